This design comes from an exercise in tuning for a short achievable clock period and few clock cycles on the open sky130 flow, not from production work. The RTL was checked by simulation tests, not by an equivalence proof against the original design. The runs stand in the order in which they began. Some may have run side by side, so a run need not build on the results above it, and the first need not be the original design. The series may have gaps, and a smaller design here may also do less where the tests do not look. No activity file was given, so power comes from the tool's default toggle rates.

$ cat flow/design.v
module oshw_core #(
    parameter integer MEM_CAPACITY = 2000,
    parameter integer ADDR_W       = 11,
    parameter integer USER_BASE    = 1000,
    parameter integer TT_STRIDE    = 20,
    parameter integer MAX_THREADS  = 4,
    parameter integer BLOCK_TICKS  = 100,
    parameter integer HARD_CAP     = 100000,
    parameter integer SOFT_CAP     = 100
) (
    input  wire              clk,
    input  wire              rst,
    input  wire              tick_valid,
    output wire              tick_ready,
    output wire              tick_done,
    output reg               mem_req,
    output reg               mem_we,
    output reg  [ADDR_W-1:0] mem_addr,
    output reg  [31:0]       mem_wdata,
    input  wire [72:0]       mem_rdata,
    input  wire              mem_ack,
    output wire              out_valid,
    output wire [31:0]       out_data,
    output reg               halted,
    output reg  [4:0]        halt_cause,
    output reg  [32:0]       fault_addr,
    output reg  [31:0]       fault_pc,
    output reg               fault_pc_valid,
    output reg  [7:0]        fault_opc,
    output reg               fault_opc_valid,
    output reg  [31:0]       fault_tid,
    output reg               fault_tid_valid
);
    localparam [4:0] C_OOB = 5'd1, C_PROT = 5'd2, C_CAD = 5'd3, C_UNK = 5'd4,
                     C_MAL = 5'd5, C_OVF = 5'd6, C_TID = 5'd7,
                     C_ALLDONE = 5'd16, C_NOREADY = 5'd17, C_HARDCAP = 5'd18;
    localparam [1:0] RC_IMPL = 2'd0,    
                     RC_OPER = 2'd1,    
                     RC_FETCH = 2'd2,   
                     RC_USERA = 2'd3;   
    localparam integer WB_N = 8;
    localparam [6:0]
        S_IDLE   = 7'd0,  S_RD     = 7'd1,  S_WD     = 7'd2,  S_BLK1   = 7'd3,
        S_DEC    = 7'd4,  S_COMMIT = 7'd5,  S_FIN    = 7'd6,  S_DONE   = 7'd7,
        S_FAULT  = 7'd8,
        S_CPY1   = 7'd10, S_CPYI1  = 7'd11, S_CPYI2  = 7'd12, S_ADD1   = 7'd13,
        S_AD1    = 7'd14, S_AD2    = 7'd15, S_SB1    = 7'd16, S_SB2    = 7'd17,
        S_JIF1   = 7'd18, S_JMPT   = 7'd19,
        S_PU1    = 7'd20, S_PU2    = 7'd21, S_PU3    = 7'd22, S_PU4    = 7'd23,
        S_PO1    = 7'd24, S_PO2    = 7'd25, S_PO3    = 7'd26, S_PO4    = 7'd27,
        S_CA1    = 7'd28, S_CA2    = 7'd29, S_CA3    = 7'd30, S_CA4    = 7'd31,
        S_CA5    = 7'd32,
        S_RE1    = 7'd33, S_RE2    = 7'd34, S_RE3    = 7'd35, S_RE4    = 7'd36,
        S_RE5    = 7'd37,
        S_US1    = 7'd38, S_US2    = 7'd39, S_PR1    = 7'd40, S_PR2    = 7'd41,
        S_Y1     = 7'd42, S_Y2     = 7'd43, S_Y3     = 7'd44,
        S_S6_1   = 7'd45, S_S6_3   = 7'd46,
        S_P1     = 7'd50, S_P2     = 7'd51, S_P3     = 7'd52, S_P4     = 7'd53,
        S_T1     = 7'd54, S_T2     = 7'd55, S_T3     = 7'd56,
        S_SL1    = 7'd57, S_SL2    = 7'd58, S_SL3    = 7'd59,
        S_SW0    = 7'd60, S_SW1    = 7'd61, S_SW2    = 7'd62, S_SW3    = 7'd63,
        S_SW4    = 7'd64, S_SW5    = 7'd65, S_SWSET  = 7'd66, S_SW7    = 7'd67,
        S_SW8    = 7'd68, S_SW9    = 7'd69, S_SET    = 7'd70;
    reg [6:0]  state;
    reg [6:0]  rd_ret;        
    reg [6:0]  p_ret;         
    reg [1:0]  rd_cls;
    reg [33:0] rd_addr;       
    reg [72:0] rd_cell;       
    reg [31:0] rd_val;        
    reg [31:0] pc0;           
    reg        pc0_valid;
    reg [7:0]  opc;
    reg [31:0] opa, opb;
    reg        opc_valid;
    reg [31:0] t1;            
    reg [31:0] cid;           
    reg [31:0] ttb;           
    reg [31:0] cur;           
    reg [2:0]  sel_j;
    reg [31:0] nsel;          
    reg        mode_user, mode_n;
    reg [6:0]  block, block_n;
    reg        out_pend;
    reg [31:0] out_word;
    reg        halt_pend;
    reg [4:0]  halt_pend_cause;
    reg        evict;
    reg [4:0]  f_cause;
    reg [32:0] f_addr;
    reg [16:0] wd_ticks;
    reg [31:0] wd_last_pc;
    reg        wd_last_valid;
    reg [6:0]  wd_repeat;
    reg              wb_v [0:WB_N-1];
    reg [ADDR_W-1:0] wb_a [0:WB_N-1];
    reg [31:0]       wb_d [0:WB_N-1];
    reg [3:0]        wb_cnt;
    reg [3:0]        cm_idx;
    function [33:0] sx;                      
        input [31:0] w;
        sx = {{2{w[31]}}, w};
    endfunction
    function in_bounds;
        input [33:0] a;
        in_bounds = !a[33] && ($signed(a) < MEM_CAPACITY);
    endfunction
    function fits32;
        input [33:0] v;
        fits32 = (v[33:31] == 3'b000) || (v[33:31] == 3'b111);
    endfunction
    function valid_tid;
        input [31:0] i;
        valid_tid = ($signed(i) >= 1) && ($signed(i) <= MAX_THREADS);
    endfunction
    function [33:0] slot_addr;
        input [31:0] base;
        input [31:0] i;
        input [4:0]  k;
        slot_addr = sx(base) + ($signed(sx(i)) - 1) * TT_STRIDE + k;
    endfunction
    wire rd_bounds_ok = in_bounds(rd_addr);
    wire rd_below_ub  = $signed(rd_addr) < USER_BASE;
    wire rd_prot      = ((rd_cls == RC_OPER || rd_cls == RC_FETCH) && mode_n && rd_below_ub) ||
                        ((rd_cls == RC_USERA) && rd_below_ub);
    wire rd_tagchk    = (rd_cls != RC_FETCH);
    reg        rd_hit;
    reg [31:0] rd_hit_d;
    integer k;
    always @(*) begin
        rd_hit   = 1'b0;
        rd_hit_d = 32'd0;
        for (k = 0; k < WB_N; k = k + 1)
            if (wb_v[k] && wb_a[k] == rd_addr[ADDR_W-1:0]) begin
                rd_hit   = 1'b1;
                rd_hit_d = wb_d[k];
            end
    end
    reg        wr_en;
    reg        wr_oper;       
    reg [33:0] wr_addr;
    reg [33:0] wr_val;
    always @(*) begin
        wr_en   = 1'b0;
        wr_oper = 1'b0;
        wr_addr = 34'd0;
        wr_val  = 34'd0;
        case (state)
            S_SET:  begin wr_en = 1; wr_oper = 1; wr_addr = sx(opb); wr_val = sx(opa); end
            S_CPY1, S_CPYI2:
                    begin wr_en = 1; wr_oper = 1; wr_addr = sx(opb); wr_val = sx(rd_val); end
            S_ADD1: begin wr_en = 1; wr_oper = 1; wr_addr = sx(opa); wr_val = sx(rd_val) + sx(opb); end
            S_AD2:  begin wr_en = 1; wr_oper = 1; wr_addr = sx(opa); wr_val = sx(t1) + sx(rd_val); end
            S_SB2:  begin wr_en = 1; wr_oper = 1; wr_addr = sx(opb); wr_val = sx(t1) - sx(rd_val); end
            S_PO4:  begin wr_en = 1; wr_oper = 1; wr_addr = sx(opa); wr_val = sx(rd_val); end
            S_PU2:  begin wr_en = 1; wr_oper = 1; wr_addr = sx(rd_val); wr_val = sx(t1); end
            S_CA2:  begin wr_en = 1; wr_oper = 1; wr_addr = sx(t1); wr_val = sx(rd_val) + 34'd1; end
            S_PU4, S_CA4:
                    begin wr_en = 1; wr_addr = 34'd1; wr_val = sx(rd_val) - 34'd1; end
            S_PO1, S_RE2:
                    begin wr_en = 1; wr_addr = 34'd1; wr_val = sx(rd_val) + 34'd1; end
            S_JMPT: begin wr_en = 1; wr_addr = 34'd0; wr_val = sx(opb); end
            S_CA5:  begin wr_en = 1; wr_addr = 34'd0; wr_val = sx(opa); end
            S_US2:  begin wr_en = 1; wr_addr = 34'd0; wr_val = sx(t1); end
            S_RE5:  begin wr_en = 1; wr_addr = 34'd0; wr_val = sx(rd_val); end
            S_PR2, S_Y1, S_S6_1:
                    begin wr_en = 1; wr_addr = 34'd0; wr_val = sx(rd_val) + 34'd1; end
            S_BLK1, S_S6_3:
                    begin wr_en = 1; wr_addr = 34'd3; wr_val = sx(rd_val) + 34'd1; end
            S_P3:   begin wr_en = 1; wr_addr = slot_addr(ttb, cid, 5'd4); wr_val = sx(rd_val); end
            S_P4:   begin wr_en = 1; wr_addr = slot_addr(ttb, cid, 5'd5); wr_val = sx(rd_val); end
            S_T2:   begin wr_en = 1; wr_addr = slot_addr(rd_val, cid, 5'd3); wr_val = 34'd0; end
            S_T3:   begin wr_en = 1; wr_addr = 34'd5; wr_val = sx(rd_val) - 34'd1; end
            S_SW3:  begin wr_en = 1; wr_addr = slot_addr(ttb, cid, 5'd4); wr_val = sx(rd_val); end
            S_SW4:  begin wr_en = 1; wr_addr = slot_addr(ttb, cid, 5'd5); wr_val = sx(rd_val); end
            S_SW5:  begin wr_en = 1; wr_addr = slot_addr(ttb, cid, 5'd3); wr_val = 34'd1; end
            S_SWSET:begin wr_en = 1; wr_addr = 34'd4; wr_val = sx(nsel); end
            S_SW7:  begin wr_en = 1; wr_addr = 34'd0; wr_val = sx(rd_val); end
            S_SW8:  begin wr_en = 1; wr_addr = 34'd1; wr_val = sx(rd_val); end
            S_SW9:  begin wr_en = 1; wr_addr = slot_addr(ttb, nsel, 5'd3); wr_val = 34'd2; end
            default: ;
        endcase
    end
    wire wr_bounds_ok = in_bounds(wr_addr);
    wire wr_prot      = wr_oper && mode_n && ($signed(wr_addr) < USER_BASE);
    wire wr_range_ok  = fits32(wr_val);
    wire wr_fault     = wr_en && (!wr_bounds_ok || wr_prot || !wr_range_ok);
    wire [4:0]  wr_fcause = !wr_bounds_ok ? C_OOB : wr_prot ? C_PROT : C_OVF;
    reg        wb_hit;
    reg [3:0]  wb_hit_idx;
    always @(*) begin
        wb_hit     = 1'b0;
        wb_hit_idx = 4'd0;
        for (k = 0; k < WB_N; k = k + 1)
            if (wb_v[k] && wb_a[k] == wr_addr[ADDR_W-1:0]) begin
                wb_hit     = 1'b1;
                wb_hit_idx = k[3:0];
            end
    end
    wire rd_bus = (state == S_RD) && rd_bounds_ok && !rd_prot && !rd_hit;
    wire [3:0] cm_last = wb_cnt;
    always @(*) begin
        mem_req   = 1'b0;
        mem_we    = 1'b0;
        mem_addr  = {ADDR_W{1'b0}};
        mem_wdata = 32'd0;
        if (rd_bus) begin
            mem_req  = 1'b1;
            mem_addr = rd_addr[ADDR_W-1:0];
        end else if (state == S_COMMIT && cm_idx != cm_last) begin
            mem_req   = 1'b1;
            mem_we    = 1'b1;
            mem_addr  = wb_a[cm_idx[2:0]];
            mem_wdata = wb_d[cm_idx[2:0]];
        end else if (state == S_FAULT) begin
            mem_req  = 1'b1;
            mem_addr = 4;
        end
    end
    assign tick_ready = (state == S_IDLE);
    assign tick_done  = (state == S_DONE);
    assign out_valid  = (state == S_DONE) && out_pend;
    assign out_data   = out_word;
    wire        cell_tag = rd_cell[72];
    wire [7:0]  cell_opc = rd_cell[71:64];
    wire [31:0] cell_a   = rd_cell[63:32];
    wire [31:0] cell_b   = rd_cell[31:0];
    task rd_call;
        input [33:0] a;
        input [1:0]  cls;
        input [6:0]  ret;
        begin
            rd_addr <= a;
            rd_cls  <= cls;
            rd_ret  <= ret;
            state   <= S_RD;
        end
    endtask
    task raise;
        input [4:0]  cause;
        input [32:0] a;
        begin
            f_cause <= cause;
            f_addr  <= a;
            state   <= S_FAULT;
        end
    endtask
    wire [16:0] wd_ticks_inc = wd_ticks + 17'd1;
    wire        wd_same      = wd_last_valid && (wd_last_pc == rd_val);
    wire [6:0]  wd_rep_n     = wd_same ? wd_repeat + 7'd1 : 7'd0;
    wire [33:0] sel_sum  = sx(cur) - 34'd1 + {31'd0, sel_j};
    wire [31:0] sel_id   = {30'd0, sel_sum[1:0]} + 32'd1;
    integer m;
    always @(posedge clk) begin
        if (rst) begin
            state           <= S_IDLE;
            halted          <= 1'b0;
            halt_cause      <= 5'd0;
            fault_addr      <= 33'd0;
            fault_pc        <= 32'd0;
            fault_pc_valid  <= 1'b0;
            fault_opc       <= 8'd0;
            fault_opc_valid <= 1'b0;
            fault_tid       <= 32'd0;
            fault_tid_valid <= 1'b0;
            mode_user       <= 1'b0;
            block           <= 7'd0;
            wd_ticks        <= 17'd0;
            wd_last_pc      <= 32'd0;
            wd_last_valid   <= 1'b0;
            wd_repeat       <= 7'd0;
            out_pend        <= 1'b0;
            wb_cnt          <= 4'd0;
            for (m = 0; m < WB_N; m = m + 1) wb_v[m] <= 1'b0;
        end else begin
            if (wr_fault) begin
                raise(wr_fcause, wr_addr[32:0]);
            end else begin
            case (state)
            S_IDLE: begin
                out_pend <= 1'b0;
                if (tick_valid) begin
                    if (halted) begin
                        state <= S_DONE;
                    end else if (wd_ticks_inc > HARD_CAP) begin
                        wd_ticks   <= wd_ticks_inc;
                        halted     <= 1'b1;
                        halt_cause <= C_HARDCAP;
                        state      <= S_DONE;
                    end else begin
                        wd_ticks  <= wd_ticks_inc;
                        wb_cnt    <= 4'd0;
                        for (m = 0; m < WB_N; m = m + 1) wb_v[m] <= 1'b0;
                        mode_n    <= mode_user;
                        block_n   <= block;
                        halt_pend <= 1'b0;
                        evict     <= 1'b0;
                        pc0_valid <= 1'b0;
                        opc_valid <= 1'b0;
                        rd_call(34'd0, RC_IMPL, S_WD);
                    end
                end
            end
            S_RD: begin
                if (!rd_bounds_ok) begin
                    raise(C_OOB, rd_addr[32:0]);
                end else if (rd_prot) begin
                    raise(C_PROT, rd_addr[32:0]);
                end else if (rd_hit) begin
                    rd_val  <= rd_hit_d;
                    rd_cell <= {41'd0, rd_hit_d};
                    state   <= rd_ret;
                end else if (mem_ack) begin
                    if (rd_tagchk && mem_rdata[72]) begin
                        raise(C_CAD, rd_addr[32:0]);
                    end else begin
                        rd_val  <= mem_rdata[31:0];
                        rd_cell <= mem_rdata;
                        state   <= rd_ret;
                    end
                end
            end
            S_WD: begin
                pc0       <= rd_val;
                pc0_valid <= 1'b1;
                wd_repeat <= wd_rep_n;
                if (!wd_same) begin
                    wd_last_pc    <= rd_val;
                    wd_last_valid <= 1'b1;
                end
                if (wd_rep_n > SOFT_CAP) begin
                    evict <= 1'b1;
                    rd_call(34'd4, RC_IMPL, S_T1);               
                end else if (block != 7'd0) begin
                    block_n <= block - 7'd1;
                    rd_call(34'd3, RC_IMPL, S_BLK1);
                end else begin
                    rd_call(sx(rd_val), RC_FETCH, S_DEC);
                end
            end
            S_BLK1: state <= S_COMMIT;                              
            S_DEC: begin
                opc <= cell_opc;
                opa <= cell_a;
                opb <= cell_b;
                if (!cell_tag || cell_opc == 8'h00) begin
                    rd_call(34'd4, RC_IMPL, S_T1);               
                end else begin
                    opc_valid <= 1'b1;
                    case (cell_opc)
                    8'h01, 8'h02, 8'h03, 8'h04, 8'h05, 8'h06, 8'h07: begin
                        case (cell_opc)
                        8'h01: state <= S_SET;
                        8'h02: rd_call(sx(cell_a), RC_OPER, S_CPY1);
                        8'h03: rd_call(sx(cell_a), RC_OPER, S_CPYI1);
                        8'h04: rd_call(sx(cell_a), RC_OPER, S_ADD1);
                        8'h05: rd_call(sx(cell_a), RC_OPER, S_AD1);
                        8'h06: rd_call(sx(cell_a), RC_OPER, S_SB1);
                        default: rd_call(sx(cell_a), RC_OPER, S_JIF1);
                        endcase
                    end
                    8'h08, 8'h09, 8'h0A, 8'h0D, 8'h10: begin
                        if (cell_b != 32'd0)
                            raise(C_MAL, {pc0[31], pc0});
                        else case (cell_opc)
                        8'h08: rd_call(sx(cell_a), RC_OPER, S_PU1);
                        8'h09: rd_call(34'd1, RC_IMPL, S_PO1);
                        8'h0A: rd_call(34'd1, RC_IMPL, S_CA1);
                        8'h0D: rd_call(sx(cell_a), RC_USERA, S_US1);
                        default: rd_call(sx(cell_a), RC_OPER, S_PR1);
                        endcase
                    end
                    8'h0B, 8'h0C, 8'h11, 8'h12: begin
                        if (cell_a != 32'd0 || cell_b != 32'd0)
                            raise(C_MAL, {pc0[31], pc0});
                        else case (cell_opc)
                        8'h0B: begin p_ret <= S_RE1; rd_call(34'd4, RC_IMPL, S_P1); end
                        8'h12: rd_call(34'd0, RC_IMPL, S_Y1);
                        default: rd_call(34'd4, RC_IMPL, S_T1);    
                        endcase
                    end
                    8'hFE:   raise(C_MAL, {pc0[31], pc0});
                    default: raise(C_UNK, {pc0[31], pc0});
                    endcase
                end
            end
            S_SET:   rd_call(34'd0, RC_IMPL, S_S6_1);
            S_CPY1:  rd_call(34'd0, RC_IMPL, S_S6_1);
            S_CPYI1: rd_call(sx(rd_val), RC_OPER, S_CPYI2);
            S_CPYI2: rd_call(34'd0, RC_IMPL, S_S6_1);
            S_ADD1:  rd_call(34'd0, RC_IMPL, S_S6_1);
            S_AD1:   begin t1 <= rd_val; rd_call(sx(opb), RC_OPER, S_AD2); end
            S_AD2:   rd_call(34'd0, RC_IMPL, S_S6_1);
            S_SB1:   begin t1 <= rd_val; rd_call(sx(opb), RC_OPER, S_SB2); end
            S_SB2:   rd_call(34'd0, RC_IMPL, S_S6_1);
            S_JIF1: begin
                if ($signed(rd_val) <= 0) begin
                    p_ret <= S_JMPT;
                    rd_call(34'd4, RC_IMPL, S_P1);
                end else begin
                    rd_call(34'd0, RC_IMPL, S_S6_1);
                end
            end
            S_JMPT: state <= S_COMMIT;
            S_PU1: begin t1 <= rd_val; rd_call(34'd1, RC_IMPL, S_PU2); end
            S_PU2: rd_call(34'd1, RC_IMPL, S_PU4);                 
            S_PU4: rd_call(34'd0, RC_IMPL, S_S6_1);                
            S_PO1: rd_call(34'd1, RC_IMPL, S_PO3);                 
            S_PO3: rd_call(sx(rd_val), RC_OPER, S_PO4);
            S_PO4: rd_call(34'd0, RC_IMPL, S_S6_1);
            S_CA1: begin t1 <= rd_val; rd_call(34'd0, RC_IMPL, S_CA2); end
            S_CA2: rd_call(34'd1, RC_IMPL, S_CA4);                 
            S_CA4: begin p_ret <= S_CA5; rd_call(34'd4, RC_IMPL, S_P1); end
            S_CA5: state <= S_COMMIT;
            S_RE1: rd_call(34'd1, RC_IMPL, S_RE2);
            S_RE2: rd_call(34'd1, RC_IMPL, S_RE4);
            S_RE4: rd_call(sx(rd_val), RC_OPER, S_RE5);
            S_RE5: state <= S_COMMIT;
            S_US1: begin
                t1     <= rd_val;
                mode_n <= 1'b1;
                p_ret  <= S_US2;
                rd_call(34'd4, RC_IMPL, S_P1);
            end
            S_US2: state <= S_COMMIT;
            S_PR1: begin t1 <= rd_val; rd_call(34'd0, RC_IMPL, S_PR2); end
            S_PR2: begin
                out_pend <= 1'b1;
                out_word <= t1;
                block_n  <= BLOCK_TICKS;
                state    <= S_COMMIT;
            end
            S_Y1: begin p_ret <= S_Y2; rd_call(34'd4, RC_IMPL, S_P1); end
            S_Y2: rd_call(34'd4, RC_IMPL, S_Y3);
            S_Y3: begin cur <= rd_val; rd_call(34'd6, RC_IMPL, S_SL1); end
            S_S6_1: rd_call(34'd3, RC_IMPL, S_S6_3);
            S_S6_3: state <= S_COMMIT;
            S_P1: begin
                if (!valid_tid(rd_val)) begin
                    raise(C_TID, sx(rd_val));
                end else begin
                    cid <= rd_val;
                    rd_call(34'd6, RC_IMPL, S_P2);
                end
            end
            S_P2: begin ttb <= rd_val; rd_call(34'd0, RC_IMPL, S_P3); end
            S_P3: rd_call(34'd1, RC_IMPL, S_P4);
            S_P4: state <= p_ret;
            S_T1: begin
                if (!valid_tid(rd_val)) begin
                    raise(C_TID, sx(rd_val));
                end else begin
                    cid <= rd_val;
                    cur <= rd_val;
                    rd_call(34'd6, RC_IMPL, S_T2);
                end
            end
            S_T2: begin                                             
                ttb <= rd_val;
                rd_call(34'd5, RC_IMPL, S_T3);
            end
            S_T3: begin
                if ($signed(sx(rd_val) - 34'd1) <= 0) begin
                    halt_pend       <= 1'b1;
                    halt_pend_cause <= C_ALLDONE;
                    state           <= S_COMMIT;
                end else begin
                    rd_call(34'd6, RC_IMPL, S_SL1);
                end
            end
            S_SL1: begin
                ttb   <= rd_val;
                sel_j <= 3'd1;
                state <= S_SL2;
            end
            S_SL2: rd_call(slot_addr(ttb, sel_id, 5'd3), RC_IMPL, S_SL3);
            S_SL3: begin
                if (rd_val == 32'd1) begin
                    nsel  <= sel_id;
                    rd_call(34'd4, RC_IMPL, S_SW1);
                end else if (sel_j == MAX_THREADS) begin
                    nsel  <= 32'd0;
                    rd_call(34'd4, RC_IMPL, S_SW1);
                end else begin
                    sel_j <= sel_j + 3'd1;
                    state <= S_SL2;
                end
            end
            S_SW1: begin
                cid <= rd_val;
                if (valid_tid(rd_val))
                    rd_call(slot_addr(ttb, rd_val, 5'd3), RC_IMPL, S_SW2);
                else
                    state <= S_SWSET;
            end
            S_SW2: begin
                if (rd_val == 32'd2) rd_call(34'd0, RC_IMPL, S_SW3);
                else                 state <= S_SWSET;
            end
            S_SW3: rd_call(34'd1, RC_IMPL, S_SW4);
            S_SW4: state <= S_SW5;
            S_SW5: state <= S_SWSET;
            S_SWSET: begin
                if (valid_tid(nsel)) begin
                    rd_call(slot_addr(ttb, nsel, 5'd4), RC_IMPL, S_SW7);
                end else begin
                    halt_pend       <= 1'b1;
                    halt_pend_cause <= C_NOREADY;
                    state           <= S_COMMIT;
                end
            end
            S_SW7: rd_call(slot_addr(ttb, nsel, 5'd5), RC_IMPL, S_SW8);
            S_SW8: state <= S_SW9;
            S_SW9: state <= S_COMMIT;
            S_COMMIT: begin
                if (cm_idx == cm_last) begin
                    state <= S_FIN;
                end else if (mem_ack) begin
                    cm_idx <= cm_idx + 4'd1;
                end
            end
            S_FIN: begin
                mode_user <= mode_n;
                block     <= block_n;
                if (halt_pend) begin
                    halted     <= 1'b1;
                    halt_cause <= halt_pend_cause;
                end
                if (evict) begin
                    wd_repeat     <= 7'd0;
                    wd_last_valid <= 1'b0;
                end
                state <= S_DONE;
            end
            S_FAULT: begin
                if (mem_ack) begin
                    halted          <= 1'b1;
                    halt_cause      <= f_cause;
                    fault_addr      <= f_addr;
                    fault_pc        <= pc0_valid ? pc0 : 32'd0;
                    fault_pc_valid  <= pc0_valid;
                    fault_opc       <= opc_valid ? opc : 8'd0;
                    fault_opc_valid <= opc_valid;
                    fault_tid       <= mem_rdata[72] ? 32'd0 : mem_rdata[31:0];
                    fault_tid_valid <= !mem_rdata[72];
                    out_pend        <= 1'b0;
                    state           <= S_DONE;
                end
            end
            S_DONE: state <= S_IDLE;
            default: state <= S_IDLE;
            endcase
            end
            if (state != S_COMMIT) cm_idx <= 4'd0;
            if (wr_en && !wr_fault) begin
                if (wb_hit) begin
                    wb_d[wb_hit_idx[2:0]] <= wr_val[31:0];
                end else begin
                    wb_v[wb_cnt[2:0]] <= 1'b1;
                    wb_a[wb_cnt[2:0]] <= wr_addr[ADDR_W-1:0];
                    wb_d[wb_cnt[2:0]] <= wr_val[31:0];
                    wb_cnt            <= wb_cnt + 4'd1;
                end
                if (wr_addr == 34'd6) ttb <= wr_val[31:0];
            end
        end
    end
endmodule
$ cat flow/run.sh
#!/bin/bash
# synth_recipe.tcl (not shown) runs the flow's synth.tcl, then flattens the netlist and writes it again
# the make line also repeats each setting of config.mk as NAME=value (left out here)
make -C /OpenROAD-flow-scripts/flow DESIGN_CONFIG=/design/flow/config.mk WORK_HOME=/design/flow/orfs CLKGATE_MAP_FILE= SYNTH_SCRIPT=/design/flow/synth_recipe.tcl finish
$ cat flow/config.mk
export PLATFORM = sky130hd
export DESIGN_NAME = oshw_core
export DESIGN_NICKNAME = oshw_core
export VERILOG_FILES = /design/flow/design.v
export SDC_FILE = /design/flow/constraint.sdc
export NUM_CORES = 4
export LEC_CHECK = 0
export CAP_MARGIN = 20
export CORE_MARGIN = 2
export CORE_UTILIZATION = 40
export PLACE_DENSITY = 0.6
export SLEW_MARGIN = 20
$ cat flow/constraint.sdc
create_clock -name core_clock -period 12.0 [get_ports {clk}]
set_input_delay 2.4000 -clock core_clock [delete_from_list [all_inputs] [get_ports {clk}]]
set_output_delay 2.4000 -clock core_clock [all_outputs]
set_load 0.01 [all_outputs]
==> flow_summary.json, run 1 <==
{
  "drv_cap": 0,
  "final-hold-violation-count": 0,
  "pin_count": 271,
  "fill_cells": 16160,
  "reg2reg_depth": 39,
  "hold_slack_ps": 449.8,
  "drcViolationCount": 0,
  "crit_arrival_ps": 11840,
  "cts.reportedPaths.clkPinSlew_ps": 60,
  "placed_area_um2": 74160,
  "synthFlopType": "edfxtp_1",
  "synth_area_um2": 68140,
  "cts-root-buf": "clkbuf_16",
  "synth.distinct_cells": 122,
  "yosysSeqAreaShare_pct": 39.35,
  "synth_edf_count": 759,
  "worstMarginPinSlew_ps": 1161,
  "syn_inst": 7182,
  "syn_area_per_cell_um2": 9.487,
  "worst_path_most_repeated_cell": "a21oi_1",
  "clock_skew_ps": 51.46,
  "core-area_um2": 169300,
  "die_area_um2": 173700,
  "slew_violations": 0,
  "finalCriticalPeriod_ps": 11380,
  "numCtsBuffers": 111,
  "hold_class": "reg -> reg",
  "yosys_register_bits": 960,
  "grtUsageTotal_pct": 33.14,
  "cp_max_fo": 12,
  "cellPowerDensity_nw_per_um2": 137.2,
  "place_ws_ps": 748.9,
  "cts-htree-levels": 3,
  "setup_viol": 0,
  "finalWeightedCongestion": 1.016,
  "holdBufCountCts": 0,
  "cts_tree": "built",
  "synth_nets": 7639,
  "vias": 63100,
  "die_w_um": 416.7,
  "async_reset_ff_share_pct": 0,
  "period_share_pct": 94.80,
  "clock_latency_ps": 800,
  "ant_nets": 0,
  "ir_worst_vdd_uv": 152.9,
  "dp_hpwl_mm": 224.8,
  "rows": 151,
  "start_util_pct": 40.25,
  "wl_mm": 298.5,
  "rsz0062_at_grt": "false",
  "status": "timing/DRC/antenna clean",
  "port_buffers": 269,
  "power_leakage_uw": 0.02803,
  "endpoint_kind": "flop",
  "nNetsFinal": 7845,
  "worst_slack_ps": 624.2,
  "wl_per_cell_um": 30.74,
  "min_path_cells": 2,
  "clockBufferDepth": 3,
  "die_h_um": 416.7,
  "ys_warn_count": 1,
  "max-slew-margin-rel_pct": 22.57,
  "slowest_delay_ps": 590,
  "r2r_start": "cid[0]",
  "gr-total-overflow": 0,
  "crit_required_ps": 12460,
  "cp_slowest_cell": "or4_4",
  "grt_pass1_vias": 58500,
  "worstSetupStartpoint": "cid[0]",
  "post-route-util_pct": 46.09,
  "area_growth_pct": 14.50,
  "antenna_found_initial": 11,
  "start_kind": "flop",
  "drtIter0Drc": 9025,
  "hold_start": "fault_pc[28]",
  "fmax_mhz": 87.91,
  "final_area_um2": 78020,
  "crit_type": "reg -> reg",
  "grt_pass1_wl_mm": 421.4,
  "drive_gt1_share_pct": 9.698,
  "tns_ps": 0,
  "post_drt_via_cell_ratio": 6.500,
  "dr.pass1.iters": 13,
  "cts_sinks": 960,
  "grt_start_max_net_pins": 79
}
-- critical path, delay by kind of cell (launching register included) --
| kind | cells | cell delay (ps) |
|---|---|---|
| flip-flops | 1 | 450 |
| XOR/XNOR | 2 | 440 |
| AO/OA/AOI/OAI | 19 | 4440 |
| AND/OR/NAND/NOR | 9 | 3420 |
| buffers and inverters | 5 | 990 |
| adder cells (fa/ha/maj) | 4 | 1260 |
-- state kept, by name, summed over array words and instances (netlist names), 32 cells and up, named ones only --
signal,cells
rd_addr,34
pc0,32
out_word,32
rd_cell,73
opa,32
t1,32
ttb,32
wb_d,256
f_addr,33
wb_a,88
fault_addr,33
wd_last_pc,32
fault_tid,32
opb,32
fault_pc,32
cid,32
-- cells by family after synthesis --
logic type | count (synthesis) | synth area share [%]
and+or+nand+nor | 2417 | 17.03
AOI/OAI and AO/OA | 1944 | 18.95
DFF | 960 | 39.35
xor gates and xnor gates | 637 | 8.208
buffers and inverters | 591 | 3.810
adders and majority gates | 380 | 7.066
muxes | 252 | 5.573
other | 1 | 0.005503
-- metal layers --
layer,vias up,global-route usage [%],wire length [µm]
met2,3845,51.43,131800
met3,792,5.848,27780
met5,-,0,62
met1,30980,43.71,118700
met4,8,18.56,20180
li1,27470,-,-
-- cell type report --
cell class | instances | area (µm²) | area share, %
multi-input cells | 5631 | 39160 | 50.19
flip-flops and latches | 960 | 26820 | 34.38
repair buffers | 519 | 4821 | 6.179
clock buffers | 149 | 3064 | 3.927
well taps | 2218 | 2775 | 3.557
clock inverters | 62 | 747.0 | 0.9574
inverters | 165 | 619.3 | 0.7938
diodes | 4 | 10.01 | 0.01283
-- stage by stage --
stage | power [µW] | std cells
global route | 11000 | 9704
detailed placement | 7078 | 9492
finish | 10710 | 9708
CTS | 10640 | 9703
global placement | 7060 | 9491
floorplan | 5765 | 7182
-- final timing paths --
path                                      to  slack (ps)
worst max-delay path              block_n[0]         620
worst min-delay path            fault_pc[28]         450
worst max register to register    block_n[0]         620
worst min register to register  fault_pc[28]         450
-- placed cells by master, fill, tap and decap left out, drive strengths merged, types with 91 or more instances in the layout --
cell,n
nor4,95
a21o,116
xnor2,445
nor2,542
a21oi,544
o211ai,95
inv,168
ha,372
clkbuf,149
a211oi,91
clkdlybuf4s50,268
buf,251
nand4,116
dfxtp,201
edfxtp,759
nand2,840
nand3,199
o21ai,420
nor3,157
xor2,191
mux2i,97
-- report_power, final --
part,switching (µW),internal [µW]
combinational,1890,941
clock,1520,2060
sequential,319,3980
total,3720,6980
-- cells in the mapped netlist, drive strengths merged, types with 160 or more instances --
library cell  instances  share of area, %
nand2               840               4.6
edfxtp              759                33
a21oi               544               4.0
nor2                542               3.0
xnor2               445               5.7
o21ai               420               3.1
ha                  372               6.8
clkbuf              291               1.6
dfxtp               201               5.9
nand3               199               1.5
xor2                191               2.5
inv                 160              0.88
-- timing repair --
| item | CTS | global route |
|---|---|---|
| setup endpoints to repair | 0 | 214 |
| setup buffers | 0 | 1 |
| resized for setup | 0 | 0 |
Testbench counts, summed over its fixed seeds: cycles 207,532.
==> run 2: changes to the inputs <==
--- a/flow/design.v
+++ b/flow/design.v
@@ -40,4 +40,8 @@
                      RC_USERA = 2'd3;   
     localparam integer WB_N = 8;
+    localparam [2:0] M_INIT = 3'd0, M_READY = 3'd1, M_WR = 3'd2, M_DONE = 3'd3,
+                     M_SLOW = 3'd4, M_SW = 3'd5;
+    localparam [1:0] RK_IR = 2'd0, RK_OP1 = 2'd1, RK_OP2 = 2'd2, RK_SPEC = 2'd3;
+    localparam [2:0] P_ATC = 3'd0, P_SCAN = 3'd1, P_OWN = 3'd2, P_N4 = 3'd3, P_N5 = 3'd4;
     localparam [6:0]
         S_IDLE   = 7'd0,  S_RD     = 7'd1,  S_WD     = 7'd2,  S_BLK1   = 7'd3,
@@ -61,6 +65,11 @@
         S_SW0    = 7'd60, S_SW1    = 7'd61, S_SW2    = 7'd62, S_SW3    = 7'd63,
         S_SW4    = 7'd64, S_SW5    = 7'd65, S_SWSET  = 7'd66, S_SW7    = 7'd67,
-        S_SW8    = 7'd68, S_SW9    = 7'd69, S_SET    = 7'd70;
-    reg [6:0]  state;
+        S_SW8    = 7'd68, S_SW9    = 7'd69, S_SET    = 7'd70,
+        S_RDC    = 7'd71;
+    reg [2:0]  ms;            
+    reg [2:0]  fill_idx;
+    reg        tr_r, td_r, ov_r;    
+    reg [1:0]  rk;            
+    reg [6:0]  state;         
     reg [6:0]  rd_ret;        
     reg [6:0]  p_ret;         
@@ -69,4 +78,6 @@
     reg [72:0] rd_cell;       
     reg [31:0] rd_val;        
+    reg        rv_le0, rv_le1, rv_eq1, rv_eq2, rv_tid, rv_wds;    
+    reg        cb_nz, cab_nz;                                     
     reg [31:0] pc0;           
     reg        pc0_valid;
@@ -98,4 +109,45 @@
     reg [3:0]        wb_cnt;
     reg [3:0]        cm_idx;
+    reg [31:0] c0, c1, c3, c4, c5, c6;
+    reg        g0, g1, g3, g4, g5, g6;
+    reg        ir_v, op1_v, op2_v;
+    reg [7:0]  ir_opc;
+    reg [31:0] ir_a, ir_b;
+    reg        ir_set, ir_cpy, ir_cpyi, ir_add, ir_addi, ir_subi, ir_jif,
+               ir_push, ir_pop, ir_call, ir_ret, ir_prn, ir_user;
+    reg        ir_yld, ir_hlt, ir_ff;    
+    wire       ir_yield = ir_yld && ir_ab_zero;
+    wire       ir_term  = ir_ff || (ir_hlt && ir_ab_zero);
+    reg        ir_a_ua;       
+    reg        prn_r;         
+    reg        ir_sp;         
+    reg [1:0]  ir_need;       
+    reg        ir_a_rd, ir_a_wr, ir_b_rd, ir_b_wr, ir_b_zero, ir_ab_zero;
+    reg [31:0] op1, op2;
+    reg [33:0] alu_y;         
+    reg        alu_c;         
+    reg        op1_tag, op2_tag, op1_le0, op1_rd;
+    reg        pc_ok_r, tic_ok_r, spw_ok_r, sp1_ok_r, slot_ok_r, ret_ok_r;
+    reg [31:0] pc1_r, tic1_r, spm1_r, spp1_r;
+    reg [ADDR_W-1:0] slot4_r, slot5_r;
+    reg        wd_same_r, wd_cap_r;
+    reg [ADDR_W-1:0] wq_a [0:5];
+    reg [31:0]       wq_d [0:5];
+    reg [2:0]        wq_n;        
+    reg [ADDR_W-1:0] npc_r;       
+    reg        dl_wd;             
+    reg [1:0]  dl_k;              
+    reg              k4_v, k5_v;
+    reg [ADDR_W-1:0] k4_a, k5_a;
+    reg [31:0]       k4, k5;
+    reg              skip4_r, skip4p_r, skip5_r, skip5m_r, sp_hit_r;
+    reg [2:0]        yph;
+    reg              sw_term;
+    reg [1:0]        sw_cur0, sw_j, sw_nidx;
+    reg [31:0]       sw_atcm1, sw_npc, sw_own;
+    reg              sw_ok_r;
+    reg [ADDR_W-1:0] sb3_r [0:3];
+    reg [ADDR_W-1:0] sb4_r [0:3];
+    reg [ADDR_W-1:0] sb5_r [0:3];
     function [33:0] sx;                      
         input [31:0] w;
@@ -118,5 +170,19 @@
         input [31:0] i;
         input [4:0]  k;
-        slot_addr = sx(base) + ($signed(sx(i)) - 1) * TT_STRIDE + k;
+        slot_addr = sx(base) + {27'd0, ({5'd0, i[1:0] - 2'd1} * TT_STRIDE + {2'd0, k})};
+    endfunction
+    function w_inb;                          
+        input [31:0] w;
+        w_inb = !w[31] && ($signed(w) < MEM_CAPACITY);
+    endfunction
+    function w_rd_ok;                        
+        input [31:0] w;
+        input        md;
+        w_rd_ok = w_inb(w) && !(md && ($signed(w) < USER_BASE));
+    endfunction
+    function w_wr_ok;                        
+        input [31:0] w;
+        input        md;
+        w_wr_ok = w_rd_ok(w, md) && ($signed(w) >= 7);
     endfunction
     wire rd_bounds_ok = in_bounds(rd_addr);
@@ -127,4 +193,9 @@
     reg        rd_hit;
     reg [31:0] rd_hit_d;
+    reg        rd_ok_r, rd_prot_r, rd_hit_r;    
+    reg [31:0] rd_hit_d_r;
+    reg        wph, wph2;                        
+    reg        wr_en_r, wr_oper_r;
+    reg [33:0] wr_addr_r, wr_val_r;
     integer k;
     always @(*) begin
@@ -139,52 +210,65 @@
     reg        wr_en;
     reg        wr_oper;       
-    reg [33:0] wr_addr;
-    reg [33:0] wr_val;
+    reg [33:0] wa_b, wv_a, wv_b;
+    reg [6:0]  wa_o;
+    reg        wv_c;
+    function [6:0] soff;
+        input [31:0] i;
+        input [2:0]  k;
+        soff = {5'd0, i[1:0] - 2'd1} * TT_STRIDE + {4'd0, k};
+    endfunction
     always @(*) begin
         wr_en   = 1'b0;
         wr_oper = 1'b0;
-        wr_addr = 34'd0;
-        wr_val  = 34'd0;
+        wa_b    = 34'd0;
+        wa_o    = 7'd0;
+        wv_a    = 34'd0;
+        wv_b    = 34'd0;
+        wv_c    = 1'b0;
         case (state)
-            S_SET:  begin wr_en = 1; wr_oper = 1; wr_addr = sx(opb); wr_val = sx(opa); end
+            S_SET:  begin wr_en = 1; wr_oper = 1; wa_b = sx(opb); wv_a = sx(opa); end
             S_CPY1, S_CPYI2:
-                    begin wr_en = 1; wr_oper = 1; wr_addr = sx(opb); wr_val = sx(rd_val); end
-            S_ADD1: begin wr_en = 1; wr_oper = 1; wr_addr = sx(opa); wr_val = sx(rd_val) + sx(opb); end
-            S_AD2:  begin wr_en = 1; wr_oper = 1; wr_addr = sx(opa); wr_val = sx(t1) + sx(rd_val); end
-            S_SB2:  begin wr_en = 1; wr_oper = 1; wr_addr = sx(opb); wr_val = sx(t1) - sx(rd_val); end
-            S_PO4:  begin wr_en = 1; wr_oper = 1; wr_addr = sx(opa); wr_val = sx(rd_val); end
-            S_PU2:  begin wr_en = 1; wr_oper = 1; wr_addr = sx(rd_val); wr_val = sx(t1); end
-            S_CA2:  begin wr_en = 1; wr_oper = 1; wr_addr = sx(t1); wr_val = sx(rd_val) + 34'd1; end
+                    begin wr_en = 1; wr_oper = 1; wa_b = sx(opb); wv_a = sx(rd_val); end
+            S_ADD1: begin wr_en = 1; wr_oper = 1; wa_b = sx(opa); wv_a = sx(rd_val); wv_b = sx(opb); end
+            S_AD2:  begin wr_en = 1; wr_oper = 1; wa_b = sx(opa); wv_a = sx(t1); wv_b = sx(rd_val); end
+            S_SB2:  begin wr_en = 1; wr_oper = 1; wa_b = sx(opb); wv_a = sx(t1); wv_b = ~sx(rd_val); wv_c = 1; end
+            S_PO4:  begin wr_en = 1; wr_oper = 1; wa_b = sx(opa); wv_a = sx(rd_val); end
+            S_PU2:  begin wr_en = 1; wr_oper = 1; wa_b = sx(rd_val); wv_a = sx(t1); end
+            S_CA2:  begin wr_en = 1; wr_oper = 1; wa_b = sx(t1); wv_a = sx(rd_val); wv_c = 1; end
             S_PU4, S_CA4:
-                    begin wr_en = 1; wr_addr = 34'd1; wr_val = sx(rd_val) - 34'd1; end
+                    begin wr_en = 1; wa_o = 7'd1; wv_a = sx(rd_val); wv_b = {34{1'b1}}; end
             S_PO1, S_RE2:
-                    begin wr_en = 1; wr_addr = 34'd1; wr_val = sx(rd_val) + 34'd1; end
-            S_JMPT: begin wr_en = 1; wr_addr = 34'd0; wr_val = sx(opb); end
-            S_CA5:  begin wr_en = 1; wr_addr = 34'd0; wr_val = sx(opa); end
-            S_US2:  begin wr_en = 1; wr_addr = 34'd0; wr_val = sx(t1); end
-            S_RE5:  begin wr_en = 1; wr_addr = 34'd0; wr_val = sx(rd_val); end
+                    begin wr_en = 1; wa_o = 7'd1; wv_a = sx(rd_val); wv_c = 1; end
+            S_JMPT: begin wr_en = 1; wv_a = sx(opb); end
+            S_CA5:  begin wr_en = 1; wv_a = sx(opa); end
+            S_US2:  begin wr_en = 1; wv_a = sx(t1); end
+            S_RE5:  begin wr_en = 1; wv_a = sx(rd_val); end
             S_PR2, S_Y1, S_S6_1:
-                    begin wr_en = 1; wr_addr = 34'd0; wr_val = sx(rd_val) + 34'd1; end
+                    begin wr_en = 1; wv_a = sx(rd_val); wv_c = 1; end
             S_BLK1, S_S6_3:
-                    begin wr_en = 1; wr_addr = 34'd3; wr_val = sx(rd_val) + 34'd1; end
-            S_P3:   begin wr_en = 1; wr_addr = slot_addr(ttb, cid, 5'd4); wr_val = sx(rd_val); end
-            S_P4:   begin wr_en = 1; wr_addr = slot_addr(ttb, cid, 5'd5); wr_val = sx(rd_val); end
-            S_T2:   begin wr_en = 1; wr_addr = slot_addr(rd_val, cid, 5'd3); wr_val = 34'd0; end
-            S_T3:   begin wr_en = 1; wr_addr = 34'd5; wr_val = sx(rd_val) - 34'd1; end
-            S_SW3:  begin wr_en = 1; wr_addr = slot_addr(ttb, cid, 5'd4); wr_val = sx(rd_val); end
-            S_SW4:  begin wr_en = 1; wr_addr = slot_addr(ttb, cid, 5'd5); wr_val = sx(rd_val); end
-            S_SW5:  begin wr_en = 1; wr_addr = slot_addr(ttb, cid, 5'd3); wr_val = 34'd1; end
-            S_SWSET:begin wr_en = 1; wr_addr = 34'd4; wr_val = sx(nsel); end
-            S_SW7:  begin wr_en = 1; wr_addr = 34'd0; wr_val = sx(rd_val); end
-            S_SW8:  begin wr_en = 1; wr_addr = 34'd1; wr_val = sx(rd_val); end
-            S_SW9:  begin wr_en = 1; wr_addr = slot_addr(ttb, nsel, 5'd3); wr_val = 34'd2; end
+                    begin wr_en = 1; wa_o = 7'd3; wv_a = sx(rd_val); wv_c = 1; end
+            S_P3:   begin wr_en = 1; wa_b = sx(ttb); wa_o = soff(cid, 3'd4); wv_a = sx(rd_val); end
+            S_P4:   begin wr_en = 1; wa_b = sx(ttb); wa_o = soff(cid, 3'd5); wv_a = sx(rd_val); end
+            S_T2:   begin wr_en = 1; wa_b = sx(rd_val); wa_o = soff(cid, 3'd3); end
+            S_T3:   begin wr_en = 1; wa_o = 7'd5; wv_a = sx(rd_val); wv_b = {34{1'b1}}; end
+            S_SW3:  begin wr_en = 1; wa_b = sx(ttb); wa_o = soff(cid, 3'd4); wv_a = sx(rd_val); end
+            S_SW4:  begin wr_en = 1; wa_b = sx(ttb); wa_o = soff(cid, 3'd5); wv_a = sx(rd_val); end
+            S_SW5:  begin wr_en = 1; wa_b = sx(ttb); wa_o = soff(cid, 3'd3); wv_c = 1; end
+            S_SWSET:begin wr_en = 1; wa_o = 7'd4; wv_a = sx(nsel); end
+            S_SW7:  begin wr_en = 1; wv_a = sx(rd_val); end
+            S_SW8:  begin wr_en = 1; wa_o = 7'd1; wv_a = sx(rd_val); end
+            S_SW9:  begin wr_en = 1; wa_b = sx(ttb); wa_o = soff(nsel, 3'd3); wv_b = 34'd2; end
             default: ;
         endcase
     end
-    wire wr_bounds_ok = in_bounds(wr_addr);
-    wire wr_prot      = wr_oper && mode_n && ($signed(wr_addr) < USER_BASE);
-    wire wr_range_ok  = fits32(wr_val);
-    wire wr_fault     = wr_en && (!wr_bounds_ok || wr_prot || !wr_range_ok);
+    reg [33:0] wa_b_r, wv_a_r, wv_b_r;
+    reg [6:0]  wa_o_r;
+    reg        wv_c_r;
+    wire wr_bounds_ok = in_bounds(wr_addr_r);
+    wire wr_prot      = wr_oper_r && mode_n && ($signed(wr_addr_r) < USER_BASE);
+    wire wr_range_ok  = fits32(wr_val_r);
+    wire wr_fault     = wph2 && wr_en_r && (!wr_bounds_ok || wr_prot || !wr_range_ok);
     wire [4:0]  wr_fcause = !wr_bounds_ok ? C_OOB : wr_prot ? C_PROT : C_OVF;
+    wire wr_hold      = wr_en && !wph2;          
     reg        wb_hit;
     reg [3:0]  wb_hit_idx;
@@ -193,37 +277,349 @@
         wb_hit_idx = 4'd0;
         for (k = 0; k < WB_N; k = k + 1)
-            if (wb_v[k] && wb_a[k] == wr_addr[ADDR_W-1:0]) begin
+            if (wb_v[k] && wb_a[k] == wr_addr_r[ADDR_W-1:0]) begin
                 wb_hit     = 1'b1;
                 wb_hit_idx = k[3:0];
             end
     end
-    wire rd_bus = (state == S_RD) && rd_bounds_ok && !rd_prot && !rd_hit;
     wire [3:0] cm_last = wb_cnt;
+    wire [7:0]  bus_opc = mem_rdata[71:64];
+    wire [31:0] bus_a   = mem_rdata[63:32];
+    wire [31:0] bus_b   = mem_rdata[31:0];
+    wire        bus_ins = mem_rdata[72];
+    wire        bus_le0 = mem_rdata[31] || (mem_rdata[31:0] == 32'd0);
+    wire        d_cpyi  = bus_ins && bus_opc == 8'h03;
+    wire        d_jif   = bus_ins && bus_opc == 8'h07;
+    wire        d_call  = bus_ins && bus_opc == 8'h0A;
+    wire        d_ret   = bus_ins && bus_opc == 8'h0B;
+    wire        d_user  = bus_ins && bus_opc == 8'h0D;
+    wire        d_sp    = bus_opc == 8'h09 || bus_opc == 8'h0B;
+    wire [1:0]  d_need  = (bus_opc == 8'h03 || bus_opc == 8'h05 || bus_opc == 8'h06) ? 2'd2 :
+                          (bus_opc == 8'h02 || bus_opc == 8'h04 || bus_opc == 8'h07 ||
+                           bus_opc == 8'h08 || bus_opc == 8'h09 || bus_opc == 8'h0B ||
+                           bus_opc == 8'h0D || bus_opc == 8'h10) ? 2'd1 : 2'd0;
+    wire blk_nz  = (block != 7'd0);
+    wire eval    = (ms == M_READY) && tr_r && tick_valid;
+    wire pf_here = (ms == M_READY) || (ms == M_DONE) ||
+                   ((ms == M_SLOW) && (state == S_DONE));
+    wire cap_ir  = pf_here && (rk == RK_IR)  && mem_ack;
+    wire cap_op1 = pf_here && (rk == RK_OP1) && mem_ack;
+    wire cap_op2 = pf_here && (rk == RK_OP2) && mem_ack;
+    wire [ADDR_W-1:0] c0p1_a  = c0[ADDR_W-1:0] + 1'b1;
+    wire [ADDR_W-1:0] sp1_a   = c1[ADDR_W-1:0] + 1'b1;
+    wire [ADDR_W-1:0] r_npc = (ir_jif && op1_le0) ? ir_b[ADDR_W-1:0] :
+                              ir_call ? ir_a[ADDR_W-1:0] :
+                              (ir_ret || ir_user) ? op1[ADDR_W-1:0] : c0p1_a;
+    reg  [1:0]        x_rk;
+    reg  [ADDR_W-1:0] x_addr;
     always @(*) begin
-        mem_req   = 1'b0;
-        mem_we    = 1'b0;
-        mem_addr  = {ADDR_W{1'b0}};
-        mem_wdata = 32'd0;
-        if (rd_bus) begin
-            mem_req  = 1'b1;
-            mem_addr = rd_addr[ADDR_W-1:0];
-        end else if (state == S_COMMIT && cm_idx != cm_last) begin
-            mem_req   = 1'b1;
-            mem_we    = 1'b1;
-            mem_addr  = wb_a[cm_idx[2:0]];
-            mem_wdata = wb_d[cm_idx[2:0]];
-        end else if (state == S_FAULT) begin
-            mem_req  = 1'b1;
-            mem_addr = 4;
+        if (!ir_v || blk_nz) begin
+            x_rk = ir_v ? RK_SPEC : RK_IR;  x_addr = c0[ADDR_W-1:0];
+        end else if (ir_need != 2'd0 && !op1_v) begin
+            x_rk = RK_OP1;  x_addr = ir_sp ? sp1_a : ir_a[ADDR_W-1:0];
+        end else if (ir_need == 2'd2 && !op2_v) begin
+            x_rk = RK_OP2;  x_addr = ir_cpyi ? op1[ADDR_W-1:0] : ir_b[ADDR_W-1:0];
+        end else begin
+            x_rk = RK_SPEC; x_addr = r_npc;
         end
     end
-    assign tick_ready = (state == S_IDLE);
-    assign tick_done  = (state == S_DONE);
-    assign out_valid  = (state == S_DONE) && out_pend;
+    wire x_can = blk_nz || (ir_v && (ir_need == 2'd0 || op1_v) && (ir_need != 2'd2 || op2_v));
+    wire [1:0]        i_rk   = (blk_nz || d_need == 2'd0) ? RK_SPEC : RK_OP1;
+    wire [ADDR_W-1:0] i_addr = blk_nz ? c0[ADDR_W-1:0] :
+                               (d_need == 2'd0) ? (d_call ? bus_a[ADDR_W-1:0] : c0p1_a) :
+                               d_sp ? sp1_a : bus_a[ADDR_W-1:0];
+    wire              i_can  = blk_nz || d_need == 2'd0;
+    wire [ADDR_W-1:0] o_npc  = ir_jif ? (bus_le0 ? ir_b[ADDR_W-1:0] : c0p1_a) :
+                               ir_call ? ir_a[ADDR_W-1:0] :
+                               (ir_ret || ir_user) ? mem_rdata[ADDR_W-1:0] : c0p1_a;
+    wire              o_two  = !blk_nz && ir_need == 2'd2;
+    wire [1:0]        o_rk   = o_two ? RK_OP2 : RK_SPEC;
+    wire [ADDR_W-1:0] o_addr = blk_nz ? c0[ADDR_W-1:0] :
+                               o_two ? (ir_cpyi ? mem_rdata[ADDR_W-1:0] : ir_b[ADDR_W-1:0]) : o_npc;
+    wire [ADDR_W-1:0] t_addr = blk_nz ? c0[ADDR_W-1:0] : r_npc;
+    wire              n_ir_v  = ir_v || cap_ir;
+    wire              n_op1_v = !cap_ir && (op1_v || cap_op1);
+    wire              n_op2_v = !cap_ir && (op2_v || cap_op2);
+    wire [1:0]        n_rk    = cap_ir ? i_rk : cap_op1 ? o_rk : cap_op2 ? RK_SPEC : x_rk;
+    wire [ADDR_W-1:0] n_addr  = cap_ir ? i_addr : cap_op1 ? o_addr : cap_op2 ? t_addr : x_addr;
+    wire              n_can   = cap_ir ? i_can : cap_op1 ? !o_two : cap_op2 ? 1'b1 : x_can;
+    wire [ADDR_W-1:0] c0w    = (mem_addr == 11'd0) ? mem_wdata[ADDR_W-1:0] : c0[ADDR_W-1:0];
+    wire [ADDR_W-1:0] c1w    = (mem_addr == 11'd1) ? mem_wdata[ADDR_W-1:0] : c1[ADDR_W-1:0];
+    wire              b_ir_v = ir_v && (mem_addr != npc_r);
+    reg  [1:0]        b_rk;
+    reg  [ADDR_W-1:0] b_addr;
+    always @(*) begin
+        if (!b_ir_v) begin
+            b_rk = RK_IR;   b_addr = c0w;
+        end else if (blk_nz || ir_need == 2'd0) begin
+            b_rk = RK_SPEC; b_addr = c0w;
+        end else begin
+            b_rk = RK_OP1;  b_addr = ir_sp ? c1w + 1'b1 : ir_a[ADDR_W-1:0];
+        end
+    end
+    wire        jif_t   = op1_le0;
+    wire [33:0] alu_x   = sx(op1);
+    wire [33:0] alu_s   = alu_x + alu_y + {33'd0, alu_c};
+    wire        alu_ok  = fits32(alu_s);
+    wire g_ok = !halted && !wd_cap_r && !g0 && !(wd_same_r && wd_repeat >= SOFT_CAP);
+    wire             alu_ins = !blk_nz && (ir_add || ir_addi || ir_subi);
+    reg              f_pre;       
+    wire             f_ok = f_pre && (alu_ok || !alu_ins);
+    reg              f_sw;        
+    reg [ADDR_W-1:0] fq_a [0:6];  
+    reg [31:0]       fq_d [0:6];
+    reg [2:0]        fq_n;
+    integer q;
+    wire [1:0]        nk_j  = 2'd2 - ({1'b0, skip4_r} + {1'b0, skip5_r});
+    wire [ADDR_W-1:0] k0a_j = skip4_r ? slot5_r : slot4_r;
+    wire [31:0]       k0d_j = skip4_r ? c1 : c0;
+    wire [1:0]        nk_c  = 2'd2 - ({1'b0, skip4_r} + {1'b0, skip5m_r});
+    wire [ADDR_W-1:0] k0a_c = skip4_r ? slot5_r : slot4_r;
+    wire [31:0]       k0d_c = skip4_r ? spm1_r : c0;
+    always @(*) begin
+        f_pre  = 1'b0;
+        f_sw   = 1'b0;
+        fq_n   = 3'd0;
+        for (q = 0; q < 7; q = q + 1) begin fq_a[q] = 0; fq_d[q] = 0; end
+        if (blk_nz) begin
+            f_pre = tic_ok_r;
+            fq_n  = 3'd1;
+            fq_a[0] = 11'd3; fq_d[0] = tic1_r;
+        end else begin
+            fq_a[1] = 11'd0; fq_d[1] = pc1_r;
+            fq_a[2] = 11'd3; fq_d[2] = tic1_r;
+            fq_n  = 3'd3;
+            if (ir_set) begin
+                f_pre = ir_b_wr && tic_ok_r;
+                fq_a[0] = ir_b[ADDR_W-1:0]; fq_d[0] = ir_a;
+            end
+            if (ir_cpy) begin
+                f_pre = ir_a_rd && !op1_tag && ir_b_wr && tic_ok_r;
+                fq_a[0] = ir_b[ADDR_W-1:0]; fq_d[0] = op1;
+            end
+            if (ir_cpyi) begin
+                f_pre = ir_a_rd && !op1_tag && op1_rd && !op2_tag && ir_b_wr && tic_ok_r;
+                fq_a[0] = ir_b[ADDR_W-1:0]; fq_d[0] = op2;
+            end
+            if (ir_add) begin
+                f_pre = ir_a_wr && !op1_tag && tic_ok_r;
+                fq_a[0] = ir_a[ADDR_W-1:0];
+            end
+            if (ir_addi) begin
+                f_pre = ir_a_wr && !op1_tag && ir_b_rd && !op2_tag && tic_ok_r;
+                fq_a[0] = ir_a[ADDR_W-1:0];
+            end
+            if (ir_subi) begin
+                f_pre = ir_a_rd && !op1_tag && ir_b_wr && !op2_tag && tic_ok_r;
+                fq_a[0] = ir_b[ADDR_W-1:0];
+            end
+            if (ir_jif) begin
+                if (jif_t) begin
+                    f_pre = ir_a_rd && !op1_tag && slot_ok_r && !g1;
+                    fq_n  = {1'b0, nk_j} + 3'd1;
+                    case (nk_j)
+                    2'd2: begin
+                        fq_a[0] = slot4_r; fq_d[0] = c0;
+                        fq_a[1] = slot5_r; fq_d[1] = c1;
+                        fq_a[2] = 11'd0;   fq_d[2] = ir_b;
+                    end
+                    2'd1: begin
+                        fq_a[0] = k0a_j;   fq_d[0] = k0d_j;
+                        fq_a[1] = 11'd0;   fq_d[1] = ir_b;
+                    end
+                    default: begin
+                        fq_a[0] = 11'd0;   fq_d[0] = ir_b;
+                    end
+                    endcase
+                end else begin
+                    f_pre = ir_a_rd && !op1_tag && tic_ok_r;
+                    fq_a[0] = 11'd0; fq_d[0] = pc1_r;
+                    fq_a[1] = 11'd3; fq_d[1] = tic1_r;
+                    fq_n  = 3'd2;
+                end
+            end
+            if (ir_push) begin
+                f_pre = ir_b_zero && ir_a_rd && !op1_tag && spw_ok_r && tic_ok_r;
+                fq_a[0] = c1[ADDR_W-1:0]; fq_d[0] = op1;
+                fq_a[1] = 11'd1; fq_d[1] = spm1_r;
+                fq_a[2] = 11'd0; fq_d[2] = pc1_r;
+                fq_a[3] = 11'd3; fq_d[3] = tic1_r;
+                fq_n  = 3'd4;
+            end
+            if (ir_pop) begin
+                f_pre = ir_b_zero && sp1_ok_r && !op1_tag && ir_a_wr && tic_ok_r;
+                fq_a[0] = 11'd1; fq_d[0] = spp1_r;
+                fq_a[1] = ir_a[ADDR_W-1:0]; fq_d[1] = op1;
+                fq_a[2] = 11'd0; fq_d[2] = pc1_r;
+                fq_a[3] = 11'd3; fq_d[3] = tic1_r;
+                fq_n  = 3'd4;
+            end
+            if (ir_call) begin
+                f_pre = ir_b_zero && spw_ok_r && slot_ok_r && !sp_hit_r;
+                fq_n  = {1'b0, nk_c} + 3'd3;
+                case (nk_c)
+                2'd2: begin
+                    fq_a[0] = slot4_r;        fq_d[0] = c0;
+                    fq_a[1] = slot5_r;        fq_d[1] = spm1_r;
+                    fq_a[2] = c1[ADDR_W-1:0]; fq_d[2] = pc1_r;
+                    fq_a[3] = 11'd1;          fq_d[3] = spm1_r;
+                    fq_a[4] = 11'd0;          fq_d[4] = ir_a;
+                end
+                2'd1: begin
+                    fq_a[0] = k0a_c;          fq_d[0] = k0d_c;
+                    fq_a[1] = c1[ADDR_W-1:0]; fq_d[1] = pc1_r;
+                    fq_a[2] = 11'd1;          fq_d[2] = spm1_r;
+                    fq_a[3] = 11'd0;          fq_d[3] = ir_a;
+                end
+                default: begin
+                    fq_a[0] = c1[ADDR_W-1:0]; fq_d[0] = pc1_r;
+                    fq_a[1] = 11'd1;          fq_d[1] = spm1_r;
+                    fq_a[2] = 11'd0;          fq_d[2] = ir_a;
+                end
+                endcase
+            end
+            if (ir_ret) begin
+                f_pre = ir_ab_zero && ret_ok_r && !op1_tag;
+                fq_n  = {1'b0, nk_j} + 3'd2;
+                case (nk_j)
+                2'd2: begin
+                    fq_a[0] = slot4_r; fq_d[0] = c0;
+                    fq_a[1] = slot5_r; fq_d[1] = c1;
+                    fq_a[2] = 11'd1;   fq_d[2] = spp1_r;
+                    fq_a[3] = 11'd0;   fq_d[3] = op1;
+                end
+                2'd1: begin
+                    fq_a[0] = k0a_j;   fq_d[0] = k0d_j;
+                    fq_a[1] = 11'd1;   fq_d[1] = spp1_r;
+                    fq_a[2] = 11'd0;   fq_d[2] = op1;
+                end
+                default: begin
+                    fq_a[0] = 11'd1;   fq_d[0] = spp1_r;
+                    fq_a[1] = 11'd0;   fq_d[1] = op1;
+                end
+                endcase
+            end
+            if (ir_user) begin
+                f_pre = ir_b_zero && ir_a_ua && !op1_tag && slot_ok_r && !g1;
+                fq_n  = {1'b0, nk_j} + 3'd1;
+                case (nk_j)
+                2'd2: begin
+                    fq_a[0] = slot4_r; fq_d[0] = c0;
+                    fq_a[1] = slot5_r; fq_d[1] = c1;
+                    fq_a[2] = 11'd0;   fq_d[2] = op1;
+                end
+                2'd1: begin
+                    fq_a[0] = k0a_j;   fq_d[0] = k0d_j;
+                    fq_a[1] = 11'd0;   fq_d[1] = op1;
+                end
+                default: begin
+                    fq_a[0] = 11'd0;   fq_d[0] = op1;
+                end
+                endcase
+            end
+            if (ir_prn) begin
+                f_pre = ir_b_zero && ir_a_rd && !op1_tag;
+                fq_a[0] = 11'd0; fq_d[0] = pc1_r;
+                fq_n  = 3'd1;
+            end
+            if (ir_yield || ir_term) begin
+                f_sw = sw_ok_r;
+            end
+            f_pre = f_pre && pc_ok_r;
+            f_sw  = f_sw && pc_ok_r;
+        end
+        f_pre = f_pre && g_ok;
+        f_sw  = f_sw && g_ok;
+    end
+    wire [31:0] fq_d0 = alu_ins ? alu_s[31:0] : fq_d[0];
+    wire [1:0]       sw_idx = sw_cur0 + sw_j;
+    wire             sw_eq1 = (mem_rdata[31:0] == 32'd1);
+    wire [ADDR_W-1:0] sw_found_a = sw_term ? sb4_r[sw_idx] : sb3_r[sw_cur0];
+    wire [ADDR_W-1:0] sw_next_a  = sb3_r[sw_idx + 2'd1];
+    reg [ADDR_W-1:0] sq_a [0:6];
+    reg [31:0]       sq_d [0:6];
+    reg [2:0]        sq_n;
+    reg [1:0]        sq_off;
+    wire [1:0]       nsk_y = {1'b0, skip4p_r} + {1'b0, skip5_r};
+    always @(*) begin
+        for (q = 0; q < 7; q = q + 1) begin sq_a[q] = 0; sq_d[q] = 0; end
+        if (sw_term) begin
+            sq_a[0] = sb3_r[sw_cur0];  sq_d[0] = 32'd0;
+            sq_a[1] = 11'd5;           sq_d[1] = sw_atcm1;
+            sq_a[2] = 11'd4;           sq_d[2] = {30'd0, sw_nidx} + 32'd1;
+            sq_a[3] = 11'd0;           sq_d[3] = sw_npc;
+            sq_a[4] = 11'd1;           sq_d[4] = mem_rdata[31:0];
+            sq_a[5] = sb3_r[sw_nidx];  sq_d[5] = 32'd2;
+            sq_n    = 3'd6;
+            sq_off  = 2'd0;
+        end else begin
+            sq_a[0] = skip4p_r ? slot5_r : slot4_r;
+            sq_d[0] = skip4p_r ? c1 : pc1_r;
+            sq_a[1] = slot5_r;         sq_d[1] = c1;
+            sq_a[2] = sb3_r[sw_cur0];  sq_d[2] = (sw_own == 32'd2) ? 32'd1 : sw_own;
+            sq_a[3] = 11'd4;           sq_d[3] = {30'd0, sw_nidx} + 32'd1;
+            sq_a[4] = 11'd0;           sq_d[4] = sw_npc;
+            sq_a[5] = 11'd1;           sq_d[5] = mem_rdata[31:0];
+            sq_a[6] = sb3_r[sw_nidx];  sq_d[6] = 32'd2;
+            sq_n    = 3'd7 - {1'b0, nsk_y};
+            sq_off  = nsk_y;
+            if (!skip4p_r && skip5_r) begin
+                sq_a[1] = slot4_r;     sq_d[1] = pc1_r;
+            end
+        end
+    end
+    reg [ADDR_W-1:0] init_a;
+    always @(*) begin
+        case (fill_idx)
+            3'd0: init_a = 11'd4;
+            3'd1: init_a = 11'd0;
+            3'd2: init_a = 11'd1;
+            3'd3: init_a = 11'd3;
+            default: init_a = 11'd5;
+        endcase
+    end
+    wire bus_wr = mem_req && mem_we && mem_ack;
+    assign tick_ready = tr_r;
+    assign tick_done  = td_r;
+    assign out_valid  = ov_r;
     assign out_data   = out_word;
-    wire        cell_tag = rd_cell[72];
-    wire [7:0]  cell_opc = rd_cell[71:64];
-    wire [31:0] cell_a   = rd_cell[63:32];
-    wire [31:0] cell_b   = rd_cell[31:0];
+    reg  [33:0] sb34_r;
+    reg         tid_ok_r;
+    wire [33:0] s4_34  = sb34_r + 34'd4;
+    wire [33:0] s5_34  = sb34_r + 34'd5;
+    wire [31:0] c1p1   = c1 + 32'd1;
+    wire        slot_ok_c = tid_ok_r && ($signed(s4_34) >= 7) && ($signed(s5_34) < MEM_CAPACITY);
+    wire        sp1_ok_c  = !g1 && (c1 != 32'h7fffffff) && w_wr_ok(c1p1, mode_user);
+    integer m2;
+    always @(posedge clk) begin
+        sb34_r    <= sx(c6) + {27'd0, {5'd0, c4[1:0] - 2'd1} * TT_STRIDE};
+        tid_ok_r  <= !g4 && !g6 && valid_tid(c4);
+        pc_ok_r   <= !g0 && w_rd_ok(c0, mode_user);
+        pc1_r     <= c0 + 32'd1;
+        tic_ok_r  <= !g3 && (c3 != 32'h7fffffff);
+        tic1_r    <= c3 + 32'd1;
+        spw_ok_r  <= !g1 && w_wr_ok(c1, mode_user);
+        spm1_r    <= c1 - 32'd1;
+        sp1_ok_r  <= sp1_ok_c;
+        spp1_r    <= c1p1;
+        slot_ok_r <= slot_ok_c;
+        slot4_r   <= s4_34[ADDR_W-1:0];
+        slot5_r   <= s5_34[ADDR_W-1:0];
+        ret_ok_r  <= sp1_ok_c && slot_ok_c && (c1p1[ADDR_W-1:0] != s4_34[ADDR_W-1:0]) &&
+                     (c1p1[ADDR_W-1:0] != s5_34[ADDR_W-1:0]) && !g1;
+        wd_same_r <= wd_last_valid && (wd_last_pc == c0);
+        wd_cap_r  <= (wd_ticks >= HARD_CAP);
+        skip4_r   <= k4_v && (k4_a == s4_34[ADDR_W-1:0]) && (k4 == c0);
+        skip4p_r  <= k4_v && (k4_a == s4_34[ADDR_W-1:0]) && (k4 == c0 + 32'd1);
+        skip5_r   <= k5_v && (k5_a == s5_34[ADDR_W-1:0]) && (k5 == c1);
+        skip5m_r  <= k5_v && (k5_a == s5_34[ADDR_W-1:0]) && (k5 == c1 - 32'd1);
+        sp_hit_r  <= (c1[ADDR_W-1:0] == s4_34[ADDR_W-1:0]) || (c1[ADDR_W-1:0] == s5_34[ADDR_W-1:0]);
+        sw_ok_r   <= !g6 && !g4 && !g1 && valid_tid(c4) && ($signed(c6) >= 4) &&
+                     ($signed(c6) < MEM_CAPACITY - 3 * TT_STRIDE - 5);
+        for (m2 = 0; m2 < 4; m2 = m2 + 1) begin
+            sb3_r[m2] <= c6[ADDR_W-1:0] + m2 * TT_STRIDE + 3;
+            sb4_r[m2] <= c6[ADDR_W-1:0] + m2 * TT_STRIDE + 4;
+            sb5_r[m2] <= c6[ADDR_W-1:0] + m2 * TT_STRIDE + 5;
+        end
+    end
     task rd_call;
         input [33:0] a;
@@ -234,5 +630,16 @@
             rd_cls  <= cls;
             rd_ret  <= ret;
-            state   <= S_RD;
+            state   <= S_RDC;
+        end
+    endtask
+    task rv_set;
+        input [31:0] v;
+        begin
+            rv_le0 <= v[31] || v == 32'd0;
+            rv_le1 <= v[31] || v == 32'd0 || v == 32'd1;
+            rv_eq1 <= v == 32'd1;
+            rv_eq2 <= v == 32'd2;
+            rv_tid <= valid_tid(v);
+            rv_wds <= wd_last_valid && (wd_last_pc == v);
         end
     endtask
@@ -241,11 +648,30 @@
         input [32:0] a;
         begin
-            f_cause <= cause;
-            f_addr  <= a;
-            state   <= S_FAULT;
+            f_cause   <= cause;
+            f_addr    <= a;
+            state     <= S_FAULT;
+            mem_req   <= 1'b1;
+            mem_we    <= 1'b0;
+            mem_addr  <= 11'd4;
         end
     endtask
+    task slow_done;
+        input ov;
+        begin
+            state    <= S_DONE;
+            td_r     <= 1'b1;
+            ov_r     <= ov;
+            mem_req  <= 1'b1;
+            mem_we   <= 1'b0;
+            mem_addr <= c0[ADDR_W-1:0];
+            rk       <= RK_IR;
+        end
+    endtask
+    wire        cell_tag = rd_cell[72];
+    wire [7:0]  cell_opc = rd_cell[71:64];
+    wire [31:0] cell_a   = rd_cell[63:32];
+    wire [31:0] cell_b   = rd_cell[31:0];
     wire [16:0] wd_ticks_inc = wd_ticks + 17'd1;
-    wire        wd_same      = wd_last_valid && (wd_last_pc == rd_val);
+    wire        wd_same      = rv_wds;
     wire [6:0]  wd_rep_n     = wd_same ? wd_repeat + 7'd1 : 7'd0;
     wire [33:0] sel_sum  = sx(cur) - 34'd1 + {31'd0, sel_j};
@@ -254,4 +680,23 @@
     always @(posedge clk) begin
         if (rst) begin
+            ms              <= M_INIT;
+            fill_idx        <= 3'd0;
+            mem_req         <= 1'b1;
+            mem_we          <= 1'b0;
+            mem_addr        <= 11'd6;
+            mem_wdata       <= 32'd0;
+            tr_r            <= 1'b0;
+            td_r            <= 1'b0;
+            ov_r            <= 1'b0;
+            rk              <= RK_IR;
+            dl_wd           <= 1'b0;
+            dl_k            <= 2'd0;
+            ir_v            <= 1'b0;
+            op1_v           <= 1'b0;
+            op2_v           <= 1'b0;
+            k4_v            <= 1'b0;
+            k5_v            <= 1'b0;
+            wph             <= 1'b0;
+            wph2            <= 1'b0;
             state           <= S_IDLE;
             halted          <= 1'b0;
@@ -274,42 +719,303 @@
             for (m = 0; m < WB_N; m = m + 1) wb_v[m] <= 1'b0;
         end else begin
-            if (wr_fault) begin
-                raise(wr_fcause, wr_addr[32:0]);
+            td_r  <= 1'b0;
+            ov_r  <= 1'b0;
+            tr_r  <= 1'b0;
+            dl_wd <= 1'b0;
+            dl_k  <= 2'd0;
+            if (ms == M_INIT && mem_ack) begin
+                case (fill_idx)
+                    3'd0: begin c6 <= mem_rdata[31:0]; g6 <= mem_rdata[72]; end
+                    3'd1: begin c4 <= mem_rdata[31:0]; g4 <= mem_rdata[72]; end
+                    3'd2: begin c0 <= mem_rdata[31:0]; g0 <= mem_rdata[72]; end
+                    3'd3: begin c1 <= mem_rdata[31:0]; g1 <= mem_rdata[72]; end
+                    3'd4: begin c3 <= mem_rdata[31:0]; g3 <= mem_rdata[72]; end
+                    default: begin c5 <= mem_rdata[31:0]; g5 <= mem_rdata[72]; end
+                endcase
+                fill_idx <= fill_idx + 3'd1;
+                if (fill_idx == 3'd5) begin
+                    ms       <= M_READY;
+                    rk       <= RK_IR;
+                    mem_addr <= c0[ADDR_W-1:0];
+                end else begin
+                    mem_addr <= init_a;
+                end
+            end
+            if (bus_wr && mem_addr == k4_a) k4 <= mem_wdata;
+            if (bus_wr && mem_addr == k5_a) k5 <= mem_wdata;
+            if (bus_wr) begin
+                case (mem_addr)
+                    11'd0: begin c0 <= mem_wdata; g0 <= 1'b0; end
+                    11'd1: begin c1 <= mem_wdata; g1 <= 1'b0; end
+                    11'd3: begin c3 <= mem_wdata; g3 <= 1'b0; end
+                    11'd4: begin c4 <= mem_wdata; g4 <= 1'b0; end
+                    11'd5: begin c5 <= mem_wdata; g5 <= 1'b0; end
+                    11'd6: begin c6 <= mem_wdata; g6 <= 1'b0; end
+                    default: ;
+                endcase
+            end
+            if (dl_wd) begin
+                wd_ticks  <= wd_ticks + 17'd1;
+                wd_repeat <= wd_same_r ? wd_repeat + 7'd1 : 7'd0;
+                if (!wd_same_r) begin
+                    wd_last_pc    <= c0;
+                    wd_last_valid <= 1'b1;
+                end
+            end
+            case (dl_k)
+                2'd1: begin
+                    k4_v <= 1'b1; k4_a <= slot4_r; k4 <= c0;
+                    k5_v <= 1'b1; k5_a <= slot5_r; k5 <= c1;
+                end
+                2'd2: begin
+                    k4_v <= 1'b1; k4_a <= slot4_r; k4 <= c0;
+                    k5_v <= 1'b1; k5_a <= slot5_r; k5 <= spm1_r;
+                end
+                2'd3: begin
+                    k4_v <= 1'b1; k4_a <= slot4_r; k4 <= pc1_r;
+                    k5_v <= 1'b1; k5_a <= slot5_r; k5 <= c1;
+                end
+                default: ;
+            endcase
+            if (cap_ir || eval) begin
+                ir_opc     <= bus_opc;
+                ir_a       <= bus_a;
+                ir_b       <= bus_b;
+                ir_set     <= bus_ins && bus_opc == 8'h01;
+                ir_cpy     <= bus_ins && bus_opc == 8'h02;
+                ir_cpyi    <= d_cpyi;
+                ir_add     <= bus_ins && bus_opc == 8'h04;
+                ir_addi    <= bus_ins && bus_opc == 8'h05;
+                ir_subi    <= bus_ins && bus_opc == 8'h06;
+                ir_jif     <= d_jif;
+                ir_push    <= bus_ins && bus_opc == 8'h08;
+                ir_pop     <= bus_ins && bus_opc == 8'h09;
+                ir_call    <= d_call;
+                ir_ret     <= d_ret;
+                ir_prn     <= bus_ins && bus_opc == 8'h10;
+                ir_user    <= d_user;
+                ir_a_ua    <= w_inb(bus_a) && ($signed(bus_a) >= USER_BASE);
+                ir_yld     <= bus_ins && bus_opc == 8'h12;
+                ir_hlt     <= bus_ins && (bus_opc == 8'h0C || bus_opc == 8'h11);
+                ir_ff      <= !bus_ins || bus_opc == 8'h00;
+                ir_sp      <= d_sp;
+                ir_need    <= d_need;
+                ir_a_rd    <= w_rd_ok(bus_a, mode_user);
+                ir_a_wr    <= w_wr_ok(bus_a, mode_user);
+                ir_b_rd    <= w_rd_ok(bus_b, mode_user);
+                ir_b_wr    <= w_wr_ok(bus_b, mode_user);
+                ir_b_zero  <= bus_b == 32'd0;
+                alu_y      <= sx(bus_b);
+                alu_c      <= bus_ins && bus_opc == 8'h06;
+                ir_ab_zero <= bus_a == 32'd0 && bus_b == 32'd0;
+            end
+            if (cap_op1) begin
+                op1     <= mem_rdata[31:0];
+                op1_tag <= mem_rdata[72];
+                op1_le0 <= bus_le0;
+                op1_rd  <= w_rd_ok(mem_rdata[31:0], mode_user);
+            end
+            if (cap_op2) begin
+                op2     <= mem_rdata[31:0];
+                op2_tag <= mem_rdata[72];
+                alu_y   <= alu_c ? ~sx(mem_rdata[31:0]) : sx(mem_rdata[31:0]);
+            end
+            if (pf_here) begin
+                ir_v     <= n_ir_v;
+                op1_v    <= n_op1_v;
+                op2_v    <= n_op2_v;
+                rk       <= n_rk;
+                mem_req  <= 1'b1;
+                mem_we   <= 1'b0;
+                mem_addr <= n_addr;
+                tr_r     <= n_can;
+                ms       <= M_READY;
+            end
+            case (ms)
+            M_READY: begin
+                for (q = 0; q < 6; q = q + 1) begin
+                    wq_a[q] <= fq_a[q + 1];
+                    wq_d[q] <= fq_d[q + 1];
+                end
+                wq_n      <= fq_n;
+                npc_r     <= mem_addr;
+                prn_r     <= !blk_nz && ir_prn;
+                out_word  <= op1;
+                sw_term   <= ir_term;
+                sw_cur0   <= c4[1:0] - 2'd1;
+                sw_j      <= 2'd1;
+                yph       <= ir_term ? P_ATC : P_SCAN;
+                if (eval) begin
+                    op1_v     <= 1'b0;
+                    op2_v     <= 1'b0;
+                    mem_we    <= 1'b1;
+                    mem_addr  <= f_sw ? (ir_term ? 11'd5 : sb3_r[c4[1:0]]) : fq_a[0];
+                    mem_wdata <= fq_d0;
+                    dl_k      <= blk_nz ? 2'd0 : ((ir_jif && jif_t) || ir_ret || ir_user) ? 2'd1 :
+                                 ir_call ? 2'd2 : 2'd0;
+                    if (f_ok) begin
+                        ir_v      <= mem_ack && (blk_nz || !ir_user);
+                        if (!blk_nz && ir_user) mode_user <= 1'b1;
+                        mem_req   <= 1'b1;
+                        ms        <= M_WR;
+                        dl_wd     <= 1'b1;
+                        if (blk_nz) block <= block - 7'd1;
+                        else if (ir_prn) block <= BLOCK_TICKS;
+                    end else if (f_sw) begin
+                        ir_v      <= 1'b0;
+                        mem_req   <= 1'b1;
+                        mem_we    <= 1'b0;
+                        ms        <= M_SW;
+                        dl_k      <= 2'd0;
+                    end else begin
+                        ir_v      <= 1'b0;
+                        mem_req   <= 1'b0;
+                        mem_we    <= 1'b0;
+                        ms        <= M_SLOW;
+                        dl_k      <= 2'd0;
+                    end
+                end
+            end
+            M_SW: begin
+                if (mem_ack) begin
+                    case (yph)
+                    P_ATC: begin
+                        sw_atcm1 <= mem_rdata[31:0] - 32'd1;
+                        yph      <= P_SCAN;
+                        mem_addr <= sb3_r[sw_cur0 + 2'd1];
+                        if (mem_rdata[72] || $signed(mem_rdata[31:0]) <= 1) begin
+                            ms <= M_SLOW;
+                        end
+                    end
+                    P_SCAN: begin
+                        sw_nidx  <= sw_idx;
+                        sw_j     <= sw_j + 2'd1;
+                        mem_addr <= sw_eq1 ? sw_found_a : sw_next_a;
+                        if (sw_eq1) yph <= sw_term ? P_N4 : P_OWN;
+                        if (mem_rdata[72] || (!sw_eq1 && sw_j == 2'd3)) ms <= M_SLOW;
+                    end
+                    P_OWN: begin
+                        sw_own   <= mem_rdata[31:0];
+                        yph      <= P_N4;
+                        mem_addr <= sb4_r[sw_nidx];
+                        if (mem_rdata[72]) begin ms <= M_SLOW; end
+                    end
+                    P_N4: begin
+                        sw_npc   <= mem_rdata[31:0];
+                        yph      <= P_N5;
+                        mem_addr <= sb5_r[sw_nidx];
+                        if (mem_rdata[72]) begin ms <= M_SLOW; end
+                    end
+                    default: begin
+                        if (mem_rdata[72]) begin
+                            ms <= M_SLOW;
+                        end else begin
+                            mem_we    <= 1'b1;
+                            mem_addr  <= sq_a[sq_off];
+                            mem_wdata <= sq_d[sq_off];
+                            for (q = 0; q < 6; q = q + 1) begin
+                                wq_a[q] <= (q + 1 + sq_off < 7) ? sq_a[q + 1 + sq_off] : 11'd0;
+                                wq_d[q] <= (q + 1 + sq_off < 7) ? sq_d[q + 1 + sq_off] : 32'd0;
+                            end
+                            wq_n      <= sq_n;
+                            npc_r     <= 11'd0;
+                            prn_r     <= 1'b0;
+                            ms        <= M_WR;
+                            dl_wd     <= 1'b1;
+                            dl_k      <= sw_term ? 2'd0 : 2'd3;
+                        end
+                    end
+                    endcase
+                end
+            end
+            M_WR: begin
+                if (mem_ack) begin
+                    if (mem_addr == npc_r) ir_v <= 1'b0;
+                    for (q = 0; q < 5; q = q + 1) begin
+                        wq_a[q] <= wq_a[q + 1];
+                        wq_d[q] <= wq_d[q + 1];
+                    end
+                    wq_n <= wq_n - 3'd1;
+                    if (wq_n == 3'd1) begin
+                        ms       <= M_DONE;
+                        td_r     <= 1'b1;
+                        ov_r     <= prn_r;
+                        mem_we   <= 1'b0;
+                        rk       <= b_rk;
+                        mem_addr <= b_addr;
+                    end else begin
+                        mem_addr  <= wq_a[0];
+                        mem_wdata <= wq_d[0];
+                    end
+                end
+            end
+            default: ;
+            endcase
+            if (ms == M_SLOW) begin
+            wph  <= wr_hold && !wph;
+            wph2 <= wr_hold && wph;
+            if (wr_hold) begin
+                if (!wph) begin
+                    wr_en_r   <= wr_en;
+                    wr_oper_r <= wr_oper;
+                    wa_b_r    <= wa_b;
+                    wa_o_r    <= wa_o;
+                    wv_a_r    <= wv_a;
+                    wv_b_r    <= wv_b;
+                    wv_c_r    <= wv_c;
+                end else begin
+                    wr_addr_r <= wa_b_r + {27'd0, wa_o_r};
+                    wr_val_r  <= wv_a_r + wv_b_r + {33'd0, wv_c_r};
+                end
+            end else if (wr_fault) begin
+                raise(wr_fcause, wr_addr_r[32:0]);
             end else begin
             case (state)
             S_IDLE: begin
                 out_pend <= 1'b0;
-                if (tick_valid) begin
-                    if (halted) begin
-                        state <= S_DONE;
-                    end else if (wd_ticks_inc > HARD_CAP) begin
-                        wd_ticks   <= wd_ticks_inc;
-                        halted     <= 1'b1;
-                        halt_cause <= C_HARDCAP;
-                        state      <= S_DONE;
-                    end else begin
-                        wd_ticks  <= wd_ticks_inc;
-                        wb_cnt    <= 4'd0;
-                        for (m = 0; m < WB_N; m = m + 1) wb_v[m] <= 1'b0;
-                        mode_n    <= mode_user;
-                        block_n   <= block;
-                        halt_pend <= 1'b0;
-                        evict     <= 1'b0;
-                        pc0_valid <= 1'b0;
-                        opc_valid <= 1'b0;
-                        rd_call(34'd0, RC_IMPL, S_WD);
-                    end
+                if (halted) begin
+                    slow_done(1'b0);
+                end else if (wd_ticks_inc > HARD_CAP) begin
+                    wd_ticks   <= wd_ticks_inc;
+                    halted     <= 1'b1;
+                    halt_cause <= C_HARDCAP;
+                    slow_done(1'b0);
+                end else begin
+                    wd_ticks  <= wd_ticks_inc;
+                    wb_cnt    <= 4'd0;
+                    for (m = 0; m < WB_N; m = m + 1) wb_v[m] <= 1'b0;
+                    mode_n    <= mode_user;
+                    block_n   <= block;
+                    halt_pend <= 1'b0;
+                    evict     <= 1'b0;
+                    pc0_valid <= 1'b0;
+                    opc_valid <= 1'b0;
+                    rd_call(34'd0, RC_IMPL, S_WD);
                 end
             end
+            S_RDC: begin
+                rd_ok_r    <= rd_bounds_ok;
+                rd_prot_r  <= rd_prot;
+                rd_hit_r   <= rd_hit;
+                rd_hit_d_r <= rd_hit_d;
+                mem_req    <= rd_bounds_ok && !rd_prot && !rd_hit;
+                mem_we     <= 1'b0;
+                mem_addr   <= rd_addr[ADDR_W-1:0];
+                state      <= S_RD;
+            end
             S_RD: begin
-                if (!rd_bounds_ok) begin
+                if (!rd_ok_r) begin
                     raise(C_OOB, rd_addr[32:0]);
-                end else if (rd_prot) begin
+                end else if (rd_prot_r) begin
                     raise(C_PROT, rd_addr[32:0]);
-                end else if (rd_hit) begin
-                    rd_val  <= rd_hit_d;
-                    rd_cell <= {41'd0, rd_hit_d};
+                end else if (rd_hit_r) begin
+                    rd_val  <= rd_hit_d_r;
+                    rd_cell <= {41'd0, rd_hit_d_r};
+                    rv_set(rd_hit_d_r);
+                    cb_nz   <= rd_hit_d_r != 32'd0;
+                    cab_nz  <= rd_hit_d_r != 32'd0;
                     state   <= rd_ret;
                 end else if (mem_ack) begin
+                    mem_req <= 1'b0;
                     if (rd_tagchk && mem_rdata[72]) begin
                         raise(C_CAD, rd_addr[32:0]);
@@ -317,4 +1023,7 @@
                         rd_val  <= mem_rdata[31:0];
                         rd_cell <= mem_rdata;
+                        rv_set(mem_rdata[31:0]);
+                        cb_nz   <= mem_rdata[31:0] != 32'd0;
+                        cab_nz  <= mem_rdata[63:0] != 64'd0;
                         state   <= rd_ret;
                     end
@@ -361,5 +1070,5 @@
                     end
                     8'h08, 8'h09, 8'h0A, 8'h0D, 8'h10: begin
-                        if (cell_b != 32'd0)
+                        if (cb_nz)
                             raise(C_MAL, {pc0[31], pc0});
                         else case (cell_opc)
@@ -372,5 +1081,5 @@
                     end
                     8'h0B, 8'h0C, 8'h11, 8'h12: begin
-                        if (cell_a != 32'd0 || cell_b != 32'd0)
+                        if (cab_nz)
                             raise(C_MAL, {pc0[31], pc0});
                         else case (cell_opc)
@@ -395,5 +1104,5 @@
             S_SB2:   rd_call(34'd0, RC_IMPL, S_S6_1);
             S_JIF1: begin
-                if ($signed(rd_val) <= 0) begin
+                if (rv_le0) begin
                     p_ret <= S_JMPT;
                     rd_call(34'd4, RC_IMPL, S_P1);
@@ -437,5 +1146,5 @@
             S_S6_3: state <= S_COMMIT;
             S_P1: begin
-                if (!valid_tid(rd_val)) begin
+                if (!rv_tid) begin
                     raise(C_TID, sx(rd_val));
                 end else begin
@@ -448,5 +1157,5 @@
             S_P4: state <= p_ret;
             S_T1: begin
-                if (!valid_tid(rd_val)) begin
+                if (!rv_tid) begin
                     raise(C_TID, sx(rd_val));
                 end else begin
@@ -461,5 +1170,5 @@
             end
             S_T3: begin
-                if ($signed(sx(rd_val) - 34'd1) <= 0) begin
+                if (rv_le1) begin
                     halt_pend       <= 1'b1;
                     halt_pend_cause <= C_ALLDONE;
@@ -476,5 +1185,5 @@
             S_SL2: rd_call(slot_addr(ttb, sel_id, 5'd3), RC_IMPL, S_SL3);
             S_SL3: begin
-                if (rd_val == 32'd1) begin
+                if (rv_eq1) begin
                     nsel  <= sel_id;
                     rd_call(34'd4, RC_IMPL, S_SW1);
@@ -489,5 +1198,5 @@
             S_SW1: begin
                 cid <= rd_val;
-                if (valid_tid(rd_val))
+                if (rv_tid)
                     rd_call(slot_addr(ttb, rd_val, 5'd3), RC_IMPL, S_SW2);
                 else
@@ -495,5 +1204,5 @@
             end
             S_SW2: begin
-                if (rd_val == 32'd2) rd_call(34'd0, RC_IMPL, S_SW3);
+                if (rv_eq2) rd_call(34'd0, RC_IMPL, S_SW3);
                 else                 state <= S_SWSET;
             end
@@ -514,8 +1223,17 @@
             S_SW9: state <= S_COMMIT;
             S_COMMIT: begin
-                if (cm_idx == cm_last) begin
+                if (mem_req) begin
+                    if (mem_ack) begin
+                        cm_idx  <= cm_idx + 4'd1;
+                        mem_req <= 1'b0;
+                        mem_we  <= 1'b0;
+                    end
+                end else if (cm_idx == cm_last) begin
                     state <= S_FIN;
-                end else if (mem_ack) begin
-                    cm_idx <= cm_idx + 4'd1;
+                end else begin
+                    mem_req   <= 1'b1;
+                    mem_we    <= 1'b1;
+                    mem_addr  <= wb_a[cm_idx[2:0]];
+                    mem_wdata <= wb_d[cm_idx[2:0]];
                 end
             end
@@ -531,5 +1249,5 @@
                     wd_last_valid <= 1'b0;
                 end
-                state <= S_DONE;
+                slow_done(out_pend);
             end
             S_FAULT: begin
@@ -545,22 +1263,23 @@
                     fault_tid_valid <= !mem_rdata[72];
                     out_pend        <= 1'b0;
-                    state           <= S_DONE;
+                    slow_done(1'b0);
                 end
             end
-            S_DONE: state <= S_IDLE;
+            S_DONE: state <= S_IDLE;      
             default: state <= S_IDLE;
             endcase
             end
             if (state != S_COMMIT) cm_idx <= 4'd0;
-            if (wr_en && !wr_fault) begin
+            if (wph2 && wr_en_r && !wr_fault) begin
                 if (wb_hit) begin
-                    wb_d[wb_hit_idx[2:0]] <= wr_val[31:0];
+                    wb_d[wb_hit_idx[2:0]] <= wr_val_r[31:0];
                 end else begin
                     wb_v[wb_cnt[2:0]] <= 1'b1;
-                    wb_a[wb_cnt[2:0]] <= wr_addr[ADDR_W-1:0];
-                    wb_d[wb_cnt[2:0]] <= wr_val[31:0];
+                    wb_a[wb_cnt[2:0]] <= wr_addr_r[ADDR_W-1:0];
+                    wb_d[wb_cnt[2:0]] <= wr_val_r[31:0];
                     wb_cnt            <= wb_cnt + 4'd1;
                 end
-                if (wr_addr == 34'd6) ttb <= wr_val[31:0];
+                if (wr_addr_r == 34'd6) ttb <= wr_val_r[31:0];
+            end
             end
         end
==> flow/flow/run.sh (new file) <==
#!/bin/bash
# Layout: the standard flow (standard.sh, the standard synthesis and
# every ORFS step unchanged), with the timing repair aiming at a tighter
# setup target than the clock period needs.  All tool output goes to
# flow_make.log in the work folder; ORFS keeps its per-step logs under orfs/logs.
set -euo pipefail
bash standard.sh SETUP_SLACK_MARGIN=8 finish > flow_make.log 2>&1
==> flow/standard.sh (new file) <==
#!/bin/bash
# synth_recipe.tcl (not shown) runs the flow's synth.tcl, then flattens the netlist and writes it again
# the make line also repeats each setting of config.mk as NAME=value (left out here)
make -C /OpenROAD-flow-scripts/flow DESIGN_CONFIG=/design/flow/config.mk WORK_HOME=/design/flow/orfs CLKGATE_MAP_FILE= SYNTH_SCRIPT=/design/flow/synth_recipe.tcl "${@:-finish}"
--- a/flow/config.mk
+++ b/flow/config.mk
@@ -8,5 +8,5 @@
 export CAP_MARGIN = 20
 export CORE_MARGIN = 2
-export CORE_UTILIZATION = 40
-export PLACE_DENSITY = 0.6
+export CORE_UTILIZATION = 25
+export PLACE_DENSITY = 0.45
 export SLEW_MARGIN = 20
removed: flow/run.sh
==> run 2 against run 1 <==
Still clean. Die area increased to 3.3 times the previous value. Hold slack got worse by 11 ps. Power increased by 98%. Synthesized area increased by 110%. Combinational power decreased by 8.8%. First-iteration DRC count increased to 2.8 times the previous value. Clock-buffer cell count increased by 235. Routed wire length increased to 3.1 times the previous value. Critical path depth decreased by 27. Critical path type is now in -> reg. Critical endpoint is now mem_addr[6].
==> flow_summary.json, run 2 <==
{
  "r2r_start": "ir_call",
  "ys_warn_count": 10,
  "yosysSeqAreaShare_pct": 44.79,
  "power_uw": 21160,
  "tns_ps": 0,
  "syn_area_per_cell_um2": 9.411,
  "power_leakage_uw": 0.06005,
  "clock_latency_ps": 1080,
  "post-route-util_pct": 30.47,
  "yosys_register_bits": 2335,
  "r2r_slack_ps": 7400,
  "synthFlopType": "edfxtp_1",
  "hold_class": "reg -> reg",
  "clockBufferDepth": 4,
  "period_share_pct": 39.86,
  "holdBufCountCts": 0,
  "start_util_pct": 25.09,
  "cts_sinks": 2335,
  "synth.largest_area_cell": "edfxtp_1",
  "cts.reportedPaths.clkPinSlew_ps": 60,
  "finalCriticalPeriod_ps": 4783,
  "grt_start_max_net_pins": 145,
  "finalWeightedCongestion": 1.038,
  "drcViolationCount": 0,
  "place_ws_ps": 4588,
  "cp_slowest_cell": "or4_4",
  "antenna_found_initial": 120,
  "endpoint_kind": "flop",
  "nNetsFinal": 15770,
  "rsz0062_at_grt": "true",
  "synth_top_area_share_pct": 36.87,
  "synth_nets": 15550,
  "crit_required_ps": 12920,
  "timing.rr.end": "mem_addr[6]",
  "crit_chain": "buf_12, buf_12, or4_4, or4_4, o2111ai_4, o211ai_1, a311oi_2, a41oi_2, a31oi_4, a21boi_2, o32ai_2, a21boi_1",
  "slew_violations": 0,
  "rows": 278,
  "largest_register_ffs": 256,
  "grt_pass1_vias": 132000,
  "cts_tree": "built",
  "grt_pass1_wl_mm": 1224,
  "dp_hpwl_mm": 640.5,
  "async_reset_ff_share_pct": 0,
  "cellPowerDensity_nw_per_um2": 121.2,
  "setup_viol": 0,
  "grtUsageTotal_pct": 30.34,
  "die_area_um2": 581400,
  "yosys-top-cells-count": "edfxtp_1 (1766), nand2_1 (1623), nor2_1 (1193)",
  "crit_type": "in -> reg",
  "synth_area_um2": 143800,
  "yosysMostFrequentCell": "edfxtp_1",
  "fmax_mhz": 209.1,
  "post_drt_via_cell_ratio": 6.252,
  "status": "timing/DRC/antenna clean",
  "wl_mm": 931.8,
  "cp_max_fo": 5,
  "ys_top_cells_by_area": "edfxtp_1 (37%), dfxtp_1 (7.9%), nand2_1 (4.2%)",
  "worst_slack_ps": 7217,
  "max-slew-margin-rel_pct": 8.158,
  "die_w_um": 762.5,
  "final_area_um2": 174600,
  "synth_edf_count": 1766,
  "wl_per_cell_um": 39.80,
  "layout_commonest_cell": "edfxtp_1",
  "dr.pass1.iters": 13,
  "gr-total-overflow": 0,
  "worstMarginPinSlew_ps": 1375,
  "ant_nets": 0,
  "final_cell_mix": "edfxtp_1 (1766), nand2_1 (1586), nor2_1 (1119), a21oi_1 (1065), o21ai_0 (977)",
  "vias": 146400,
  "drive_gt1_share_pct": 17.49,
  "worstSetupStartpoint": "mem_rdata[4]",
  "clock_skew_ps": 109.0,
  "pin_count": 271,
  "area_growth_pct": 21.41,
  "cts-htree-levels": 5,
  "slowest_delay_ps": 580,
  "syn_inst": 15280,
  "drv_cap": 0,
  "drtIter0Drc": 25710,
  "die_h_um": 762.5,
  "numCtsBuffers": 290,
  "placed_area_um2": 156800,
  "crit_arrival_ps": 5710,
  "final-hold-violation-count": 0,
  "reg2reg_depth": 12,
  "endpoint": "mem_addr[6]",
  "port_buffers": 269,
  "synth.distinct_cells": 117,
  "start_kind": "input port",
  "cts-root-buf": "clkbuf_16",
  "core-area_um2": 573200,
  "ir_worst_vdd_uv": 113.2
}
[run 2: worst min path at each step]
stage,cells past startpoint,endpoint,from,slack [ps]
2_1_floorplan,0,slot4_r[1],sb4_r[3][1],350
3_3_place_gp,2,block[3],block_n[3],420
3_5_place_dp,0,opa[14],rd_cell[46],440
4_1_cts,2,block[3],block_n[3],440
5_1_grt,2,block[3],block_n[3],460
6_report,2,block[3],block_n[3],440
[run 2: worst max-delay path, delay by kind of cell]
family / cells / cell delay, ps
AO/OA/AOI/OAI: 8 / 1910
buffers and inverters: 2 / 230
AND/OR/NAND/NOR: 2 / 1150
[run 2: final cells by class]
cell class | instances | area, µm²
Timing Repair Buffer | 1404 | 13330
Antenna cell | 114 | 285.3
Clock inverter | 144 | 1539
Inverter | 352 | 1416
Tap cell | 7560 | 9459
Sequential cell | 2335 | 64620
Multi-Input combinational cell | 11120 | 76020
Timing Repair inverter | 1 | 5.005
Fill cell | 59830 | 398600
Clock buffer | 384 | 7959
[run 2: cell families after synthesis]
logic type / synth area share (%)
AO/OA/AOI/OAI: 22.69
flip-flops: 44.79
AND/OR/NAND/NOR: 14.65
adder cells (fa/ha/maj): 1.714
other: 0.002607
XOR/XNOR: 5.600
buffers and inverters: 4.909
multiplexers: 5.643
[run 2: what timing repair did]
| item | CTS | global route |
|---|---|---|
| gates cloned | 24 | 16 |
| resized for setup | 1816 | 278 |
| setup buffers | 284 | 113 |
| pin swaps | 153 | 121 |
| endpoints found under the setup margin | 2553 | 1318 |
[run 2: per-layer routing]
layer / up-vias / part of all wire, % / GRT usage (%)
li1: 58510 / - / -
met1: 72820 / 37 / 37.45
met2: 11790 / 40 / 42.26
met3: 3169 / 12 / 10.40
met4: 62 / 10 / 25.07
met5: - / 0.23 / 1.483
[run 2: per-stage QoR]
stage                     std cells  hold slack, ps
after floorplan               15280           352.9
after global placement        22320           423.5
after detailed placement      22330           436.9
after CTS                     23160           437.8
after global routing          23310           455.6
final                         23410           438.4
[run 2: where the power goes]
part / internal (µW) / total, µW / leakage (µW) / switching, µW
Sequential: 8890 / 9300 / 0.0210 / 406
Combinational: 844 / 2580 / 0.0344 / 1730
Clock: 5210 / 9290 / 0.00463 / 4070
Total: 15000 / 21200 / 0.0601 / 6210
Testbench counts for the RTL of run 2, summed over its fixed seeds: cycles 59,178.

==> what the ideal ports hide <==
The results above use ideal ports. As a check the final layouts listed here were re-extracted and re-timed, cells and wires unchanged.
Step 1, drivers: a clkbuf_16 drives clk and a buf_2 each remaining input, both assumed.
Step 2, shift: input delay + t, output delay - t, t = (earliest + latest rising clock arrival at the registers) / 2. This alone moves slack from input paths to output paths.
a / b / c = no drivers / after step 1 / after step 2; a / b = the first two.
run | shift t [ns] | setup slack, ns | hold WS [ns] | latest minus earliest clock arrival (ns) | cell pins on the clock port's net
run 1 | 0.862 | 0.624 / 0.624 / 0.624 | 0.450 / 0.450 / 0.450 | 0.054 / 0.054 | 1
run 2 | 1.167 | 7.217 / 7.300 / 6.134 | 0.438 / 0.438 / 0.438 | 0.123 / 0.123 | 1
After both steps every run listed still meets setup and hold. The setup slack of run 2, which loses most, moves by +0.083 ns with the drivers and by -1.083 ns with both steps.
